What follows belongs to an exercise in optimizing a design on an open flow for small area; a production flow would make more cautious choices. Where RTL was checked, it was by simulation tests only, not by an equivalence proof against the original. Order is by start time. A run may have started before the one above it ended, and the first run may already hold edits. Some runs may be left out. An edit can pass the tests and still lose a function that they never use. Function not checked in run 1: the RTL went through the layout flow alone. Power is estimated from default activity; no workload was simulated.

==> flow/design.v <==
module cwe_table (
    input  wire [4:0]  id,
    output reg  [31:0] rt0,         
    output reg  [31:0] rt1,         
    output reg  [31:0] wt0,         
    output reg  [31:0] wt1,         
    output reg  [31:0] value_max,
    output reg  [4:0]  value_shift,
    output reg         len8         
);
    always @(*) begin
        rt0         = 32'h0E000000 | {27'd0, id};
        rt1         = 32'h00000000;
        wt0         = 32'h0F000000;
        wt1         = 32'h00000000;
        value_max   = 32'h0000FFFF;
        value_shift = 5'd0;
        len8        = 1'b0;
        case (id)
            5'h03: begin
                rt0 = 32'h0A030000; wt0 = 32'h0B030000;
                value_max = 32'h00000FFF; value_shift = 5'd0;
            end
            5'h05: begin
                rt0 = 32'h0C050000; rt1 = 32'h0C060000;
                wt0 = 32'h0C850000; wt1 = 32'h0C860000;
                value_max = 32'd1000; value_shift = 5'd4; len8 = 1'b1;
            end
            5'h07: begin
                rt0 = 32'h0A070000; wt0 = 32'h0D070001;
                value_max = 32'd5; value_shift = 5'd13;
            end
            5'h10: begin
                rt0 = 32'h0A100000; wt0 = 32'h00000000;
                value_max = 32'd255; value_shift = 5'd0;
            end
            5'h11: begin
                rt0 = 32'h0A110000; wt0 = 32'h00000000;
                value_max = 32'hFFFFFFFF; value_shift = 5'd0;
            end
            default: ;
        endcase
    end
endmodule
module cwe_codec #(
    parameter TABLE_SIZE = 18
) (
    input  wire [31:0] reg_id,
    input  wire [31:0] value,
    input  wire        dir_write,    
    input  wire [31:0] wbuf0,        
    input  wire [31:0] wbuf1,
    output wire        valid_id,     
    output wire [31:0] enc_x0,       
    output wire [31:0] enc_x1,
    output wire        enc_len8,
    output wire [31:0] dec_value     
);
    wire [31:0] rt0, rt1, wt0, wt1, vmax;
    wire [4:0]  shift;
    wire        len8;
    assign valid_id = (reg_id < TABLE_SIZE);
    cwe_table u_table (
        .id(reg_id[4:0]), .rt0(rt0), .rt1(rt1), .wt0(wt0), .wt1(wt1),
        .value_max(vmax), .value_shift(shift), .len8(len8)
    );
    reg [31:0] mask;
    integer i;
    always @(*) begin
        mask = 32'd0;
        for (i = 0; i < 32; i = i + 1)
            if (vmax >= (32'd1 << i))
                mask[i] = 1'b1;
    end
    wire [31:0] field = (value & mask) << shift;
    wire [31:0] t0 = dir_write ? wt0 : rt0;
    wire [31:0] t1 = len8 ? (dir_write ? wt1 : rt1) : 32'd0;
    assign enc_len8 = len8;
    assign enc_x0   = (dir_write && !len8) ? (t0 | field) : t0;
    assign enc_x1   = (dir_write &&  len8) ? (t1 | field) : t1;
    wire [31:0] lane = len8 ? wbuf1 : wbuf0;
    assign dec_value = (lane >> shift) & mask;
endmodule
module cwe_core (
    input  wire        clk,
    input  wire        rst,             
    input  wire        req_valid,
    output wire        req_ready,
    input  wire [3:0]  req_op,
    input  wire        req_dir,         
    input  wire [31:0] req_a0,
    input  wire [31:0] req_a1,
    output reg         res_valid,
    output reg  [3:0]  res_status,
    output reg  [31:0] res_value,
    output reg  [31:0] res_x1,
    output reg         res_len8,
    output reg  [7:0]  res_terr,
    output reg         t_req_valid,
    output reg  [2:0]  t_req_kind,      
    output reg  [31:0] t_req_word,      
    output reg  [15:0] t_req_len,       
    input  wire        t_ack,
    input  wire        t_err,
    input  wire [7:0]  t_errcode,
    input  wire [31:0] t_rdata,         
    output reg         p_resume_req,    
    input  wire        p_done,
    input  wire        p_ok,
    output reg         p_release,       
    output reg         clk_enable,      
    input  wire        completion,
    input  wire        tick,
    input  wire [31:0] now,
    output reg  [31:0] last_resp,
    output reg  [31:0] last_ts,
    output reg         last_valid,
    output reg         cmode,           
    output reg  [2:0]  wstate
);
    localparam [15:0] OPC_WDB           = 16'h0A01;
    localparam [15:0] OPC_RDB           = 16'h0A02;
    localparam [31:0] SYNC_WORD         = 32'h0B000000;
    localparam [31:0] SYNC_INTR_WORD    = 32'h1B000001;
    localparam [31:0] STATUS_QUERY_WORD = 32'h0C000000;
    localparam [31:0] SMOOTH_MUTE_WORD  = 32'h0D000000;
    localparam [15:0] STATE_OK_A        = 16'h0001;
    localparam [15:0] STATE_OK_B        = 16'h0004;
    localparam [12:0] T_ACK_TIMEOUT     = 13'd5000;
    localparam [31:0] MAX_CHUNK         = 32'd1024;
    localparam [3:0]  T_INTERCHUNK      = 4'd10;
    localparam [3:0]  T_ACK_RETRY       = 4'd2;
    localparam [1:0]  ACK_MAX_ATTEMPTS  = 2'd3;
    localparam [4:0]  WAKE_BUDGET       = 5'd20;
    localparam [3:0]  T_CLK_STAB        = 4'd5;
    localparam [6:0]  T_WAKE_TIMEOUT    = 7'd100;
    localparam [3:0] ST_OK = 4'd0, ST_INVADDR = 4'd1, ST_TIMEOUT = 4'd2,
                     ST_PROTO = 4'd3, ST_ACKTO = 4'd4, ST_PWRFAIL = 4'd5,
                     ST_INVSIZE = 4'd6, ST_TRANSPORT = 4'd7, ST_UNSUPPORTED = 4'd8;
    localparam [2:0] K_SEND_PRI = 3'd0, K_SEND_HBW = 3'd1, K_HBW_WRITE = 3'd2,
                     K_HBW_READ = 3'd3, K_WAKE = 3'd4;
    localparam [2:0] W_ASLEEP = 3'd0, W_SIGNALING = 3'd1, W_AWAITING = 3'd2,
                     W_INTMODE = 3'd3, W_READY = 3'd4, W_FAILED = 3'd5;
    localparam [2:0] C_EXECUTE = 3'd0, C_REG = 3'd1, C_WBLK = 3'd2, C_RBLK = 3'd3,
                     C_WK_QUERY = 3'd4, C_WK_SYNCI = 3'd5, C_WK_SYNC = 3'd6, C_WK_MUTE = 3'd7;
    localparam [5:0]
        S_IDLE       = 6'd0,
        S_RESUME     = 6'd1,
        S_BODY       = 6'd2,
        S_ENC        = 6'd3,
        S_EX_START   = 6'd4,
        S_EX_SEND    = 6'd5,
        S_EX_WAIT    = 6'd6,
        S_EX_DONE    = 6'd7,
        S_WB_LOOP    = 6'd8,
        S_WB_DELAY   = 6'd9,
        S_WB_CMD     = 6'd10,
        S_WB_DATA    = 6'd11,
        S_WB_ACKRD   = 6'd12,
        S_WB_ACKCHK  = 6'd13,
        S_WB_ACKDLY  = 6'd14,
        S_BODY_END   = 6'd15,
        S_FINISH     = 6'd16,
        S_CODEC      = 6'd17,
        S_RB_CMD     = 6'd18,
        S_RB_SIZE    = 6'd19,
        S_RB_LOOP    = 6'd20,
        S_RB_READ    = 6'd21,
        S_RB_DRAIN   = 6'd22,
        S_WK_ATTEMPT = 6'd23,
        S_WK_CLKSTAB = 6'd24,
        S_WK_SIGNAL  = 6'd25,
        S_WK_WAKE    = 6'd26,
        S_WK_AWAIT   = 6'd27,
        S_WK_QUERY   = 6'd28,
        S_WK_FAIL    = 6'd29;
    reg [5:0] state;
    reg [3:0]  op;
    reg        dir;
    reg [31:0] a0, a1;
    reg [31:0] wbuf0, wbuf1;
    reg        msglen8;
    reg        lane;            
    reg [31:0] resp;
    reg [2:0]  caller;          
    reg        exec_sr;         
    reg        exec_mode;       
    reg [31:0] exec_word;
    reg        exec_hbw;        
    reg        pend, cseen;
    reg [12:0] tmr;
    reg [3:0]  dcnt;
    reg        pvote;
    reg [31:0] reqlen, rem, moved;
    reg [15:0] chunk;
    reg        first;
    reg [31:0] ackw;
    reg [1:0]  ackcnt;
    reg [15:0] dsz;
    reg [31:0] xfer;
    reg [1:0]  extra;
    reg [4:0]  att;
    reg [3:0]  lasterr;
    reg [7:0]  lasterr_terr;
    wire        c_valid;
    wire [31:0] c_x0, c_x1, c_dec;
    wire        c_len8;
    wire        c_dir_write = (op[2:0] == 3'd6) ? dir : (op[2:0] == 3'd2);
    cwe_codec u_codec (
        .reg_id(a0), .value(a1), .dir_write(c_dir_write),
        .wbuf0(wbuf0), .wbuf1(wbuf1),
        .valid_id(c_valid), .enc_x0(c_x0), .enc_x1(c_x1), .enc_len8(c_len8),
        .dec_value(c_dec)
    );
    assign req_ready = (state == S_IDLE);
    wire [31:0] ack_word = {t_rdata[7:0], t_rdata[15:8], t_rdata[23:16], t_rdata[31:24]};
    wire [31:0] next_chunk = (rem < MAX_CHUNK) ? rem : MAX_CHUNK;
    wire [31:0] rb_left    = xfer - moved;
    wire [31:0] rb_n       = (rb_left < 32'd4) ? rb_left : 32'd4;
    wire in_attempt = (caller == C_WK_QUERY) || (caller == C_WK_SYNCI) || (caller == C_WK_SYNC);
    always @(posedge clk) begin
        if (rst) begin
            state        <= S_IDLE;
            res_valid    <= 1'b0;
            t_req_valid  <= 1'b0;
            p_resume_req <= 1'b0;
            p_release    <= 1'b0;
            clk_enable   <= 1'b0;
            pend         <= 1'b0;
            cseen        <= 1'b0;
            tmr          <= 13'd0;
            pvote        <= 1'b0;
            last_valid   <= 1'b0;
            cmode        <= 1'b0;
            wstate       <= W_ASLEEP;
            att          <= 5'd0;
        end else begin
            res_valid  <= 1'b0;
            p_release  <= 1'b0;
            clk_enable <= 1'b0;
            if (pend && completion)
                cseen <= 1'b1;
            case (state)
            S_IDLE: begin
                if (req_valid) begin
                    op  <= req_op;
                    dir <= req_dir;
                    a0  <= req_a0;
                    a1  <= req_a1;
                    res_status <= ST_OK;
                    if (req_op == 4'h6 || req_op == 4'h7)
                        state <= S_CODEC;
                    else if (req_op == 4'hE || req_op == 4'hF) begin
                        res_status <= ST_UNSUPPORTED;
                        state <= S_FINISH;
                    end else if (req_op[3])
                        state <= S_RESUME;
                    else
                        state <= S_BODY;
                end
            end
            S_RESUME: begin
                p_resume_req <= 1'b1;
                if (p_resume_req && p_done) begin
                    p_resume_req <= 1'b0;
                    if (p_ok) begin
                        pvote <= 1'b1;
                        state <= S_BODY;
                    end else begin
                        res_status <= ST_PWRFAIL;
                        state <= S_FINISH;
                    end
                end
            end
            S_BODY_END: begin
                if (pvote) begin
                    p_release <= 1'b1;
                    pvote     <= 1'b0;
                end
                state <= S_FINISH;
            end
            S_FINISH: begin
                res_valid <= 1'b1;
                state     <= S_IDLE;
            end
            S_BODY: begin
                case (op[2:0])
                3'd0: begin
                    exec_word <= a0;
                    exec_hbw  <= 1'b0;
                    caller    <= C_EXECUTE;
                    state     <= S_EX_START;
                end
                3'd1, 3'd2: state <= S_ENC;
                3'd3: begin
                    reqlen <= a1;
                    rem    <= a1;
                    moved  <= 32'd0;
                    first  <= 1'b1;
                    state  <= S_WB_LOOP;
                end
                3'd4: begin
                    reqlen <= a1;
                    moved  <= 32'd0;
                    state  <= S_RB_CMD;
                end
                default: begin
                    att   <= 5'd0;
                    state <= S_WK_ATTEMPT;
                end
                endcase
            end
            S_ENC: begin
                if (!c_valid) begin
                    res_status <= ST_INVADDR;
                    state      <= S_BODY_END;
                end else begin
                    wbuf0     <= c_x0;
                    wbuf1     <= c_x1;
                    msglen8   <= c_len8;
                    lane      <= 1'b0;
                    exec_word <= c_x0;
                    exec_hbw  <= 1'b0;
                    caller    <= C_REG;
                    state     <= S_EX_START;
                end
            end
            S_CODEC: begin
                if (!c_valid) begin
                    res_status <= ST_INVADDR;
                end else if (op[0] == 1'b0) begin
                    wbuf0     <= c_x0;
                    wbuf1     <= c_x1;
                    msglen8   <= c_len8;
                    res_value <= c_x0;
                    res_x1    <= c_x1;
                    res_len8  <= c_len8;
                end else begin
                    res_value <= c_dec;
                end
                state <= S_FINISH;
            end
            S_EX_START: begin
                exec_sr   <= exec_word[28];
                exec_mode <= cmode;
                if (cmode && !exec_word[28]) begin
                    pend  <= 1'b1;
                    cseen <= 1'b0;
                end
                t_req_valid <= 1'b1;
                t_req_kind  <= exec_hbw ? K_SEND_HBW : K_SEND_PRI;
                t_req_word  <= exec_word;
                t_req_len   <= 16'd0;
                state       <= S_EX_SEND;
            end
            S_EX_SEND: begin
                if (t_ack) begin
                    t_req_valid <= 1'b0;
                    if (t_err) begin
                        pend  <= 1'b0;
                        cseen <= 1'b0;
                        if (in_attempt) begin
                            lasterr      <= ST_TRANSPORT;
                            lasterr_terr <= t_errcode;
                            state        <= S_WK_FAIL;
                        end else begin
                            res_status <= ST_TRANSPORT;
                            res_terr   <= t_errcode;
                            if (caller == C_WK_MUTE)
                                wstate <= W_FAILED;
                            state      <= S_BODY_END;
                        end
                    end else if (exec_sr) begin
                        state <= S_EX_DONE;
                    end else if (!exec_mode) begin
                        resp       <= t_rdata;
                        last_resp  <= t_rdata;
                        last_ts    <= now;
                        last_valid <= 1'b1;
                        state      <= S_EX_DONE;
                    end else begin
                        resp  <= t_rdata;
                        tmr   <= T_ACK_TIMEOUT;
                        state <= S_EX_WAIT;
                    end
                end
            end
            S_EX_WAIT: begin
                if (cseen || completion) begin
                    pend       <= 1'b0;
                    cseen      <= 1'b0;
                    tmr        <= 13'd0;
                    last_resp  <= resp;
                    last_ts    <= now;
                    last_valid <= 1'b1;
                    state      <= S_EX_DONE;
                end else if (tmr == 13'd0) begin
                    pend  <= 1'b0;
                    cseen <= 1'b0;
                    if (in_attempt) begin
                        lasterr <= ST_TIMEOUT;
                        state   <= S_WK_FAIL;
                    end else begin
                        res_status <= ST_TIMEOUT;
                        if (caller == C_WK_MUTE)
                            wstate <= W_FAILED;
                        state      <= S_BODY_END;
                    end
                end else if (tick) begin
                    tmr <= tmr - 13'd1;
                end
            end
            S_EX_DONE: begin
                case (caller)
                C_EXECUTE: begin
                    res_value <= resp;
                    state     <= S_BODY_END;
                end
                C_REG: begin
                    if (!lane && msglen8) begin
                        lane      <= 1'b1;
                        exec_word <= wbuf1;
                        state     <= S_EX_START;
                    end else begin
                        res_value <= {16'd0, last_resp[15:0]};
                        state     <= S_BODY_END;
                    end
                end
                C_WBLK: begin
                    if (resp[31:16] != OPC_WDB) begin
                        res_status <= ST_PROTO;
                        state      <= S_BODY_END;
                    end else begin
                        t_req_valid <= 1'b1;
                        t_req_kind  <= K_HBW_WRITE;
                        t_req_word  <= moved;
                        t_req_len   <= chunk;
                        state       <= S_WB_DATA;
                    end
                end
                C_RBLK: begin
                    if (resp[31:16] != OPC_RDB) begin
                        res_status <= ST_PROTO;
                        state      <= S_BODY_END;
                    end else begin
                        dsz   <= resp[15:0];
                        state <= S_RB_SIZE;
                    end
                end
                C_WK_QUERY: begin
                    if (resp[15:0] != STATE_OK_A && resp[15:0] != STATE_OK_B) begin
                        lasterr <= ST_PROTO;
                        state   <= S_WK_FAIL;
                    end else begin
                        exec_word <= SYNC_INTR_WORD;
                        exec_hbw  <= 1'b0;
                        caller    <= C_WK_SYNCI;
                        state     <= S_EX_START;
                    end
                end
                C_WK_SYNCI: begin
                    cmode     <= 1'b1;
                    wstate    <= W_INTMODE;
                    exec_word <= SYNC_WORD;
                    caller    <= C_WK_SYNC;
                    state     <= S_EX_START;
                end
                C_WK_SYNC: begin
                    if (resp != SYNC_WORD) begin
                        lasterr <= ST_PROTO;
                        state   <= S_WK_FAIL;
                    end else begin
                        wstate    <= W_READY;
                        exec_word <= SMOOTH_MUTE_WORD;
                        caller    <= C_WK_MUTE;
                        state     <= S_EX_START;
                    end
                end
                default: begin
                    state <= S_BODY_END;
                end
                endcase
            end
            S_WB_LOOP: begin
                if (rem == 32'd0) begin
                    res_value <= moved;
                    state     <= S_BODY_END;
                end else if (!first) begin
                    dcnt  <= T_INTERCHUNK;
                    state <= S_WB_DELAY;
                end else begin
                    state <= S_WB_CMD;
                end
            end
            S_WB_DELAY: begin
                if (dcnt == 4'd0)
                    state <= S_WB_CMD;
                else if (tick)
                    dcnt <= dcnt - 4'd1;
            end
            S_WB_CMD: begin
                first     <= 1'b0;
                chunk     <= next_chunk[15:0];
                exec_word <= {OPC_WDB, next_chunk[15:0]};
                exec_hbw  <= 1'b1;
                caller    <= C_WBLK;
                state     <= S_EX_START;
            end
            S_WB_DATA: begin
                if (t_ack) begin
                    t_req_valid <= 1'b0;
                    if (t_err) begin
                        res_status <= ST_TRANSPORT;
                        res_terr   <= t_errcode;
                        state      <= S_BODY_END;
                    end else begin
                        ackcnt      <= 2'd0;
                        t_req_valid <= 1'b1;
                        t_req_kind  <= K_HBW_READ;
                        t_req_word  <= 32'hFFFFFFFF;
                        t_req_len   <= 16'd4;
                        state       <= S_WB_ACKRD;
                    end
                end
            end
            S_WB_ACKRD: begin
                if (t_ack) begin
                    t_req_valid <= 1'b0;
                    if (t_err) begin
                        res_status <= ST_TRANSPORT;
                        res_terr   <= t_errcode;
                        state      <= S_BODY_END;
                    end else begin
                        ackw   <= ack_word;
                        ackcnt <= ackcnt + 2'd1;
                        state  <= S_WB_ACKCHK;
                    end
                end
            end
            S_WB_ACKCHK: begin
                if (ackw == {OPC_WDB, 16'd0}) begin
                    moved <= moved + {16'd0, chunk};
                    rem   <= rem - {16'd0, chunk};
                    state <= S_WB_LOOP;
                end else if (ackcnt == ACK_MAX_ATTEMPTS) begin
                    res_status <= ST_ACKTO;
                    state      <= S_BODY_END;
                end else begin
                    dcnt  <= T_ACK_RETRY;
                    state <= S_WB_ACKDLY;
                end
            end
            S_WB_ACKDLY: begin
                if (dcnt == 4'd0) begin
                    t_req_valid <= 1'b1;
                    t_req_kind  <= K_HBW_READ;
                    t_req_word  <= 32'hFFFFFFFF;
                    t_req_len   <= 16'd4;
                    state       <= S_WB_ACKRD;
                end else if (tick) begin
                    dcnt <= dcnt - 4'd1;
                end
            end
            S_RB_CMD: begin
                exec_word <= {OPC_RDB, a0[15:0]};
                exec_hbw  <= 1'b1;
                caller    <= C_RBLK;
                state     <= S_EX_START;
            end
            S_RB_SIZE: begin
                if (dsz == 16'd0 || dsz[1:0] != 2'd0) begin
                    res_status <= ST_INVSIZE;
                    state      <= S_BODY_END;
                end else begin
                    if (reqlen < {16'd0, dsz}) begin
                        xfer  <= reqlen;
                        extra <= dsz[1:0] - reqlen[1:0];
                    end else begin
                        xfer  <= {16'd0, dsz};
                        extra <= 2'd0;
                    end
                    state <= S_RB_LOOP;
                end
            end
            S_RB_LOOP: begin
                if (moved != xfer) begin
                    t_req_valid <= 1'b1;
                    t_req_kind  <= K_HBW_READ;
                    t_req_word  <= moved;
                    t_req_len   <= rb_n[15:0];
                    state       <= S_RB_READ;
                end else if (extra != 2'd0) begin
                    t_req_valid <= 1'b1;
                    t_req_kind  <= K_HBW_READ;
                    t_req_word  <= 32'hFFFFFFFF;
                    t_req_len   <= {14'd0, extra};
                    state       <= S_RB_DRAIN;
                end else begin
                    res_value <= moved;
                    state     <= S_BODY_END;
                end
            end
            S_RB_READ: begin
                if (t_ack) begin
                    t_req_valid <= 1'b0;
                    if (t_err) begin
                        res_status <= ST_TRANSPORT;
                        res_terr   <= t_errcode;
                        state      <= S_BODY_END;
                    end else begin
                        moved <= moved + {16'd0, t_req_len};
                        state <= S_RB_LOOP;
                    end
                end
            end
            S_RB_DRAIN: begin
                if (t_ack) begin
                    t_req_valid <= 1'b0;
                    if (t_err) begin
                        res_status <= ST_TRANSPORT;
                        res_terr   <= t_errcode;
                    end else begin
                        res_value <= moved;
                    end
                    state <= S_BODY_END;
                end
            end
            S_WK_ATTEMPT: begin
                att        <= att + 5'd1;
                wstate     <= W_ASLEEP;
                clk_enable <= 1'b1;
                dcnt       <= T_CLK_STAB;
                state      <= S_WK_CLKSTAB;
            end
            S_WK_CLKSTAB: begin
                if (dcnt == 4'd0)
                    state <= S_WK_SIGNAL;
                else if (tick)
                    dcnt <= dcnt - 4'd1;
            end
            S_WK_SIGNAL: begin
                wstate      <= W_SIGNALING;
                pend        <= 1'b1;
                cseen       <= 1'b0;
                t_req_valid <= 1'b1;
                t_req_kind  <= K_WAKE;
                t_req_word  <= 32'd0;
                t_req_len   <= 16'd0;
                state       <= S_WK_WAKE;
            end
            S_WK_WAKE: begin
                if (t_ack) begin
                    t_req_valid <= 1'b0;
                    if (t_err) begin
                        pend         <= 1'b0;
                        cseen        <= 1'b0;
                        lasterr      <= ST_TRANSPORT;
                        lasterr_terr <= t_errcode;
                        state        <= S_WK_FAIL;
                    end else begin
                        wstate <= W_AWAITING;
                        tmr    <= {6'd0, T_WAKE_TIMEOUT};
                        state  <= S_WK_AWAIT;
                    end
                end
            end
            S_WK_AWAIT: begin
                if (cseen || completion) begin
                    pend  <= 1'b0;
                    cseen <= 1'b0;
                    tmr   <= 13'd0;
                    state <= S_WK_QUERY;
                end else if (tmr == 13'd0) begin
                    pend    <= 1'b0;
                    cseen   <= 1'b0;
                    lasterr <= ST_TIMEOUT;
                    state   <= S_WK_FAIL;
                end else if (tick) begin
                    tmr <= tmr - 13'd1;
                end
            end
            S_WK_QUERY: begin
                exec_word <= STATUS_QUERY_WORD;
                exec_hbw  <= 1'b0;
                caller    <= C_WK_QUERY;
                state     <= S_EX_START;
            end
            S_WK_FAIL: begin
                cmode <= 1'b0;
                if (att == WAKE_BUDGET) begin
                    wstate     <= W_FAILED;
                    res_status <= lasterr;
                    res_terr   <= lasterr_terr;
                    state      <= S_BODY_END;
                end else begin
                    state <= S_WK_ATTEMPT;
                end
            end
            default: state <= S_IDLE;
            endcase
        end
    end
endmodule
==> flow/run.sh <==
#!/bin/bash
# synth_recipe.tcl (not shown) runs the flow's synth.tcl, then flattens the netlist and writes it again
# the make line also repeats each setting of config.mk as NAME=value (left out here)
make -C /OpenROAD-flow-scripts/flow DESIGN_CONFIG=/design/flow/config.mk WORK_HOME=/design/flow/orfs CLKGATE_MAP_FILE= SYNTH_SCRIPT=/design/flow/synth_recipe.tcl finish
==> flow/config.mk <==
export PLATFORM = sky130hd
export DESIGN_NAME = cwe_core
export DESIGN_NICKNAME = cwe_core
export VERILOG_FILES = /design/flow/design.v
export SDC_FILE = /design/flow/constraint.sdc
export NUM_CORES = 4
export LEC_CHECK = 0
export CAP_MARGIN = 20
export CORE_MARGIN = 2
export CORE_UTILIZATION = 40
export SLEW_MARGIN = 20
==> flow/constraint.sdc <==
create_clock -name core_clock -period 10.0 [get_ports {clk}]
set_input_delay 2.0000 -clock core_clock [delete_from_list [all_inputs] [get_ports {clk}]]
set_output_delay 2.0000 -clock core_clock [all_outputs]
set_load 0.01 [all_outputs]
==> results of run 1 <==
[worst max-delay path, delay by kind of cell (launching register included)]
kind            cells  cell delay [ns]
xor+xnor            1             0.13
flops               1             0.32
mux                 1             0.38
compound gates      7             1.60
buf+inv             2             0.55
fa+ha+maj           2             0.64
simple gates        5             1.39
[flip-flops by register name (all words and copies together) (netlist names), 5 cells and up]
name and cells:
wbuf0 32, res_value 32, chunk 16, att 5
lasterr_terr 8, a1 32, ackw 32, res_terr 8
a0 32, state 5, t_req_len 16, xfer 32
tmr 13, resp 32, moved 32, t_req_word 32
last_resp 32, res_x1 28, wbuf1 28, reqlen 32
dsz 16, exec_word 32, last_ts 32, rem 32
[path summary, 6_finish.rpt]
check                              start                      end  slack, ns
hold / removal    wstate[0]$_SDFFE_PP0P_   wstate[0]$_SDFFE_PP0P_       0.46
setup reg to reg   state[2]$_SDFFE_PP0P_  moved[30]$_SDFFCE_PN0P_       4.68
hold reg to reg   wstate[0]$_SDFFE_PP0P_   wstate[0]$_SDFFE_PP0P_       0.46
setup / recovery   state[2]$_SDFFE_PP0P_  moved[30]$_SDFFCE_PN0P_       4.68
[per-layer routing]
layer  GRT usage  vias up
li1            -    11100
met4       0.101        2
met3      0.0586      216
met5           0        -
met2       0.436     1264
met1       0.394    12200
[cell usage after synthesis, types with 8 or more instances]
cell type and n:
nor3_1 72, xor2_1 25, o22ai_1 20, a32oi_1 9, dfxtp_1 36, nand4_1 31
a22oi_1 35, o21ai_0 190, a211oi_1 19, inv_1 112, mux2_2 58, edfxtp_1 599
xnor2_1 50, nor2b_1 23, mux2i_1 32, nor2_1 278, or2_2 9, a2111oi_0 9
and3_1 24, a222oi_1 17, nand3_1 52, nand2_1 293, or3_1 20, o21bai_1 8
clkbuf_1 110, o211ai_1 18, nor4_1 49, a21oi_1 178, ha_1 87, nor3b_1 8
a21o_1 24, o21a_1 10, a31oi_1 26, and2_1 49, nand3b_1 10, o221ai_1 17
buf_1 8, nand2b_1 25
[layout make-up]
| cell class | instances | area, sq um | area share |
|---|---|---|---|
| clock inverter | 50 | 626 | 0.0162 |
| multi-input combinational | 1946 | 11900 | 0.308 |
| clock buffer | 81 | 1840 | 0.0474 |
| inverter | 113 | 424 | 0.0110 |
| tap | 1040 | 1300 | 0.0336 |
| sequential | 635 | 18700 | 0.484 |
| timing repair buffer | 398 | 3870 | 0.100 |
[power by group through the flow]
stage | registers [mW] | logic, mW | clock network (mW)
final | 3.32 | 1.72 | 2.76
after global routing | 3.33 | 1.82 | 2.91
after CTS | 3.32 | 1.67 | 2.81
after detailed placement | 3.37 | 1.66 | 0
after global placement | 3.37 | 1.67 | 0
after floorplan | 3.32 | 0.908 | 0
[kinds of logic after synthesis]
group / Yosys count / share of synthesized area
xor+xnor: 75 / 0.0210
flops: 635 / 0.599
buf+inv: 239 / 0.0294
compound gates: 670 / 0.137
fa+ha+maj: 91 / 0.0371
simple gates: 965 / 0.146
mux: 90 / 0.0312
other cells: 1 / 0.000120
==> summary.txt, run 1 <==
status finished clean; crit-path max FO 34; # DRC 0; post-placement cell count 4131; total CTS buffers 72; Final Util 0.500; Final Total Pwr 7.79 mW; Hold Crit Class register to register; Initial Util 0.404; largest net degree at the start of global routing 69; most frequent cells in the layout 599 x edfxtp_1, 351 x clkdlybuf4s50_1, 292 x nand2_1; syn avg cell area 11.3 sq um; Final nets 3406; DR pass1 iterations 9; Comb power frac 0.220; Metal-1 WL 48900 microns; Clk pwr share 0.354; critical path launch point type register; port bufs 352; Final ANT Viol Nets 0; Synth cell types 83; part of the power in registers 0.426; post-DR wirelength/cell 27.3 microns; clock skew 0.0321 ns; commonest non-fill, non-tap cell in the layout edfxtp_1; Seq cells post-synth 635; cells taking the most area after synthesis edfxtp_1 58%, nand2_1 3.5%, ha_1 3.5%; clock slew at reported path FFs 0.06 ns; Pint 5.33 mW; fin cells 4263; HPWL Detailed 87500 microns; met2 wire length 52600 microns; Final Hold Viols 0; Switching Fraction 0.316; CP peak stage delay 0.77 ns; Resize count post-CTS 0; cell accounting for the most synthesized area edfxtp_1; number of synthesized flops with an enable pin 599; share of the synthesized area in the top cell type 0.576; chip height 283 microns; chip width 283 microns; fraction of registers with async set/reset 0; pre-CTS WS 4.67 ns; # IOs 353; Setup CP Type register to register; Final min period 5.32 ns; CTS tree done; initial antenna violation count 2; H-tree Lvls 3; Clock Latency Late Sink 0.64 ns; Final TNS setup 0 ns; Sink Count 635; vias in the first global route 24100; global-route wire length before repair 167000 microns; PnR worst setup slack 4.68 ns; sequential area share after synthesis 0.599; via count 24800; Max IR drop VDD 0.128 mV; Tcrit/Tclk final 0.532; max-cap check violation count 0; hold depth 2; gr usage total 0.282; DR top layer met5; Power Density 201 mW/mm^2; Max Clk Rate 188 MHz; Core ar. 0.0773 sq mm; cell area after synthesis 0.0312 sq mm; Setup crit end kind register; met3 wire len 10200 microns; share of layout cells above drive strength 1 0.0838; Hold Buf Count CTS 0; Worst slew margin 0.246; P_leak 13.6 nW; Max Root-Sink Buffers 3; fin. max-slew vios 0; grt ovf 0; Worst EP arrival 5.68 ns; Syn-to-layout area delta 23.8%; WP data required 10.36 ns; main flop type after synthesis edfxtp_1; Filler cells 6983; Slew @ Worst Pin 1.13 ns; Vias/cell 5.83; synthesized instance count 2766; Net Sw Power 2.46 mW; CTS Root Cell clkbuf_16; Final Cell Area 0.0387 sq mm; gpl congestion 0.960; # diodes 0; Setup Viol. Count Final 0; RSZ-0062 raised after global routing false; Die ar. 0.0804 sq mm; worst reg2reg path depth 18; Worst Hold Slack 0.457 ns; Warnings, synthesis 3; Slowest-stage cell, CP nor2_1; post-placement cell area 0.0362 sq mm; drt total wl 116000 microns; setup bufs post-CTS 0; row cnt 102; number of DRC markers in iteration 0 3249; CP cell instances inv_1 -> nor2_1 -> nand2_1 -> nor2_2 -> buf_4 -> mux2_2 -> ha_1 -> fa_1 -> a21o_1 -> a21oi_1 -> o21ai_0 -> a41oi_1 -> a211o_1 -> o21ai_0 -> a21bo_2 -> nand4_1 -> xnor2_1 -> nor2_1
==> inputs of run 2 (changes only) <==
==> flow/design.v (replaced) <==
module cwe_codec (
    input  wire [31:0] reg_id,
    input  wire [31:0] value,
    input  wire        dir_write,
    input  wire [31:0] wb_p,        
    input  wire        wb_5w,
    output wire        valid_id,    
    output wire        len8,        
    output reg  [31:0] enc_p,       
    output wire        enc_5w,
    output wire [31:0] x0,          
    output wire [9:0]  x1f,
    output reg  [31:0] dec_value    
);
    wire [4:0] id = reg_id[4:0];
    assign valid_id = (reg_id[31:5] == 27'd0) && (!id[4] || id[3:1] == 3'b000);
    wire is3  = (id == 5'h03);
    wire is5  = (id == 5'h05);
    wire is7  = (id == 5'h07);
    wire is10 = (id == 5'h10);
    wire is11 = (id == 5'h11);
    assign len8   = is5;
    assign enc_5w = dir_write && is5;
    always @(*) begin
        if (!dir_write) begin
            if (is3)       enc_p = 32'h0A030000;
            else if (is5)  enc_p = 32'h0C050000;
            else if (is7)  enc_p = 32'h0A070000;
            else if (is10) enc_p = 32'h0A100000;
            else if (is11) enc_p = 32'h0A110000;
            else           enc_p = {27'h0700000, id};
        end else begin
            if (is3)       enc_p = {20'h0B030, value[11:0]};
            else if (is5)  enc_p = {22'h032140, value[9:0]};
            else if (is7)  enc_p = {16'h0D07, value[2:0], 13'h0001};
            else if (is10) enc_p = {24'h000000, value[7:0]};
            else if (is11) enc_p = value;
            else           enc_p = {16'h0F00, value[15:0]};
        end
    end
    assign x0  = {wb_p[31:10], wb_5w ? 10'd0 : wb_p[9:0]};
    assign x1f = wb_5w ? wb_p[9:0] : 10'd0;
    always @(*) begin
        if (is5)       dec_value = {22'd0, x1f};
        else if (is7)  dec_value = {29'd0, x0[15:13]};
        else if (is3)  dec_value = {20'd0, x0[11:0]};
        else if (is10) dec_value = {24'd0, x0[7:0]};
        else if (is11) dec_value = x0;
        else           dec_value = {16'd0, x0[15:0]};
    end
endmodule
module cwe_core (
    input  wire        clk,
    input  wire        rst,             
    input  wire        req_valid,
    output wire        req_ready,
    input  wire [3:0]  req_op,
    input  wire        req_dir,         
    input  wire [31:0] req_a0,
    input  wire [31:0] req_a1,
    output wire        res_valid,
    output wire [3:0]  res_status,
    output reg  [31:0] res_value,
    output wire [31:0] res_x1,
    output wire        res_len8,
    output wire [7:0]  res_terr,
    output wire        t_req_valid,
    output reg  [2:0]  t_req_kind,      
    output reg  [31:0] t_req_word,      
    output reg  [15:0] t_req_len,       
    input  wire        t_ack,
    input  wire        t_err,
    input  wire [7:0]  t_errcode,
    input  wire [31:0] t_rdata,         
    output wire        p_resume_req,    
    input  wire        p_done,
    input  wire        p_ok,
    output wire        p_release,       
    output wire        clk_enable,      
    input  wire        completion,
    input  wire        tick,
    input  wire [31:0] now,
    output reg  [31:0] last_resp,
    output reg  [31:0] last_ts,
    output reg         last_valid,
    output reg         cmode,           
    output wire [2:0]  wstate
);
    localparam [3:0] ST_OK = 4'd0, ST_INVADDR = 4'd1, ST_TIMEOUT = 4'd2,
                     ST_PROTO = 4'd3, ST_ACKTO = 4'd4, ST_PWRFAIL = 4'd5,
                     ST_INVSIZE = 4'd6, ST_TRANSPORT = 4'd7, ST_UNSUPPORTED = 4'd8;
    localparam [4:0]
        S_IDLE   = 5'd0,
        S_RES    = 5'd1,
        S_BODY   = 5'd2,
        S_FIN    = 5'd3,
        S_WAIT   = 5'd4,    
        S_DONE   = 5'd5,    
        S_DLY    = 5'd6,    
        S_RBLP   = 5'd7,
        S_WKATT  = 5'd8,
        S_WKAW   = 5'd9,
        S_WKFAIL = 5'd10,
        S_GAP    = 5'd11,   
        S_SEND   = 5'd16,   
        S_WBDATA = 5'd17,
        S_WBACK  = 5'd18,
        S_RBRD   = 5'd19,
        S_RBDRN  = 5'd20,
        S_WKWAKE = 5'd21;
    reg [4:0]  st;
    reg [3:0]  op;
    reg [31:0] R, W;
    reg [21:0] M;
    reg [12:0] T;
    reg [3:0]  status;
    reg [1:0]  ph;
    reg        cseen;
    reg [31:0] wb_p;         
    reg        wb_5w;
    reg        ws_fail, ws_done;
    wire [2:0] o  = op[2:0];
    wire       dir = op[2] ? op[3] : op[1];
    wire       wk = (o == 3'd5);
    wire        c_valid, c_len8;
    wire [31:0] c_p, x0, c_dec;
    wire        c_5w;
    wire [9:0]  x1f;
    cwe_codec u_codec (
        .reg_id(R), .value(W), .dir_write(dir), .wb_p(wb_p), .wb_5w(wb_5w),
        .valid_id(c_valid), .len8(c_len8), .enc_p(c_p), .enc_5w(c_5w), .x0(x0), .x1f(x1f),
        .dec_value(c_dec)
    );
    wire        eq       = (M == W[31:10]);
    wire        blk_done = eq && (W[9:0] == 10'd0);
    wire [15:0] chunk    = eq ? {6'd0, W[9:0]} : 16'd1024;
    assign req_ready    = (st == S_IDLE);
    assign res_valid    = (st == S_FIN);
    assign t_req_valid  = st[4];
    assign p_resume_req = (st == S_RES);
    assign p_release    = (st == S_FIN) && op[3] && (op[2:1] != 2'b11) && (status != ST_PWRFAIL);
    assign clk_enable   = (st == S_WKATT);
    assign wstate       = {ws_done, 1'b0, ws_fail};
    assign res_status = status;
    assign res_terr   = R[7:0];
    assign res_len8   = c_len8;
    assign res_x1     = {4'h0, c_len8, c_len8, 2'b00, dir & c_len8, 4'h0, c_len8, c_len8, 1'b0,
                         2'b00, x1f, 4'h0};
    always @(*) begin
        case (o)
        3'd0:    res_value = last_resp;
        3'd1:    res_value = {16'd0, last_resp[15:0]};
        3'd4:    res_value = {16'd0, W[23:8]};
        3'd6:    res_value = x0;
        3'd7:    res_value = c_dec;
        default: res_value = W;
        endcase
    end
    always @(*) begin
        case (st)
        S_WBDATA:        t_req_word = {M, 10'd0};
        S_RBRD:          t_req_word = {16'd0, M[13:0], 2'b00};
        S_WBACK, S_RBDRN: t_req_word = 32'hFFFFFFFF;
        default:
            case (o)
            3'd0:       t_req_word = R;
            3'd1, 3'd2: t_req_word = ph[0] ? {8'h0C, dir, 7'h06, 2'b00, x1f, 4'h0} : x0;
            3'd3:       t_req_word = {16'h0A01, chunk};
            3'd4:       t_req_word = {16'h0A02, R[15:0]};
            default:
                case (ph)
                2'd0:    t_req_word = 32'h0C000000;
                2'd1:    t_req_word = 32'h1B000001;
                2'd2:    t_req_word = 32'h0B000000;
                default: t_req_word = 32'h0D000000;
                endcase
            endcase
        endcase
    end
    always @(*) begin
        case (st)
        S_SEND:                  t_req_kind = (o == 3'd3 || o == 3'd4) ? 3'd1 : 3'd0;
        S_WBDATA:                t_req_kind = 3'd2;
        S_WBACK, S_RBRD, S_RBDRN: t_req_kind = 3'd3;
        default:                 t_req_kind = 3'd4;
        endcase
    end
    always @(*) begin
        case (st)
        S_WBACK: t_req_len = 16'd4;
        S_RBRD:  t_req_len = eq ? {14'd0, W[9:8]} : 16'd4;
        S_RBDRN: t_req_len = {14'd0, ph};
        default: t_req_len = chunk;
        endcase
    end
    wire armed = ((st == S_SEND) && cmode && !t_req_word[28]) || (st == S_WAIT) ||
                 (st == S_WKWAKE) || (st == S_WKAW);
    wire [4:0] fail_st = (wk && ph != 2'd3) ? S_WKFAIL : S_FIN;
    always @(posedge clk) begin
        cseen <= armed && (cseen || completion);
        if (t_ack)
            R <= {t_rdata[31:8], t_err ? t_errcode : t_rdata[7:0]};
        if (rst) begin
            st         <= S_IDLE;
            last_valid <= 1'b0;
            cmode      <= 1'b0;
            ws_fail    <= 1'b0;
            ws_done    <= 1'b0;
        end else begin
            case (st)
            S_IDLE: begin
                op  <= {(req_op[2:1] == 2'b11) ? req_dir : req_op[3], req_op[2:0]};
                R   <= req_a0;
                W   <= req_a1;
                status <= (req_op[3:1] == 3'b111) ? ST_UNSUPPORTED : ST_OK;
                if (req_valid)
                    st <= (req_op[3:1] == 3'b111) ? S_FIN : req_op[3] ? S_RES : S_BODY;
            end
            S_RES: begin
                if (p_done) begin
                    if (p_ok)
                        st <= S_BODY;
                    else begin
                        status <= ST_PWRFAIL;
                        st     <= S_FIN;
                    end
                end
            end
            S_BODY: begin
                M <= 22'd0;
                T <= 13'd10;
                ph <= {c_len8, 1'b0};
                case (o)
                3'd0, 3'd4: st <= S_SEND;
                3'd3: begin
                    ph <= 2'd3;
                    st <= S_DLY;
                end
                3'd5: st <= S_WKATT;
                default: begin
                    if (!c_valid) begin
                        status <= ST_INVADDR;
                        st     <= S_FIN;
                    end else begin
                        if (o != 3'd7) begin
                            wb_p  <= c_p;
                            wb_5w <= c_5w;
                        end
                        st <= o[2] ? S_FIN : S_SEND;
                    end
                end
                endcase
            end
            S_FIN: st <= S_IDLE;
            S_GAP: st <= S_DONE;
            S_SEND: begin
                if (t_ack) begin
                    if (t_err) begin
                        status <= ST_TRANSPORT;
                        if (wk && ph == 2'd3) ws_fail <= 1'b1;
                        st <= fail_st;
                    end else if (t_req_word[28]) begin
                        st <= S_GAP;
                    end else if (!cmode) begin
                        cseen <= 1'b1;
                        st    <= S_WAIT;
                    end else begin
                        T  <= 13'd5000;
                        st <= S_WAIT;
                    end
                end
            end
            S_WAIT: begin
                if (cseen || completion) begin
                    last_resp  <= R;
                    last_ts    <= now;
                    last_valid <= 1'b1;
                    st         <= S_DONE;
                end else if (T == 13'd0) begin
                    status <= ST_TIMEOUT;
                    if (wk && ph == 2'd3) ws_fail <= 1'b1;
                    st <= fail_st;
                end else if (tick)
                    T <= T - 13'd1;
            end
            S_DONE: begin
                case (o)
                3'd1, 3'd2: begin
                    if (ph == 2'b10) begin
                        ph <= 2'b11;
                        st <= S_SEND;
                    end else
                        st <= S_FIN;
                end
                3'd3: begin
                    if (last_resp[31:16] != 16'h0A01) begin
                        status <= ST_PROTO;
                        st     <= S_FIN;
                    end else
                        st <= S_WBDATA;
                end
                3'd4: begin
                    if (last_resp[31:16] != 16'h0A02) begin
                        status <= ST_PROTO;
                        st     <= S_FIN;
                    end else if (last_resp[15:0] == 16'd0 || last_resp[1:0] != 2'd0) begin
                        status <= ST_INVSIZE;
                        st     <= S_FIN;
                    end else begin
                        if (W < {16'd0, last_resp[15:0]}) begin
                            W  <= {8'd0, W[15:0], 8'd0};
                            ph <= 2'd0 - W[1:0];
                        end else begin
                            W  <= {8'd0, last_resp[15:0], 8'd0};
                            ph <= 2'd0;
                        end
                        st <= S_RBLP;
                    end
                end
                3'd5: begin
                    case (ph)
                    2'd0: begin
                        if (last_resp[15:0] != 16'h0001 && last_resp[15:0] != 16'h0004) begin
                            status <= ST_PROTO;
                            st     <= S_WKFAIL;
                        end else begin
                            ph <= 2'd1;
                            st <= S_SEND;
                        end
                    end
                    2'd1: begin
                        cmode <= 1'b1;
                        ph    <= 2'd2;
                        st    <= S_SEND;
                    end
                    2'd2: begin
                        if (last_resp != 32'h0B000000) begin
                            status <= ST_PROTO;
                            st     <= S_WKFAIL;
                        end else begin
                            ph <= 2'd3;
                            st <= S_SEND;
                        end
                    end
                    default: begin
                        status  <= ST_OK;
                        ws_fail <= 1'b0;
                        st      <= S_FIN;
                    end
                    endcase
                end
                default: st <= S_FIN;
                endcase
            end
            S_DLY: begin
                if (!wk && ph == 2'd3 && blk_done)
                    st <= S_FIN;
                else if (T == 13'd0)
                    st <= wk ? S_WKWAKE : (ph == 2'd3) ? S_SEND : S_WBACK;
                else if (tick)
                    T <= T - 13'd1;
            end
            S_WBDATA: begin
                if (t_ack) begin
                    if (t_err) begin
                        status <= ST_TRANSPORT;
                        st     <= S_FIN;
                    end else begin
                        ph <= 2'd0;
                        st <= S_WBACK;
                    end
                end
            end
            S_WBACK: begin
                if (t_ack) begin
                    if (t_err) begin
                        status <= ST_TRANSPORT;
                        st     <= S_FIN;
                    end else if (t_rdata == 32'h0000010A) begin
                        if (eq)
                            st <= S_FIN;
                        else begin
                            M  <= M + 22'd1;
                            ph <= 2'd3;
                            T  <= 13'd10;
                            st <= S_DLY;
                        end
                    end else if (ph == 2'd2) begin
                        status <= ST_ACKTO;
                        st     <= S_FIN;
                    end else begin
                        ph <= ph + 2'd1;
                        T  <= 13'd2;
                        st <= S_DLY;
                    end
                end
            end
            S_RBLP: begin
                if (blk_done)
                    st <= (ph != 2'd0) ? S_RBDRN : S_FIN;
                else
                    st <= S_RBRD;
            end
            S_RBRD: begin
                if (t_ack) begin
                    if (t_err) begin
                        status <= ST_TRANSPORT;
                        st     <= S_FIN;
                    end else if (eq)
                        st <= (ph != 2'd0) ? S_RBDRN : S_FIN;
                    else begin
                        M  <= M + 22'd1;
                        st <= S_RBLP;
                    end
                end
            end
            S_RBDRN: begin
                if (t_ack) begin
                    if (t_err)
                        status <= ST_TRANSPORT;
                    st <= S_FIN;
                end
            end
            S_WKATT: begin
                ws_done <= 1'b1;
                M  <= M + 22'd1;
                T  <= 13'd5;
                st <= S_DLY;
            end
            S_WKWAKE: begin
                if (t_ack) begin
                    if (t_err) begin
                        status <= ST_TRANSPORT;
                        st     <= S_WKFAIL;
                    end else begin
                        T  <= 13'd100;
                        st <= S_WKAW;
                    end
                end
            end
            S_WKAW: begin
                if (cseen || completion) begin
                    cseen <= 1'b0;
                    ph    <= 2'd0;
                    st    <= S_SEND;
                end else if (T == 13'd0) begin
                    status <= ST_TIMEOUT;
                    st     <= S_WKFAIL;
                end else if (tick)
                    T <= T - 13'd1;
            end
            S_WKFAIL: begin
                cmode <= 1'b0;
                if (M[4:0] == 5'd20) begin
                    ws_fail <= 1'b1;
                    st      <= S_FIN;
                end else
                    st <= S_WKATT;
            end
            default: st <= S_IDLE;
            endcase
        end
    end
endmodule
--- a/flow/config.mk
+++ b/flow/config.mk
@@ -8,4 +8,4 @@
 export CAP_MARGIN = 20
 export CORE_MARGIN = 2
-export CORE_UTILIZATION = 40
+export CORE_UTILIZATION = 30
 export SLEW_MARGIN = 20
==> summary.txt, run 2 <==
status finished clean; busiest layer in global routing met2; Slew @ Worst Pin 1.10 ns; vias in the first global route 13700; total CTS buffers 27; synthesized instance count 1535; Synth top cells by count 174 x edfxtp_1, 148 x nand2_1, 145 x o21ai_0; Max Root-Sink Buffers 3; RSZ-0062 raised after global routing false; Final Hold Viols 0; clock skew 0.0344 ns; Synth cell types 82; HPWL Detailed 51300 microns; largest net degree at the start of global routing 69; Max IR drop VDD 0.133 mV; Vias/cell 5.75; Final Util 0.405; number of DRC markers in iteration 0 1888; Setup CP Type register to primary output; P_leak 6.58 nW; crit-path max FO 24; post-placement cell area 0.0175 sq mm; initial antenna violation count 0; Tcrit/Tclk final 0.660; # DRC 0; met3 Use GR 0.0632; fraction of registers with async set/reset 0; Setup Viol. Count Final 0; met2 Use GR 0.464; sequential area share after synthesis 0.438; Max Clk Rate 151 MHz; # IOs 353; max-cap check violation count 0; fin. max-slew vios 0; number of synthesized flops with an enable pin 174; pre-CTS WS 4.13 ns; most frequent cells in the layout 328 x clkdlybuf4s50_1, 174 x edfxtp_1, 147 x nand2_1; fin cells 2425; main flop type after synthesis edfxtp_1; internal reg-to-reg setup slack 5.87 ns; Final min period 6.60 ns; Clock Latency Late Sink 0.58 ns; port bufs 329; Initial Util 0.304; row cnt 78; Worst slew margin 0.267; gpl congestion 0.968; share of the synthesized area in the top cell type 0.377; Worst EP arrival 4.60 ns; Hold Crit Class register to register; Die ar. 0.0479 sq mm; cells taking the most area after synthesis edfxtp_1 38%, dfxtp_1 6.1%, o21ai_0 5.2%; Power Density 233 mW/mm^2; commonest non-fill, non-tap cell in the layout clkdlybuf4s50_1; most common cell in the netlist edfxtp_1; Final ANT Viol Nets 0; met1 Track Usage GR 0.340; WP data required 8.00 ns; gr usage total 0.275; drt total wl 67700 microns; Warnings, synthesis 2; via count 13900; Core ar. 0.0455 sq mm; post-DR wirelength/cell 27.9 microns; global-route wire length before repair 96200 microns; share of layout cells above drive strength 1 0.0630; Final nets 1977; Seq cells post-synth 216; Filler cells 4621; Final TNS setup 0 ns; Syn-to-layout area delta 33.1%; Sink Count 216; setup bufs post-CTS 0; clock slew at reported path FFs 0.07 ns; Worst Hold Slack 0.459 ns; grt ovf 0; Final Cell Area 0.0184 sq mm; Final Total Pwr 4.29 mW; chip width 219 microns; DR pass1 iterations 10; PnR worst setup slack 3.40 ns; cell area after synthesis 0.0138 sq mm; CTS Root Cell clkbuf_16; CTS tree done; Resize count post-CTS 0; chip height 219 microns; Setup crit end kind primary output; syn avg cell area 9.02 sq um; critical path launch point type register; Hold Buf Count CTS 0; H-tree Lvls 1; cell accounting for the most synthesized area edfxtp_1; post-placement cell count 2374
==> run 2: cell types whose count changed after synthesis, moves of 45 or more <==
cell      delta
a21oi_1     -80
ha_1        -63
edfxtp_1   -425
nand2_1    -145
o21ai_0     -45
nor3_1      -47
inv_1       -55
nor2_1     -136
mux2_2      -56
==> run 2: final timing paths <==
path	start	to	depth (start not counted)
max	st[4]$_SDFFE_PP0P_	t_req_word[11]	6
min	last_valid$_SDFFE_PP0P_	last_valid$_SDFFE_PP0P_	2
max reg2reg	last_resp[15]$_DFFE_PP_	W[13]$_DFFE_PP_	9
min reg2reg	last_valid$_SDFFE_PP0P_	last_valid$_SDFFE_PP0P_	2
==> run 2: cell type report <==
| class | instances | area, sq um | area share |
|---|---|---|---|
| sequential | 216 | 6070 | 0.329 |
| inverter | 59 | 221 | 0.0120 |
| clock inverter | 14 | 131 | 0.00713 |
| clock buffer | 36 | 759 | 0.0412 |
| tap | 600 | 751 | 0.0407 |
| antenna | 1 | 2.50 | 0.000136 |
| timing repair buffer | 362 | 3540 | 0.192 |
| multi-input combinational | 1137 | 6960 | 0.378 |
==> run 2: cell families (layout without fill, tap and decap cells) <==
family,Yosys count,in the layout,share of synthesized area
xor gates and xnor gates,54,54,0.0342
DFF,216,216,0.438
AOI/OAI and AO/OA,421,421,0.193
adders and majority gates,24,24,0.0217
muxes,56,56,0.0407
and+or+nand+nor,559,559,0.202
other,1,24,0.000271
buffers and inverters,204,471,0.0697
==> run 2: worst max-delay path, cell delays in order, from the launching register on <==
cell and delay (ns):
dfxtp_1 0.81, nor2b_1 0.58, nand2_1 0.41, nor2_2 0.95, a221oi_1 0.31, o211ai_1 0.31
clkdlybuf4s50_1 0.63
==> run 2: power by group <==
group	internal (mW)	switching, mW
Clock	0.584	0.417
Combinational	0.691	1.03
Sequential	1.21	0.354
==> run 2: metal layers <==
metal | routed length, microns | part of all wire
met1 | 26000 | 0.38
met3 | 6810 | 0.10
met4 | 2840 | 0.042
met2 | 32000 | 0.47
met5 | 0 | 0
==> inputs of run 3 (changes only) <==
--- a/flow/design.v
+++ b/flow/design.v
@@ -3,13 +3,11 @@
     input  wire [31:0] value,
     input  wire        dir_write,
-    input  wire [31:0] wb_p,        
-    input  wire        wb_5w,
+    input  wire [31:0] wbuf0,
+    input  wire [9:0]  wbuf1f,
     output wire        valid_id,    
     output wire        len8,        
-    output reg  [31:0] enc_p,       
-    output wire        enc_5w,
-    output wire [31:0] x0,          
-    output wire [9:0]  x1f,
-    output reg  [31:0] dec_value    
+    output reg  [31:0] enc_x0,
+    output wire [9:0]  enc_x1f,
+    output reg  [31:0] dec_value
 );
     wire [4:0] id = reg_id[4:0];
@@ -20,32 +18,30 @@
     wire is10 = (id == 5'h10);
     wire is11 = (id == 5'h11);
-    assign len8   = is5;
-    assign enc_5w = dir_write && is5;
+    assign len8 = is5;
     always @(*) begin
         if (!dir_write) begin
-            if (is3)       enc_p = 32'h0A030000;
-            else if (is5)  enc_p = 32'h0C050000;
-            else if (is7)  enc_p = 32'h0A070000;
-            else if (is10) enc_p = 32'h0A100000;
-            else if (is11) enc_p = 32'h0A110000;
-            else           enc_p = {27'h0700000, id};
+            if (is3)       enc_x0 = 32'h0A030000;
+            else if (is5)  enc_x0 = 32'h0C050000;
+            else if (is7)  enc_x0 = 32'h0A070000;
+            else if (is10) enc_x0 = 32'h0A100000;
+            else if (is11) enc_x0 = 32'h0A110000;
+            else           enc_x0 = {27'h0700000, id};
         end else begin
-            if (is3)       enc_p = {20'h0B030, value[11:0]};
-            else if (is5)  enc_p = {22'h032140, value[9:0]};
-            else if (is7)  enc_p = {16'h0D07, value[2:0], 13'h0001};
-            else if (is10) enc_p = {24'h000000, value[7:0]};
-            else if (is11) enc_p = value;
-            else           enc_p = {16'h0F00, value[15:0]};
+            if (is3)       enc_x0 = {20'h0B030, value[11:0]};
+            else if (is5)  enc_x0 = 32'h0C850000;
+            else if (is7)  enc_x0 = {16'h0D07, value[2:0], 13'h0001};
+            else if (is10) enc_x0 = {24'h000000, value[7:0]};
+            else if (is11) enc_x0 = value;
+            else           enc_x0 = {16'h0F00, value[15:0]};
         end
     end
-    assign x0  = {wb_p[31:10], wb_5w ? 10'd0 : wb_p[9:0]};
-    assign x1f = wb_5w ? wb_p[9:0] : 10'd0;
+    assign enc_x1f = (dir_write && is5) ? value[9:0] : 10'd0;
     always @(*) begin
-        if (is5)       dec_value = {22'd0, x1f};
-        else if (is7)  dec_value = {29'd0, x0[15:13]};
-        else if (is3)  dec_value = {20'd0, x0[11:0]};
-        else if (is10) dec_value = {24'd0, x0[7:0]};
-        else if (is11) dec_value = x0;
-        else           dec_value = {16'd0, x0[15:0]};
+        if (is5)       dec_value = {22'd0, wbuf1f};
+        else if (is7)  dec_value = {29'd0, wbuf0[15:13]};
+        else if (is3)  dec_value = {20'd0, wbuf0[11:0]};
+        else if (is10) dec_value = {24'd0, wbuf0[7:0]};
+        else if (is11) dec_value = wbuf0;
+        else           dec_value = {16'd0, wbuf0[15:0]};
     end
 endmodule
@@ -111,4 +107,5 @@
     reg [4:0]  st;
     reg [3:0]  op;
+    reg        dir;
     reg [31:0] R, W;
     reg [21:0] M;
@@ -117,18 +114,15 @@
     reg [1:0]  ph;
     reg        cseen;
-    reg [31:0] wb_p;         
-    reg        wb_5w;
+    reg [31:0] wbuf0;
+    reg [9:0]  wbuf1f;       
     reg        ws_fail, ws_done;
     wire [2:0] o  = op[2:0];
-    wire       dir = op[2] ? op[3] : op[1];
     wire       wk = (o == 3'd5);
     wire        c_valid, c_len8;
-    wire [31:0] c_p, x0, c_dec;
-    wire        c_5w;
-    wire [9:0]  x1f;
+    wire [31:0] c_x0, c_dec;
+    wire [9:0]  c_x1f;
     cwe_codec u_codec (
-        .reg_id(R), .value(W), .dir_write(dir), .wb_p(wb_p), .wb_5w(wb_5w),
-        .valid_id(c_valid), .len8(c_len8), .enc_p(c_p), .enc_5w(c_5w), .x0(x0), .x1f(x1f),
-        .dec_value(c_dec)
+        .reg_id(R), .value(W), .dir_write(dir), .wbuf0(wbuf0), .wbuf1f(wbuf1f),
+        .valid_id(c_valid), .len8(c_len8), .enc_x0(c_x0), .enc_x1f(c_x1f), .dec_value(c_dec)
     );
     wire        eq       = (M == W[31:10]);
@@ -146,5 +140,5 @@
     assign res_len8   = c_len8;
     assign res_x1     = {4'h0, c_len8, c_len8, 2'b00, dir & c_len8, 4'h0, c_len8, c_len8, 1'b0,
-                         2'b00, x1f, 4'h0};
+                         2'b00, wbuf1f, 4'h0};
     always @(*) begin
         case (o)
@@ -152,5 +146,5 @@
         3'd1:    res_value = {16'd0, last_resp[15:0]};
         3'd4:    res_value = {16'd0, W[23:8]};
-        3'd6:    res_value = x0;
+        3'd6:    res_value = wbuf0;
         3'd7:    res_value = c_dec;
         default: res_value = W;
@@ -165,5 +159,5 @@
             case (o)
             3'd0:       t_req_word = R;
-            3'd1, 3'd2: t_req_word = ph[0] ? {8'h0C, dir, 7'h06, 2'b00, x1f, 4'h0} : x0;
+            3'd1, 3'd2: t_req_word = ph[0] ? {8'h0C, dir, 7'h06, 2'b00, wbuf1f, 4'h0} : wbuf0;
             3'd3:       t_req_word = {16'h0A01, chunk};
             3'd4:       t_req_word = {16'h0A02, R[15:0]};
@@ -210,5 +204,6 @@
             case (st)
             S_IDLE: begin
-                op  <= {(req_op[2:1] == 2'b11) ? req_dir : req_op[3], req_op[2:0]};
+                op  <= req_op;
+                dir <= req_op[2] ? req_dir : req_op[1];
                 R   <= req_a0;
                 W   <= req_a1;
@@ -244,6 +239,6 @@
                     end else begin
                         if (o != 3'd7) begin
-                            wb_p  <= c_p;
-                            wb_5w <= c_5w;
+                            wbuf0  <= c_x0;
+                            wbuf1f <= c_x1f;
                         end
                         st <= o[2] ? S_FIN : S_SEND;
--- a/flow/config.mk
+++ b/flow/config.mk
@@ -8,4 +8,4 @@
 export CAP_MARGIN = 20
 export CORE_MARGIN = 2
-export CORE_UTILIZATION = 30
+export CORE_UTILIZATION = 40
 export SLEW_MARGIN = 20
==> summary.txt, run 3 <==
most common cell in the netlist edfxtp_1; synthesized instance count 1513; total CTS buffers 27; worst reg2reg path depth 8; Final Total Pwr 4.51 mW; commonest non-fill, non-tap cell in the layout clkdlybuf4s50_1; port bufs 329; Final nets 1951; DR pass1 iterations 12; complex-gate fraction of the synthesized area 0.184; Seq cells post-synth 226; post-synthesis xor/xnor area fraction 0.0326; Worst path most repeated cell a21oi_1; Worst slew margin 0.218; hold depth 2; Max IR drop VDD 0.154 mV; cells taking the most area after synthesis edfxtp_1 40%, dfxtp_1 6.0%, o21ai_0 5.9%; setup bufs post-CTS 0; Final Hold Viols 0; gr usage total 0.336; Die ar. 0.0364 sq mm; number of synthesized flops with an enable pin 184; main flop type after synthesis edfxtp_1; share of the synthesized area in the top cell type 0.396; Synth cell types 81; Setup crit end kind primary output; crit-path max FO 35; CP cell instances nand2b_1 -> a21oi_1 -> buf_4 -> and2_0 -> a22oi_1 -> nor2_1 -> a21oi_1 -> o21ai_0 -> clkdlybuf4s50_1; part of the power in registers 0.391; cell accounting for the most synthesized area edfxtp_1; fin. max-slew vios 0; largest net degree at the start of global routing 69; Worst EP arrival 4.58 ns; Filler cells 3202; vias in the first global route 13200; crit-path leading delay family simple AND/OR/NAND/NOR gates; max-cap check violation count 0; Final min period 6.58 ns; grt ovf 0; PnR worst setup slack 3.42 ns; WP data required 8.00 ns; via count 14000; Final ANT Viol Nets 0; Resize count post-CTS 0; Initial Util 0.405; register cell area after layout 0.00637 sq mm; drt total wl 62700 microns; CP peak stage delay 1.09 ns; Final TNS setup 0 ns; critical path launch point type register; CTS Root Cell clkbuf_16; H-tree Lvls 1; Hold Crit Class register to register; Multi-input gate area 0.00682 sq mm; simple-gate share of the synthesized area 0.193; clock slew at reported path FFs 0.06 ns; Net Sw Power 1.86 mW; Slowest-stage cell, CP edfxtp_1; post-placement cell area 0.0175 sq mm; portion of netlist area occupied by mux cells 0.0477; area share of fa/ha/maj cells after synthesis 0.0215; Vias/cell 6.19; Max Root-Sink Buffers 3; RSZ-0062 raised after global routing false; number of DRC markers in iteration 0 2086; cell area after synthesis 0.0140 sq mm; CP Depth 9; row cnt 68; post-DR wirelength/cell 27.8 microns; gpl congestion 1.02; Switching Fraction 0.413; fraction of registers with async set/reset 0; Syn-to-layout area delta 32.0%; syn avg cell area 9.23 sq um; CTS tree done; Pint 2.65 mW; Max Clk Rate 152 MHz; sequential area share after synthesis 0.456; Slew @ Worst Pin 1.16 ns; Core ar. 0.0345 sq mm; clock skew 0.0391 ns; Tcrit/Tclk final 0.658; pre-CTS WS 4.26 ns; initial antenna violation count 1; Warnings, synthesis 2; share of layout cells above drive strength 1 0.0607; Sink Count 226; chip height 191 microns; global-route wire length before repair 89800 microns; largest family of logic cells by synthesized area simple AND/OR/NAND/NOR gates; most frequent cells in the layout 328 x clkdlybuf4s50_1, 184 x edfxtp_1, 164 x o21ai_0; Buf/Inv on CP 2; Synth top cells by count 184 x edfxtp_1, 164 x o21ai_0, 143 x nor2_1; Comb power frac 0.375; Power Density 245 mW/mm^2; # IOs 353; Setup Viol. Count Final 0; Final Cell Area 0.0184 sq mm; chip width 191 microns; Worst Hold Slack 0.461 ns; Clock Latency Late Sink 0.57 ns; Setup CP Type register to primary output; P_leak 6.65 nW; # DRC 0; Clk pwr share 0.234; Hold Buf Count CTS 0; status finished clean; HPWL Detailed 47300 microns
## run 3: area by class of cell
cell class / instances / share of cell area
Tap cell: 455 / 0.0309
Clock buffer: 46 / 0.0512
Multi-Input combinational cell: 1105 / 0.370
Timing Repair Buffer: 358 / 0.190
Clock inverter: 3 / 0.000882
Sequential cell: 226 / 0.345
Antenna cell: 1 / 0.000136
Inverter: 59 / 0.0120
## run 3: worst paths after layout
| kind | startpoint | endpoint | slack, ns |
|---|---|---|---|
| setup / recovery | op[1]$_DFFE_PP_ | t_req_word[24] | 3.42 |
| setup reg to reg | ph[0]$_DFFE_PP_ | T[1]$_DFFE_PP_ | 5.86 |
| hold / removal | last_valid$_SDFFE_PP0P_ | last_valid$_SDFFE_PP0P_ | 0.46 |
| hold reg to reg | last_valid$_SDFFE_PP0P_ | last_valid$_SDFFE_PP0P_ | 0.46 |
## run 3: worst register-to-register path, stage by stage (launching register included)
cell	delay (ns)
edfxtp_1	0.81
ha_1	0.50
and2_1	0.22
a221oi_1	0.29
a21boi_0	0.28
or2_2	0.38
o311a_1	0.35
nor3_1	0.27
and3_1	0.65
## run 3: through the flow
stage | instances | utilization
after floorplan | 1535 | -
after global placement | 2203 | 0.507
after detailed placement | 2203 | 0.507
after CTS | 2252 | 0.535
after global routing | 2252 | 0.535
final | 2253 | 0.535
## run 3: cells by family (layout without fill, tap and decap cells)
| family | Yosys count | in the layout |
|---|---|---|
| other | 1 | 24 |
| AO/OA/AOI/OAI | 406 | 406 |
| adder cells (fa/ha/maj) | 24 | 24 |
| XOR/XNOR | 52 | 52 |
| flip-flops | 226 | 226 |
| AND/OR/NAND/NOR | 535 | 535 |
| buffers and inverters | 204 | 466 |
| multiplexers | 65 | 65 |
## run 3: per-layer routing
layer  track usage  share of wire
met2         0.506           0.43
met3         0.104           0.14
met4         0.103          0.033
met5             0        0.00029
met1         0.460           0.39
## run 3: power groups by stage
stage / registers [mW] / logic (mW) / clock network, mW
floorplan: 1.45 / 0.990 / 0
detailed placement: 1.75 / 1.65 / 0
finish: 1.77 / 1.69 / 1.05
global placement: 1.75 / 1.65 / 0
CTS: 1.73 / 1.66 / 1.06
global route: 1.77 / 1.82 / 1.10
==> inputs of run 4 (changes only) <==
==> flow/design.v: back to that of run 2 <==
==> flow/flow/run.sh (new file) <==
#!/bin/bash
# Standard layout with an area-oriented ABC mapping.
# 2. The same synthesis script again, with ABC's mapping script swapped for
#    flow/abc_area.script (every other pass unchanged, so the registers are the same).
# 3. If both netlists have the same registers (instance names and cell types), the area
#    netlist replaces the standard one; otherwise the standard one is kept.
# 4. standard.sh lays the netlist out (floorplan to finish) and writes out/final.def.
# Each tool's full output goes to a log file in this folder (and ORFS's own logs under orfs/logs).
set -euo pipefail
W=$(pwd)
F=$W/flow
R=$W/orfs/results/$FLOW_PLATFORM/cwe_core/base

bash standard.sh synth > "$W/std_synth.log" 2>&1
cp "$R/1_2_yosys.v" "$W/std_1_2_yosys.v"

{
  cat <<TCL
proc abc {args} {
  set i [lsearch -exact \$args -script]
  if {\$i >= 0} { set args [lreplace \$args \$i [expr {\$i + 1}]] }
  yosys abc -script $F/abc_area.script {*}\$args
}
TCL
  cat "$W/synth_recipe.tcl"
} > "$W/area_synth.tcl"

use_area=0
if make -C "$FLOW_HOME" DESIGN_CONFIG="$W/config.mk" WORK_HOME="$W/orfs" CLKGATE_MAP_FILE= \
     SYNTH_SCRIPT="$W/area_synth.tcl" do-yosys > "$W/area_synth.log" 2>&1; then
  # registers: cell instances with a clock (or latch gate) pin
  regs() {
    awk '/^[ \t]*sky130_fd_sc_hd__/ {cell=$1; name=$2; clk=0}
         /\.(CLK|CLK_N|GATE|GATE_N)\(/ {clk=1}
         /\);/ {if (cell != "" && clk) print cell, name; cell=""}' "$1" | sort
  }
  regs "$W/std_1_2_yosys.v" > "$W/regs_std.txt"
  regs "$R/1_2_yosys.v" > "$W/regs_area.txt"
  if [[ -s "$W/regs_std.txt" ]] && cmp -s "$W/regs_std.txt" "$W/regs_area.txt"; then
    use_area=1
  fi
fi
if [[ $use_area == 1 ]]; then
  echo "area netlist used" > "$W/netlist_choice.log"
else
  echo "standard netlist used" > "$W/netlist_choice.log"
  cp "$W/std_1_2_yosys.v" "$R/1_2_yosys.v"
fi
cp "$W/std_synth.log" "$W/orfs/logs/$FLOW_PLATFORM/cwe_core/base/1_2_yosys_std.log" 2>/dev/null || true

bash standard.sh > "$W/std_finish.log" 2>&1
==> flow/flow/abc_area.script (new file) <==
strash
ifraig
dc2
strash
&get -n
&dch -f
&nf -R 1000 -p -C 32 -F 8 -A 8
&put
strash
&get -n
&dch -f
&nf -R 1000 -p -C 32 -F 8 -A 8
&put
==> flow/standard.sh (new file) <==
#!/bin/bash
# synth_recipe.tcl (not shown) runs the flow's synth.tcl, then flattens the netlist and writes it again
# the make line also repeats each setting of config.mk as NAME=value (left out here)
make -C /OpenROAD-flow-scripts/flow DESIGN_CONFIG=/design/flow/config.mk WORK_HOME=/design/flow/orfs CLKGATE_MAP_FILE= SYNTH_SCRIPT=/design/flow/synth_recipe.tcl "${@:-finish}"
--- a/flow/config.mk
+++ b/flow/config.mk
@@ -8,4 +8,7 @@
 export CAP_MARGIN = 20
 export CORE_MARGIN = 2
-export CORE_UTILIZATION = 40
+export CORE_UTILIZATION = 25
+export CTS_BUF_LIST = sky130_fd_sc_hd__clkbuf_16
+export CTS_CLUSTER_DIAMETER = 100
+export CTS_CLUSTER_SIZE = 20
 export SLEW_MARGIN = 20
removed: flow/run.sh
==> summary.txt, run 4 <==
number of DRC markers in iteration 0 1902; share of the synthesized area in the top cell type 0.420; grt ovf 0; status finished clean; pre-CTS WS 3.82 ns; cell accounting for the most synthesized area edfxtp_1; Vias/cell 5.58; Setup CP Type register to primary output; Setup crit end kind primary output; Slew @ Worst Pin 1.19 ns; Seq cells post-synth 216; most frequent cells in the layout 328 x clkdlybuf4s50_1, 174 x edfxtp_1, 140 x o21ai_0; post-DR wirelength/cell 27.7 microns; Core ar. 0.0491 sq mm; chip height 227 microns; CP cell instances nor2_2 -> or2_0 -> nor2_2 -> a222oi_1 -> o21ai_0 -> clkdlybuf4s50_1; setup bufs post-CTS 0; Sink Count 216; Syn-to-layout area delta 38.5%; share of layout cells above drive strength 1 0.0461; post-placement cell count 2304; Clock Latency Late Sink 0.53 ns; Max Clk Rate 146 MHz; chip width 227 microns; drt total wl 64800 microns; global-route wire length before repair 89500 microns; Setup Viol. Count Final 0; H-tree Lvls 1; CTS tree done; syn avg cell area 9.61 sq um; HPWL Detailed 48300 microns; Hold Buf Count CTS 0; crit-path max FO 20; P_leak 5.91 nW; internal reg-to-reg setup slack 5.21 ns; Filler cells 5070; sequential area share after synthesis 0.488; Slowest-stage cell, CP o21ai_0; crit-path leading delay family simple AND/OR/NAND/NOR gates; RSZ-0062 raised after global routing false; cells taking the most area after synthesis edfxtp_1 42%, dfxtp_1 6.8%, o21ai_0 5.6%; Warnings, synthesis 2; Initial Util 0.253; largest net degree at the start of global routing 69; Synth top cells by count 174 x edfxtp_1, 140 x o21ai_0, 133 x nand2_1; Final Hold Viols 0; gpl congestion 0.935; Power Density 227 mW/mm^2; PnR worst setup slack 3.14 ns; row cnt 81; Final ANT Viol Nets 0; Hold Crit Class register to register; Final TNS setup 0 ns; Worst EP arrival 4.86 ns; DR pass1 iterations 9; critical path launch point type register; cell area after synthesis 0.0124 sq mm; CP peak stage delay 0.90 ns; CTS Root Cell clkbuf_16; most common cell in the netlist edfxtp_1; Final nets 1833; Worst path most repeated cell nor2_2; register cell area after layout 0.00607 sq mm; Max Root-Sink Buffers 3; Resize count post-CTS 0; Synth cell types 58; Max IR drop VDD 0.122 mV; WP data required 8.00 ns; Worst slew margin 0.204; Final min period 6.86 ns; number of synthesized flops with an enable pin 174; initial antenna violation count 1; max-cap check violation count 0; Buf/Inv on CP 1; fin cells 2334; Die ar. 0.0515 sq mm; synthesized instance count 1293; clock skew 0.0311 ns; # IOs 353; gr usage total 0.241; main flop type after synthesis edfxtp_1; vias in the first global route 12400; commonest non-fill, non-tap cell in the layout clkdlybuf4s50_1; Multi-input gate area 0.00603 sq mm; clock slew at reported path FFs 0.09 ns; fraction of registers with async set/reset 0; via count 13000; fin. max-slew vios 0; total CTS buffers 16; port bufs 329; # DRC 0; Tcrit/Tclk final 0.686
[run 4: cell count changes in the layout (fill, tap and decap cells not counted), sizes merged, moves of 21 or more]
cell	before	now
a222oi	26	47
clkbuf	46	16
clkinv	4	64
inv	58	11
mux2i	53	29
nor2	143	112
o21ai	165	140
xor2	35	11
[run 4: layout make-up]
| cell class | instances | share of cell area |
|---|---|---|
| Antenna cell | 1 | 0.000145 |
| Clock buffer | 16 | 0.0233 |
| Clock inverter | 12 | 0.00531 |
| Inverter | 63 | 0.0137 |
| Multi-Input combinational cell | 998 | 0.350 |
| Sequential cell | 216 | 0.353 |
| Tap cell | 664 | 0.0483 |
| Timing Repair Buffer | 364 | 0.206 |
[run 4: metrics by stage]
step	util	power [mW]	hold WS (ns)	instance area, sq um
2_1_floorplan	-	2.19	0.442	12500
3_3_place_gp	0.340	3.20	0.430	16700
3_5_place_dp	0.340	3.20	0.431	16700
4_1_cts	0.350	3.89	0.444	17200
5_1_grt	0.351	4.06	0.480	17200
6_report	0.351	3.91	0.441	17200
[run 4: cell families (layout without fill, tap and decap cells)]
| group | after synthesis | after routing | share of synthesized area |
|---|---|---|---|
| buffers and inverters | 101 | 455 | 0.0420 |
| DFF | 216 | 216 | 0.488 |
| other | 1 | 24 | 0.000302 |
| and+or+nand+nor | 498 | 498 | 0.196 |
| adders and majority gates | 24 | 24 | 0.0242 |
| AOI/OAI and AO/OA | 395 | 395 | 0.205 |
| xor gates and xnor gates | 27 | 27 | 0.0190 |
| muxes | 31 | 31 | 0.0252 |
[run 4: per-layer routing]
metal	track usage	up-vias	part of all wire
met4	0.110	0	0.049
met2	0.398	837	0.47
met5	0	-	0
met3	0.0444	154	0.091
li1	-	5691	-
met1	0.307	6336	0.39
[run 4: final timing paths]
| check | startpoint | to | depth (start not counted) |
|---|---|---|---|
| worst max-delay path | op[0]$_DFFE_PP_ | t_req_word[28] | 6 |
| worst min-delay path | last_valid$_SDFFE_PP0P_ | last_valid$_SDFFE_PP0P_ | 2 |
| worst max register to register | W[16]$_DFFE_PP_ | st[4]$_SDFFE_PP0P_ | 13 |
| worst min register to register | last_valid$_SDFFE_PP0P_ | last_valid$_SDFFE_PP0P_ | 2 |
[run 4: where the power goes]
| part | switching [mW] | internal, mW |
|---|---|---|
| sequential | 0.311 | 1.20 |
| clock | 0.383 | 0.307 |
| combinational | 1.02 | 0.685 |
[run 4: worst reg2reg max path: stages (launching register included)]
cell,delay [ns]
edfxtp_1,0.56
xnor2_1,0.23
nand3_1,0.11
a2111oi_0,0.50
o2111ai_1,0.26
nor4_4,0.84
nand4_1,0.47
nor2_1,0.24
a21oi_1,0.13
nor2_1,0.13
o221ai_1,0.13
o21bai_1,0.35
a2111oi_0,0.60
nor3_1,0.10
==> inputs of run 5 (changes only) <==
--- a/flow/design.v
+++ b/flow/design.v
@@ -132,6 +132,7 @@
         .dec_value(c_dec)
     );
-    wire        eq       = (M == W[31:10]);
-    wire        blk_done = eq && (W[9:0] == 10'd0);
+    wire        rb       = (o == 3'd4);
+    wire        eq       = (M == (rb ? {8'd0, W[15:2]} : W[31:10]));
+    wire        blk_done = eq && (rb ? (W[1:0] == 2'd0) : (W[9:0] == 10'd0));
     wire [15:0] chunk    = eq ? {6'd0, W[9:0]} : 16'd1024;
     assign req_ready    = (st == S_IDLE);
@@ -149,7 +150,6 @@
     always @(*) begin
         case (o)
-        3'd0:    res_value = last_resp;
-        3'd1:    res_value = {16'd0, last_resp[15:0]};
-        3'd4:    res_value = {16'd0, W[23:8]};
+        3'd0:    res_value = R;
+        3'd1:    res_value = {16'd0, R[15:0]};
         3'd6:    res_value = x0;
         3'd7:    res_value = c_dec;
@@ -189,5 +189,5 @@
         case (st)
         S_WBACK: t_req_len = 16'd4;
-        S_RBRD:  t_req_len = eq ? {14'd0, W[9:8]} : 16'd4;
+        S_RBRD:  t_req_len = eq ? {14'd0, W[1:0]} : 16'd4;
         S_RBDRN: t_req_len = {14'd0, ph};
         default: t_req_len = chunk;
@@ -309,8 +309,7 @@
                     end else begin
                         if (W < {16'd0, last_resp[15:0]}) begin
-                            W  <= {8'd0, W[15:0], 8'd0};
                             ph <= 2'd0 - W[1:0];
                         end else begin
-                            W  <= {8'd0, last_resp[15:0], 8'd0};
+                            W  <= {16'd0, last_resp[15:0]};
                             ph <= 2'd0;
                         end
--- a/flow/flow/run.sh
+++ b/flow/flow/run.sh
@@ -5,5 +5,6 @@
 # 3. If both netlists have the same registers (instance names and cell types), the area
 #    netlist replaces the standard one; otherwise the standard one is kept.
-# 4. standard.sh lays the netlist out (floorplan to finish) and writes out/final.def.
+# 4. standard.sh lays the netlist out (floorplan to finish) and writes out/final.def, with
+#    buf_1 as the port buffer.
 # Each tool's full output goes to a log file in this folder (and ORFS's own logs under orfs/logs).
 set -euo pipefail
@@ -49,3 +50,5 @@
 cp "$W/std_synth.log" "$W/orfs/logs/$FLOW_PLATFORM/cwe_core/base/1_2_yosys_std.log" 2>/dev/null || true
 
-bash standard.sh > "$W/std_finish.log" 2>&1
+# every input and output port gets a buffer, as in the standard flow; the buffer is the
+# platform's smallest one (buf_1) instead of the 10 um2 delay buffer buffer_ports picks by itself
+BUFFER_PORTS_ARGS="-buffer_cell sky130_fd_sc_hd__buf_1" bash standard.sh > "$W/std_finish.log" 2>&1
==> summary.txt, run 5 <==
status finished clean; worst reg2reg path depth 17; gr usage total 0.226; Net Sw Power 1.83 mW; P_leak 5.08 nW; Core ar. 0.0490 sq mm; most frequent cells in the layout 328 x buf_1, 174 x edfxtp_1, 134 x nand2_1; worst hold path startpoint last_valid$_SDFFE_PP0P_; port bufs 329; Max Clk Rate 149 MHz; commonest non-fill, non-tap cell in the layout buf_1; global-route wire length before repair 84400 microns; fraction of registers with async set/reset 0; Final nets 1816; Warnings, synthesis 2; via count 12800; grt ovf 0; Tcrit/Tclk final 0.672; PnR worst setup slack 3.28 ns; Max IR drop VDD 0.127 mV; crit-path max FO 22; number of synthesized flops with an enable pin 174; CP peak stage delay 0.74 ns; Final Hold Viols 0; Syn-to-layout area delta 21.6%; clock skew 0.0394 ns; vias in the first global route 12000; fin. max-slew vios 0; cells taking the most area after synthesis edfxtp_1 42%, dfxtp_1 6.8%, o21ai_0 4.8%; Clock Latency Late Sink 0.54 ns; initial antenna violation count 0; Switching Fraction 0.468; largest net degree at the start of global routing 65; Filler cells 5226; hold depth 2; Sink Count 216; chip height 227 microns; Hold Buf Count CTS 0; Setup Viol. Count Final 0; internal reg-to-reg setup slack 4.51 ns; # IOs 353; H-tree Lvls 1; synthesized instance count 1277; Final ANT Viol Nets 0; row cnt 81; crit-path leading delay family compound AO/OA/AOI/OAI gates; Max Root-Sink Buffers 3; pre-CTS WS 4.07 ns; sequential area share after synthesis 0.489; WP data required 8.00 ns; chip width 227 microns; setup bufs post-CTS 0; HPWL Detailed 46200 microns; Resize count post-CTS 0; Setup crit end kind primary output; Worst Hold Slack 0.486 ns; Synth cell types 59; Initial Util 0.253; fin cells 2314; Hold Crit Class register to register; # DRC 0; Clk pwr share 0.176; cell accounting for the most synthesized area edfxtp_1; Vias/cell 5.52; total CTS buffers 16; cell area after synthesis 0.0124 sq mm; CTS Root Cell clkbuf_16; hold worst-path end last_valid$_SDFFE_PP0P_; Final TNS setup 0 ns; drt total wl 60000 microns; number of DRC markers in iteration 0 1740; Synth top cells by count 174 x edfxtp_1, 134 x nand2_1, 118 x o21ai_0; DR pass1 iterations 9; CP cell instances nor2_1 -> nand2_1 -> buf_4 -> mux2i_1 -> o21ai_0 -> a2111oi_0 -> nand4_1 -> nor3_1 -> buf_4 -> nand2_1 -> o22ai_1 -> a21oi_1 -> o21ai_0 -> buf_1; Final min period 6.72 ns; Seq cells post-synth 216; Buf/Inv on CP 3; Pint 2.08 mW; Power Density 259 mW/mm^2; post-placement cell count 2287; post-DR wirelength/cell 25.9 microns; R2R Path End st[2]$_SDFFE_PP0P_; Worst slew margin 0.271; share of the synthesized area in the top cell type 0.421; # diodes 0; part of the power in registers 0.414; CTS tree done; main flop type after synthesis edfxtp_1; max-cap check violation count 0; RSZ-0062 raised after global routing false; Die ar. 0.0514 sq mm; syn avg cell area 9.71 sq um; gpl congestion 0.967; Worst EP arrival 4.72 ns; Slowest-stage cell, CP edfxtp_1; Comb power frac 0.410; critical path launch point type register; worst reg2reg startpoint op[0]$_DFFE_PP_; Slew @ Worst Pin 1.09 ns; clock slew at reported path FFs 0.10 ns; share of layout cells above drive strength 1 0.0412; Setup CP Type register to primary output; most common cell in the netlist edfxtp_1
[run 5: cell types whose count changed in the layout (fill, tap and decap cells not counted), moves of 6 or more]
cell             change
clkdlybuf4s50_1    -328
and2_0               -7
buf_1              +328
o21ai_0             -22
a21oi_1              +9
clkinv_1             -6
nor2b_1             +13
and3_1               -9
mux2i_1             +11
nand3_1              -9
a22o_1               +6
a222oi_1            -11
[run 5: routing by layer]
metal  global-route usage  share of wire
met4               0.0732          0.035
met1                0.300           0.40
met3               0.0680           0.12
met5                    0              0
met2                0.349           0.44
[run 5: worst register-to-register path, stage by stage (launching register included)]
cell and delay, ns:
edfxtp_1 0.74, nor2_1 0.13, nand2_1 0.33, buf_4 0.39, mux2i_1 0.35, o21ai_0 0.12
a2111oi_0 0.30, nand4_1 0.24, nor3_1 0.20, buf_4 0.25, nand2_1 0.08, a21oi_1 0.37
a31oi_1 0.22, a21o_1 0.21, a21oi_1 0.13, o221ai_1 0.48, a2111oi_0 0.69, nor3_1 0.11
[run 5: cells by family after synthesis]
| logic type | Yosys count | share of synthesized area |
|---|---|---|
| buffers and inverters | 95 | 0.0403 |
| flip-flops | 216 | 0.489 |
| AND/OR/NAND/NOR | 490 | 0.195 |
| multiplexers | 41 | 0.0332 |
| other | 1 | 0.000302 |
| XOR/XNOR | 27 | 0.0191 |
| adder cells (fa/ha/maj) | 25 | 0.0252 |
| AO/OA/AOI/OAI | 382 | 0.198 |
[run 5: per-stage QoR]
| stage | util | instance area, sq um | power [mW] |
|---|---|---|---|
| 3_5_place_dp | 0.298 | 14600 | 3.20 |
| 2_1_floorplan | - | 12500 | 2.37 |
| 4_1_cts | 0.308 | 15100 | 3.89 |
| 5_1_grt | 0.308 | 15100 | 4.10 |
| 6_report | 0.308 | 15100 | 3.91 |
| 3_3_place_gp | 0.297 | 14600 | 3.19 |
[run 5: power by group through the flow]
stage / logic (mW) / clock network, mW / registers [mW]
4_1_cts: 1.58 / 0.707 / 1.60
2_1_floorplan: 0.914 / 0 / 1.46
3_5_place_dp: 1.57 / 0 / 1.62
3_3_place_gp: 1.57 / 0 / 1.62
6_report: 1.60 / 0.686 / 1.62
5_1_grt: 1.73 / 0.730 / 1.63
[run 5: final cells by class]
cell class,instances,area (sq um),share of cell area
sequential,216,6070,0.402
multi-input combinational,988,5980,0.396
timing repair buffer,362,1480,0.0984
tap,664,831,0.0551
clock buffer,17,425,0.0282
inverter,57,214,0.0142
clock inverter,10,83.8,0.00556
[run 5: how the worst max path moves through the flow]
stage                         start              to  cells past startpoint
floorplan                t_rdata[5]  T[0]$_DFFE_PP_                      8
global placement    op[0]$_DFFE_PP_   t_req_word[9]                     16
detailed placement  op[0]$_DFFE_PP_   t_req_word[9]                     14
CTS                 op[0]$_DFFE_PP_   t_req_word[9]                     14
global route        op[0]$_DFFE_PP_   t_req_word[9]                     16
finish              op[0]$_DFFE_PP_   t_req_word[9]                     14
==> inputs of run 6 (changes only) <==
--- a/flow/flow/run.sh
+++ b/flow/flow/run.sh
@@ -2,5 +2,6 @@
 # Standard layout with an area-oriented ABC mapping.
 # 2. The same synthesis script again, with ABC's mapping script swapped for
-#    flow/abc_area.script (every other pass unchanged, so the registers are the same).
+#    flow/abc_area.script and buf_1 for the buffers on pass-through outputs (every other
+#    pass unchanged, so the registers are the same).
 # 3. If both netlists have the same registers (instance names and cell types), the area
 #    netlist replaces the standard one; otherwise the standard one is kept.
@@ -29,5 +30,6 @@
 use_area=0
 if make -C "$FLOW_HOME" DESIGN_CONFIG="$W/config.mk" WORK_HOME="$W/orfs" CLKGATE_MAP_FILE= \
-     SYNTH_SCRIPT="$W/area_synth.tcl" do-yosys > "$W/area_synth.log" 2>&1; then
+     SYNTH_SCRIPT="$W/area_synth.tcl" MIN_BUF_CELL_AND_PORTS="sky130_fd_sc_hd__buf_1 A X" \
+     do-yosys > "$W/area_synth.log" 2>&1; then
   # registers: cell instances with a clock (or latch gate) pin
   regs() {
@@ -52,3 +54,6 @@
 # every input and output port gets a buffer, as in the standard flow; the buffer is the
 # platform's smallest one (buf_1) instead of the 10 um2 delay buffer buffer_ports picks by itself
-BUFFER_PORTS_ARGS="-buffer_cell sky130_fd_sc_hd__buf_1" bash standard.sh > "$W/std_finish.log" 2>&1
+# clock tree: the clustering of config.mk, without the dummy loads CTS adds to balance leaf loads
+export BUFFER_PORTS_ARGS="-buffer_cell sky130_fd_sc_hd__buf_1"
+export CTS_ARGS="-sink_clustering_enable -repair_clock_nets -sink_clustering_size 20 -sink_clustering_max_diameter 100 -buf_list sky130_fd_sc_hd__clkbuf_16 -dont_use_dummy_load"
+bash standard.sh > "$W/std_finish.log" 2>&1
==> summary.txt, run 6 <==
post-DR wirelength/cell 26.2 microns; Net Sw Power 1.77 mW; part of the power in registers 0.427; Hold Crit Class register to register; Die ar. 0.0508 sq mm; largest net degree at the start of global routing 65; H-tree Lvls 1; critical path launch point type register; chip height 225 microns; fin. max-slew vios 0; main flop type after synthesis edfxtp_1; DR pass1 iterations 7; Slowest-stage cell, CP edfxtp_1; Resize count post-CTS 0; DR top layer met4; worst reg2reg path depth 19; Synth top cells by count 174 x edfxtp_1, 134 x nand2_1, 118 x o21ai_0; share of the synthesized area in the top cell type 0.426; Initial Util 0.252; Seq cells post-synth 216; number of DRC markers in iteration 0 1590; Max Root-Sink Buffers 3; internal reg-to-reg setup slack 4.65 ns; initial antenna violation count 0; CTS tree done; Metal-1 WL 24300 microns; synthesized instance count 1277; Multi-input gate area 0.00597 sq mm; via count 12500; RSZ-0062 raised after global routing false; most common cell in the netlist edfxtp_1; setup bufs post-CTS 0; syn avg cell area 9.60 sq um; register cell area after layout 0.00607 sq mm; status finished clean; Worst slew margin 0.249; most frequent cells in the layout 328 x buf_1, 174 x edfxtp_1, 134 x nand2_1; Hold Buf Count CTS 0; Max Clk Rate 150 MHz; max-cap check violation count 0; sequential area share after synthesis 0.495; Max IR drop VDD 0.149 mV; drt total wl 59300 microns; grt ovf 0; commonest non-fill, non-tap cell in the layout buf_1; Final min period 6.66 ns; Filler cells 5248; met3 wire len 6180 microns; cells taking the most area after synthesis edfxtp_1 43%, dfxtp_1 6.9%, o21ai_0 4.8%; Setup CP Type register to primary output; Setup Viol. Count Final 0; Power Density 255 mW/mm^2; chip width 225 microns; gr usage total 0.226; cell area after synthesis 0.0123 sq mm; Core ar. 0.0486 sq mm; crit-path max FO 22; # IOs 353; Vias/cell 5.55; hold depth 2; vias in the first global route 11900; Sink Count 216; number of synthesized flops with an enable pin 174; Comb power frac 0.415; Pint 2.03 mW; Worst path most repeated cell nand2_1; Clk pwr share 0.158; Final ANT Viol Nets 0; total CTS buffers 15; Slew @ Worst Pin 1.12 ns; CP cell instances nor2_1 -> nand2_1 -> buf_4 -> nand2_1 -> xnor2_1 -> a21oi_1 -> o21ai_0 -> a2111oi_0 -> nand4_1 -> nor3_1 -> buf_4 -> nand2_1 -> o22ai_1 -> a21oi_1 -> o21ai_0 -> buf_1; global-route wire length before repair 84000 microns; Final TNS setup 0 ns; WP data required 8.00 ns; # DRC 0; Synth cell types 59; Worst EP arrival 4.66 ns; Tcrit/Tclk final 0.666; CP peak stage delay 0.79 ns; P_leak 5.00 nW; Final nets 1814; fraction of registers with async set/reset 0; cell accounting for the most synthesized area edfxtp_1; HPWL Detailed 45500 microns; met2 wire length 27000 microns; CTS Root Cell clkbuf_16; gpl congestion 0.946; Switching Fraction 0.466; clock skew 0.0423 ns; Final Hold Viols 0; clock slew at reported path FFs 0.10 ns; Final Util 0.306; Clock Latency Late Sink 0.53 ns; share of layout cells above drive strength 1 0.0354; Syn-to-layout area delta 21.4%; row cnt 81; Warnings, synthesis 2; port bufs 329; Setup crit end kind primary output
==> run 6: area by class of cell <==
cell class,instances,share of cell area
diodes,1,0.000168
clock buffers,15,0.0252
inverters,57,0.0144
multi-input cells,988,0.401
flip-flops and latches,216,0.407
well taps,622,0.0523
repair buffers,361,0.0992
==> run 6: cells by family after synthesis <==
logic type	share of synthesized area
AO/OA/AOI/OAI	0.200
multiplexers	0.0336
other	0.000306
buffers and inverters	0.0291
XOR/XNOR	0.0193
AND/OR/NAND/NOR	0.197
adder cells (fa/ha/maj)	0.0255
flip-flops	0.495
==> run 6: metal layers <==
layer	global-route usage	vias up
met5	0	-
met4	0.0711	0
met3	0.0571	93
met2	0.363	807
met1	0.299	6034
li1	-	5601
==> run 6: final timing paths <==
path | from | endpoint
worst max register to register | op[0]$_DFFE_PP_ | st[2]$_SDFFE_PP0P_
worst max-delay path | op[0]$_DFFE_PP_ | t_req_word[7]
worst min-delay path | last_valid$_SDFFE_PP0P_ | last_valid$_SDFFE_PP0P_
worst min register to register | last_valid$_SDFFE_PP0P_ | last_valid$_SDFFE_PP0P_
==> run 6: power by group through the flow <==
stage | clock network, mW | logic [mW] | registers, mW
after floorplan | 0 | 0.893 | 1.46
after global placement | 0 | 1.55 | 1.63
after detailed placement | 0 | 1.56 | 1.63
after CTS | 0.616 | 1.56 | 1.61
after global routing | 0.637 | 1.72 | 1.64
final | 0.601 | 1.58 | 1.62
==> run 6: worst max-delay path: cells and delay by family, from the launching register on <==
family | cells | cell delay, ns
compound gates | 6 | 1.22
xor+xnor | 1 | 0.15
buf+inv | 3 | 0.83
flops | 1 | 0.79
simple gates | 6 | 1.13
==> run 6: metrics by stage <==
stage	setup WS (ns)	instance area [sq um]	total power [mW]	cells	hold WS (ns)
2_1_floorplan	3.51	12300	2.35	1299	0.438
3_3_place_gp	4.21	14500	3.18	2244	0.448
3_5_place_dp	4.05	14500	3.19	2244	0.467
4_1_cts	3.47	14900	3.79	2259	0.488
5_1_grt	2.98	14900	4.00	2259	0.526
6_report	3.34	14900	3.80	2260	0.478
==> inputs of run 7 (changes only) <==
--- a/flow/design.v
+++ b/flow/design.v
@@ -94,5 +94,4 @@
         S_RES    = 5'd1,
         S_BODY   = 5'd2,
-        S_FIN    = 5'd3,
         S_WAIT   = 5'd4,    
         S_DONE   = 5'd5,    
@@ -101,6 +100,6 @@
         S_WKATT  = 5'd8,
         S_WKAW   = 5'd9,
-        S_WKFAIL = 5'd10,
         S_GAP    = 5'd11,   
+        S_FIN8   = 5'd12,
         S_SEND   = 5'd16,   
         S_WBDATA = 5'd17,
@@ -108,5 +107,6 @@
         S_RBRD   = 5'd19,
         S_RBDRN  = 5'd20,
-        S_WKWAKE = 5'd21;
+        S_WKWAKE = 5'd21,
+        S_FIN    = 5'd24;   
     reg [4:0]  st;
     reg [3:0]  op;
@@ -114,5 +114,4 @@
     reg [21:0] M;
     reg [12:0] T;
-    reg [3:0]  status;
     reg [1:0]  ph;
     reg        cseen;
@@ -137,11 +136,12 @@
     wire [15:0] chunk    = eq ? {6'd0, W[9:0]} : 16'd1024;
     assign req_ready    = (st == S_IDLE);
-    assign res_valid    = (st == S_FIN);
-    assign t_req_valid  = st[4];
+    wire   fin          = (st[4:3] == 2'b11);
+    assign res_valid    = fin || (st == S_FIN8);
+    assign t_req_valid  = (st[4:3] == 2'b10);
     assign p_resume_req = (st == S_RES);
-    assign p_release    = (st == S_FIN) && op[3] && (op[2:1] != 2'b11) && (status != ST_PWRFAIL);
+    assign p_release    = fin && op[3] && (op[2:1] != 2'b11) && (st[2:0] != ST_PWRFAIL[2:0]);
     assign clk_enable   = (st == S_WKATT);
     assign wstate       = {ws_done, 1'b0, ws_fail};
-    assign res_status = status;
+    assign res_status = {!st[4], st[2:0] & {3{st[4]}}};
     assign res_terr   = R[7:0];
     assign res_len8   = c_len8;
@@ -196,5 +196,9 @@
     wire armed = ((st == S_SEND) && cmode && !t_req_word[28]) || (st == S_WAIT) ||
                  (st == S_WKWAKE) || (st == S_WKAW);
-    wire [4:0] fail_st = (wk && ph != 2'd3) ? S_WKFAIL : S_FIN;
+    wire       wk_att   = wk && (ph != 2'd3);
+    wire       wk_last  = (M[4:0] == 5'd20);
+    function [4:0] fail_st(input [2:0] s);
+        fail_st = (wk_att && !wk_last) ? S_WKATT : (S_FIN | {2'b00, s});
+    endfunction
     always @(posedge clk) begin
         cseen <= armed && (cseen || completion);
@@ -213,17 +217,10 @@
                 R   <= req_a0;
                 W   <= req_a1;
-                status <= (req_op[3:1] == 3'b111) ? ST_UNSUPPORTED : ST_OK;
                 if (req_valid)
-                    st <= (req_op[3:1] == 3'b111) ? S_FIN : req_op[3] ? S_RES : S_BODY;
+                    st <= (req_op[3:1] == 3'b111) ? S_FIN8 : req_op[3] ? S_RES : S_BODY;
             end
             S_RES: begin
-                if (p_done) begin
-                    if (p_ok)
-                        st <= S_BODY;
-                    else begin
-                        status <= ST_PWRFAIL;
-                        st     <= S_FIN;
-                    end
-                end
+                if (p_done)
+                    st <= p_ok ? S_BODY : (S_FIN | ST_PWRFAIL[2:0]);
             end
             S_BODY: begin
@@ -239,8 +236,7 @@
                 3'd5: st <= S_WKATT;
                 default: begin
-                    if (!c_valid) begin
-                        status <= ST_INVADDR;
-                        st     <= S_FIN;
-                    end else begin
+                    if (!c_valid)
+                        st <= S_FIN | ST_INVADDR[2:0];
+                    else begin
                         if (o != 3'd7) begin
                             wb_p  <= c_p;
@@ -252,12 +248,13 @@
                 endcase
             end
-            S_FIN: st <= S_IDLE;
             S_GAP: st <= S_DONE;
             S_SEND: begin
                 if (t_ack) begin
                     if (t_err) begin
-                        status <= ST_TRANSPORT;
-                        if (wk && ph == 2'd3) ws_fail <= 1'b1;
-                        st <= fail_st;
+                        if (wk) begin
+                            if (ph != 2'd3) cmode <= 1'b0;
+                            if (ph == 2'd3 || wk_last) ws_fail <= 1'b1;
+                        end
+                        st <= fail_st(ST_TRANSPORT[2:0]);
                     end else if (t_req_word[28]) begin
                         st <= S_GAP;
@@ -278,7 +275,9 @@
                     st         <= S_DONE;
                 end else if (T == 13'd0) begin
-                    status <= ST_TIMEOUT;
-                    if (wk && ph == 2'd3) ws_fail <= 1'b1;
-                    st <= fail_st;
+                    if (wk) begin
+                        if (ph != 2'd3) cmode <= 1'b0;
+                        if (ph == 2'd3 || wk_last) ws_fail <= 1'b1;
+                    end
+                    st <= fail_st(ST_TIMEOUT[2:0]);
                 end else if (tick)
                     T <= T - 13'd1;
@@ -294,18 +293,15 @@
                 end
                 3'd3: begin
-                    if (last_resp[31:16] != 16'h0A01) begin
-                        status <= ST_PROTO;
-                        st     <= S_FIN;
-                    end else
+                    if (last_resp[31:16] != 16'h0A01)
+                        st <= S_FIN | ST_PROTO[2:0];
+                    else
                         st <= S_WBDATA;
                 end
                 3'd4: begin
-                    if (last_resp[31:16] != 16'h0A02) begin
-                        status <= ST_PROTO;
-                        st     <= S_FIN;
-                    end else if (last_resp[15:0] == 16'd0 || last_resp[1:0] != 2'd0) begin
-                        status <= ST_INVSIZE;
-                        st     <= S_FIN;
-                    end else begin
+                    if (last_resp[31:16] != 16'h0A02)
+                        st <= S_FIN | ST_PROTO[2:0];
+                    else if (last_resp[15:0] == 16'd0 || last_resp[1:0] != 2'd0)
+                        st <= S_FIN | ST_INVSIZE[2:0];
+                    else begin
                         if (W < {16'd0, last_resp[15:0]}) begin
                             ph <= 2'd0 - W[1:0];
@@ -319,10 +315,13 @@
                 3'd5: begin
                     case (ph)
-                    2'd0: begin
-                        if (last_resp[15:0] != 16'h0001 && last_resp[15:0] != 16'h0004) begin
-                            status <= ST_PROTO;
-                            st     <= S_WKFAIL;
+                    2'd0, 2'd2: begin
+                        if ((ph == 2'd0) ? (last_resp[15:0] != 16'h0001 &&
+                                            last_resp[15:0] != 16'h0004)
+                                         : (last_resp != 32'h0B000000)) begin
+                            cmode <= 1'b0;
+                            if (wk_last) ws_fail <= 1'b1;
+                            st <= fail_st(ST_PROTO[2:0]);
                         end else begin
-                            ph <= 2'd1;
+                            ph <= ph + 2'd1;
                             st <= S_SEND;
                         end
@@ -333,15 +332,5 @@
                         st    <= S_SEND;
                     end
-                    2'd2: begin
-                        if (last_resp != 32'h0B000000) begin
-                            status <= ST_PROTO;
-                            st     <= S_WKFAIL;
-                        end else begin
-                            ph <= 2'd3;
-                            st <= S_SEND;
-                        end
-                    end
                     default: begin
-                        status  <= ST_OK;
                         ws_fail <= 1'b0;
                         st      <= S_FIN;
@@ -362,8 +351,7 @@
             S_WBDATA: begin
                 if (t_ack) begin
-                    if (t_err) begin
-                        status <= ST_TRANSPORT;
-                        st     <= S_FIN;
-                    end else begin
+                    if (t_err)
+                        st <= S_FIN | ST_TRANSPORT[2:0];
+                    else begin
                         ph <= 2'd0;
                         st <= S_WBACK;
@@ -373,8 +361,7 @@
             S_WBACK: begin
                 if (t_ack) begin
-                    if (t_err) begin
-                        status <= ST_TRANSPORT;
-                        st     <= S_FIN;
-                    end else if (t_rdata == 32'h0000010A) begin
+                    if (t_err)
+                        st <= S_FIN | ST_TRANSPORT[2:0];
+                    else if (t_rdata == 32'h0000010A) begin
                         if (eq)
                             st <= S_FIN;
@@ -385,8 +372,7 @@
                             st <= S_DLY;
                         end
-                    end else if (ph == 2'd2) begin
-                        status <= ST_ACKTO;
-                        st     <= S_FIN;
-                    end else begin
+                    end else if (ph == 2'd2)
+                        st <= S_FIN | ST_ACKTO[2:0];
+                    else begin
                         ph <= ph + 2'd1;
                         T  <= 13'd2;
@@ -403,8 +389,7 @@
             S_RBRD: begin
                 if (t_ack) begin
-                    if (t_err) begin
-                        status <= ST_TRANSPORT;
-                        st     <= S_FIN;
-                    end else if (eq)
+                    if (t_err)
+                        st <= S_FIN | ST_TRANSPORT[2:0];
+                    else if (eq)
                         st <= (ph != 2'd0) ? S_RBDRN : S_FIN;
                     else begin
@@ -415,9 +400,6 @@
             end
             S_RBDRN: begin
-                if (t_ack) begin
-                    if (t_err)
-                        status <= ST_TRANSPORT;
-                    st <= S_FIN;
-                end
+                if (t_ack)
+                    st <= t_err ? (S_FIN | ST_TRANSPORT[2:0]) : S_FIN;
             end
             S_WKATT: begin
@@ -430,6 +412,7 @@
                 if (t_ack) begin
                     if (t_err) begin
-                        status <= ST_TRANSPORT;
-                        st     <= S_WKFAIL;
+                        cmode <= 1'b0;
+                        if (wk_last) ws_fail <= 1'b1;
+                        st <= wk_last ? (S_FIN | ST_TRANSPORT[2:0]) : S_WKATT;
                     end else begin
                         T  <= 13'd100;
@@ -444,17 +427,10 @@
                     st    <= S_SEND;
                 end else if (T == 13'd0) begin
-                    status <= ST_TIMEOUT;
-                    st     <= S_WKFAIL;
+                    cmode <= 1'b0;
+                    if (wk_last) ws_fail <= 1'b1;
+                    st <= wk_last ? (S_FIN | ST_TIMEOUT[2:0]) : S_WKATT;
                 end else if (tick)
                     T <= T - 13'd1;
             end
-            S_WKFAIL: begin
-                cmode <= 1'b0;
-                if (M[4:0] == 5'd20) begin
-                    ws_fail <= 1'b1;
-                    st      <= S_FIN;
-                end else
-                    st <= S_WKATT;
-            end
             default: st <= S_IDLE;
             endcase
--- a/flow/flow/run.sh
+++ b/flow/flow/run.sh
@@ -54,6 +54,7 @@
 # every input and output port gets a buffer, as in the standard flow; the buffer is the
 # platform's smallest one (buf_1) instead of the 10 um2 delay buffer buffer_ports picks by itself
-# clock tree: the clustering of config.mk, without the dummy loads CTS adds to balance leaf loads
+# clock tree: clkbuf_8 in clusters of up to 15 sinks within 80 um, without the dummy loads CTS
+# adds to balance leaf loads
 export BUFFER_PORTS_ARGS="-buffer_cell sky130_fd_sc_hd__buf_1"
-export CTS_ARGS="-sink_clustering_enable -repair_clock_nets -sink_clustering_size 20 -sink_clustering_max_diameter 100 -buf_list sky130_fd_sc_hd__clkbuf_16 -dont_use_dummy_load"
+export CTS_ARGS="-sink_clustering_enable -repair_clock_nets -sink_clustering_size 15 -sink_clustering_max_diameter 80 -buf_list sky130_fd_sc_hd__clkbuf_8 -dont_use_dummy_load"
 bash standard.sh > "$W/std_finish.log" 2>&1
--- a/flow/config.mk
+++ b/flow/config.mk
@@ -9,6 +9,6 @@
 export CORE_MARGIN = 2
 export CORE_UTILIZATION = 25
-export CTS_BUF_LIST = sky130_fd_sc_hd__clkbuf_16
-export CTS_CLUSTER_DIAMETER = 100
-export CTS_CLUSTER_SIZE = 20
+export CTS_BUF_LIST = sky130_fd_sc_hd__clkbuf_8
+export CTS_CLUSTER_DIAMETER = 80
+export CTS_CLUSTER_SIZE = 15
 export SLEW_MARGIN = 20
==> summary.txt, run 7 <==
P_leak 4.99 nW; Synth cell types 59; cell accounting for the most synthesized area edfxtp_1; simple-gate share of the synthesized area 0.193; share of layout cells above drive strength 1 0.0392; Switching Fraction 0.476; Synth top cells by count 170 x edfxtp_1, 133 x nand2_1, 121 x nor2_1; Buf/Inv on CP 3; critical path launch point type register; register cell area after layout 0.00595 sq mm; Clk pwr share 0.136; area share of fa/ha/maj cells after synthesis 0.0249; Setup crit end kind primary output; Sink Count 212; share of the synthesized area in the top cell type 0.423; global-route wire length before repair 80900 microns; commonest non-fill, non-tap cell in the layout buf_1; Core ar. 0.0477 sq mm; fin. max-slew vios 0; fraction of registers with async set/reset 0; Max Clk Rate 136 MHz; Tcrit/Tclk final 0.734; crit-path leading delay family simple AND/OR/NAND/NOR gates; Final Util 0.306; Final Cell Area 0.0146 sq mm; Syn-to-layout area delta 20.8%; CTS Root Cell clkbuf_8; Net Sw Power 1.73 mW; sequential area share after synthesis 0.492; post-synthesis xor/xnor area fraction 0.0218; # IOs 353; grt ovf 0; chip width 224 microns; via count 12500; clock slew at reported path FFs 0.11 ns; Final TNS setup 0 ns; # DRC 0; largest family of logic cells by synthesized area compound AO/OA/AOI/OAI gates; Slowest-stage cell, CP nor2_2; initial antenna violation count 0; most common cell in the netlist edfxtp_1; number of synthesized flops with an enable pin 170; complex-gate fraction of the synthesized area 0.201; CP peak stage delay 0.65 ns; crit-path max FO 19; DR pass1 iterations 9; max-cap check violation count 0; Hold Buf Count CTS 0; Warnings, synthesis 2; synthesized instance count 1267; number of DRC markers in iteration 0 1814; Final nets 1808; largest net degree at the start of global routing 66; status finished clean; WP data required 8.00 ns; drt total wl 56500 microns; main flop type after synthesis edfxtp_1; Seq cells post-synth 212; H-tree Lvls 1; Setup CP Type register to primary output; Hold Crit Class register to register; Pint 1.90 mW; Resize count post-CTS 0; Slew @ Worst Pin 1.15 ns; Clock Latency Late Sink 0.60 ns; Setup Viol. Count Final 0; part of the power in registers 0.431; Worst slew margin 0.226; Final ANT Viol Nets 0; CTS tree done; Multi-input gate area 0.00589 sq mm; Max Root-Sink Buffers 3; Final Hold Viols 0; port bufs 329; cell area after synthesis 0.0121 sq mm; cells taking the most area after synthesis edfxtp_1 42%, dfxtp_1 7.0%, o21ai_0 4.4%; total CTS buffers 20; post-placement cell area 0.0143 sq mm; Filler cells 5116; vias in the first global route 11700; Final min period 7.34 ns; syn avg cell area 9.53 sq um; post-DR wirelength/cell 25.2 microns; gpl congestion 0.955; setup bufs post-CTS 0; # diodes 0; clock skew 0.0525 ns; Initial Util 0.253; chip height 224 microns; HPWL Detailed 43600 microns; Comb power frac 0.433; gr usage total 0.217; Max IR drop VDD 0.134 mV; most frequent cells in the layout 328 x buf_1, 170 x edfxtp_1, 133 x nand2_1; row cnt 80; RSZ-0062 raised after global routing false; Power Density 249 mW/mm^2; CP cell instances nor2_2 -> nand2_1 -> buf_4 -> mux2i_1 -> xor2_1 -> nand3_1 -> nor4_1 -> nand4_1 -> nor3_2 -> buf_4 -> nand2_1 -> o21ai_0 -> a31oi_1 -> o21ai_0 -> buf_1; portion of netlist area occupied by mux cells 0.0350; Worst EP arrival 5.34 ns; Vias/cell 5.58; Die ar. 0.0501 sq mm
==> run 7: power groups by stage <==
stage | clock network (mW) | registers [mW] | logic, mW
finish | 0.494 | 1.57 | 1.57
global route | 0.533 | 1.58 | 1.70
CTS | 0.511 | 1.55 | 1.56
detailed placement | 0 | 1.57 | 1.55
global placement | 0 | 1.57 | 1.54
floorplan | 0 | 1.44 | 0.894
==> run 7: cell type report <==
class                      count  share of cell area
clock buffer                  20              0.0189
tap                          615              0.0527
timing repair buffer         361               0.101
multi-input combinational    977               0.404
sequential                   212               0.408
inverter                      62              0.0160
==> run 7: cell families after synthesis <==
logic type,count (synthesis)
buffers and inverters,100
other,1
adder cells (fa/ha/maj),24
AND/OR/NAND/NOR,483
AO/OA/AOI/OAI,375
flip-flops,212
XOR/XNOR,30
multiplexers,42
==> run 7: worst reg2reg max path: cells and delay by family, from the launching register on <==
kind,cells,cell delay (ns)
buffers and inverters,2,0.71
multiplexers,1,0.20
AO/OA/AOI/OAI,2,0.31
flip-flops,1,0.57
XOR/XNOR,1,0.18
AND/OR/NAND/NOR,10,3.42
==> run 7: metrics by stage <==
stage | hold WS (ns) | instances | total power, mW | setup slack [ns]
finish | 0.442 | 2247 | 3.63 | 2.66
global route | 0.465 | 2247 | 3.82 | 2.29
CTS | 0.447 | 2247 | 3.62 | 2.31
detailed placement | 0.436 | 2227 | 3.12 | 2.94
global placement | 0.428 | 2227 | 3.11 | 3.02
floorplan | 0.438 | 1289 | 2.33 | 2.34
==> run 7: path summary, 6_finish.rpt <==
path	startpoint	endpoint	slack (ns)	depth (start not counted)
min	last_valid$_SDFFE_PP0P_	last_valid$_SDFFE_PP0P_	0.44	2
max reg2reg	op[1]$_DFFE_PP_	st[0]$_SDFFE_PP0P_	4.43	16
min reg2reg	last_valid$_SDFFE_PP0P_	last_valid$_SDFFE_PP0P_	0.44	2
max	op[1]$_DFFE_PP_	t_req_word[3]	2.66	15
==> run 7: per-layer routing <==
layer	up-vias	GRT usage	routed length, microns
li1	5553	-	-
met3	90	0.0556	6060
met1	6095	0.296	23600
met4	0	0.0587	1610
met2	809	0.341	25200
met5	-	0	0
==> inputs of run 8 (changes only) <==
--- a/flow/flow/abc_area.script
+++ b/flow/flow/abc_area.script
@@ -3,4 +3,7 @@
 dc2
 strash
+&get -n
+&deepsyn -T 40
+&put
 &get -n
 &dch -f
==> summary.txt, run 8 <==
status finished clean; Worst EP arrival 5.40 ns; DR pass1 iterations 9; Initial Util 0.254; Synth top cells by count 170 x edfxtp_1, 134 x nor2_1, 115 x nand2_1; syn avg cell area 9.64 sq um; CP cell instances nor2_1 -> nand2_1 -> buf_4 -> mux2i_1 -> o22ai_1 -> nor4_1 -> nand3_1 -> nor4_2 -> buf_4 -> clkinv_1 -> nor4_4 -> a221o_1 -> buf_1; HPWL Detailed 43300 microns; worst reg2reg startpoint op[0]$_DFFE_PP_; gr usage total 0.227; H-tree Lvls 1; Setup crit end kind primary output; Max IR drop VDD 0.125 mV; via count 12100; Synth cell types 57; share of layout cells above drive strength 1 0.0354; Final nets 1728; Worst path most repeated cell buf_4; Core ar. 0.0456 sq mm; Resize count post-CTS 0; critical path launch point type register; worst hold path startpoint last_valid$_SDFFE_PP0P_; cell accounting for the most synthesized area edfxtp_1; drt total wl 56600 microns; Seq cells post-synth 212; R2R Path End st[1]$_SDFFE_PP0P_; Final Cell Area 0.0140 sq mm; pre-CTS WS 3.50 ns; cell area after synthesis 0.0116 sq mm; Final min period 7.40 ns; # IOs 353; CP peak stage delay 0.83 ns; clock skew 0.0477 ns; # DRC 0; most common cell in the netlist edfxtp_1; crit-path max FO 21; CTS Root Cell clkbuf_8; most frequent cells in the layout 329 x buf_1, 170 x edfxtp_1, 127 x nor2_1; Tcrit/Tclk final 0.740; Slew @ Worst Pin 1.14 ns; max-cap check violation count 0; Die ar. 0.0481 sq mm; Clk pwr share 0.128; Comb power frac 0.424; gpl congestion 0.927; synthesized instance count 1201; PnR worst setup slack 2.60 ns; vias in the first global route 11600; Clock Latency Late Sink 0.57 ns; Max Root-Sink Buffers 3; Worst slew margin 0.238; setup bufs post-CTS 0; row cnt 78; cells taking the most area after synthesis edfxtp_1 44%, dfxtp_1 7.3%, nor2_1 4.3%; Sink Count 212; grt ovf 0; Hold Buf Count CTS 0; Hold Crit Class register to register; Final Util 0.307; Final ANT Viol Nets 0; fin cells 2152; post-placement cell area 0.0138 sq mm; internal reg-to-reg setup slack 4.39 ns; worst reg2reg path depth 18; Power Density 262 mW/mm^2; commonest non-fill, non-tap cell in the layout buf_1; Vias/cell 5.64; RSZ-0062 raised after global routing false; sequential area share after synthesis 0.514; share of the synthesized area in the top cell type 0.441; Warnings, synthesis 2; fraction of registers with async set/reset 0; port bufs 329; Max Clk Rate 135 MHz; number of DRC markers in iteration 0 2173; Syn-to-layout area delta 21.0%; clock slew at reported path FFs 0.11 ns; Final TNS setup 0 ns; chip width 219 microns; fin. max-slew vios 0; P_leak 4.77 nW; largest net degree at the start of global routing 65; Final Hold Viols 0; chip height 219 microns; Filler cells 4888; Switching Fraction 0.488; initial antenna violation count 1; # diodes 0; WP data required 8.00 ns; part of the power in registers 0.449; hold worst-path end last_valid$_SDFFE_PP0P_; main flop type after synthesis edfxtp_1; global-route wire length before repair 79700 microns; Pint 1.87 mW; total CTS buffers 18; Setup CP Type register to primary output; post-placement cell count 2134; post-DR wirelength/cell 26.3 microns; CTS tree done; number of synthesized flops with an enable pin 170; hold depth 2; Slowest-stage cell, CP nor4_4; Setup Viol. Count Final 0; Net Sw Power 1.79 mW
-- run 8: worst max-delay path by stage --
stage,from,to,slack (ns),cells past startpoint
final,op[0]$_DFFE_PP_,t_req_word[0],2.60,13
after global routing,op[0]$_DFFE_PP_,t_req_word[0],2.55,13
after CTS,op[0]$_DFFE_PP_,t_req_word[0],2.87,13
after detailed placement,op[0]$_DFFE_PP_,t_req_word[0],3.50,13
after global placement,op[0]$_DFFE_PP_,t_req_word[0],3.58,13
after floorplan,op[0]$_DFFE_PP_,t_req_word[4],3.42,10
-- run 8: power groups by stage --
stage	registers, mW	clock network, mW	logic, mW
5_1_grt	1.66	0.505	1.67
4_1_cts	1.63	0.478	1.53
3_3_place_gp	1.65	0	1.51
6_report	1.64	0.468	1.55
3_5_place_dp	1.65	0	1.52
2_1_floorplan	1.43	0	0.922
-- run 8: cell families after synthesis --
group / synth area share
XOR/XNOR: 0.0121
flip-flops: 0.514
buffers and inverters: 0.0366
other: 0.000324
AO/OA/AOI/OAI: 0.188
AND/OR/NAND/NOR: 0.210
adder cells (fa/ha/maj): 0.0259
multiplexers: 0.0132
-- run 8: through the flow --
step | hold WS (ns) | power, mW
final | 0.442 | 3.66
after global routing | 0.482 | 3.83
after global placement | 0.425 | 3.16
after CTS | 0.443 | 3.63
after floorplan | 0.438 | 2.35
after detailed placement | 0.430 | 3.17
-- run 8: critical path, delay by kind of cell, from the launching register on --
family / cells / cell delay (ns)
and+or+nand+nor: 6 / 2.44
muxes: 1 / 0.24
AOI/OAI and AO/OA: 2 / 0.51
DFF: 1 / 0.63
buffers and inverters: 4 / 0.96
-- run 8: layout make-up --
cell class | count | area (sq um) | area share
inverters | 75 | 282 | 0.0201
well taps | 600 | 751 | 0.0536
flip-flops and latches | 212 | 5950 | 0.424
repair buffers | 349 | 1390 | 0.0989
clock buffers | 18 | 248 | 0.0177
multi-input cells | 898 | 5400 | 0.385
-- run 8: metal layers --
layer	vias to the layer above	wire [microns]	GRT usage
met4	2	2280	0.0806
met2	878	25500	0.361
met5	-	7	0
met1	5849	22900	0.308
li1	5296	-	-
met3	123	5830	0.0405
==> inputs of run 9 (changes only) <==
--- a/flow/config.mk
+++ b/flow/config.mk
@@ -6,9 +6,9 @@
 export NUM_CORES = 4
 export LEC_CHECK = 0
-export CAP_MARGIN = 20
+export CAP_MARGIN = 10
 export CORE_MARGIN = 2
-export CORE_UTILIZATION = 25
+export CORE_UTILIZATION = 30
 export CTS_BUF_LIST = sky130_fd_sc_hd__clkbuf_8
 export CTS_CLUSTER_DIAMETER = 80
 export CTS_CLUSTER_SIZE = 15
-export SLEW_MARGIN = 20
+export SLEW_MARGIN = 10
==> summary.txt, run 9 <==
H-tree Lvls 1; Die ar. 0.0402 sq mm; crit-path max FO 21; cell area after synthesis 0.0116 sq mm; CP peak stage delay 0.95 ns; global-route wire length before repair 78400 microns; post-DR wirelength/cell 26.4 microns; # DRC 0; via count 12100; post-placement cell count 2045; Hold Buf Count CTS 0; Final TNS setup 0 ns; Worst slew margin 0.175; Core ar. 0.0378 sq mm; Max Clk Rate 135 MHz; largest net degree at the start of global routing 65; Warnings, synthesis 2; Setup crit end kind primary output; main flop type after synthesis edfxtp_1; Final Hold Viols 0; fraction of registers with async set/reset 0; HPWL Detailed 41300 microns; Setup CP Type register to primary output; Sink Count 212; hold depth 2; fin cells 2064; pre-CTS WS 3.46 ns; Hold Crit Class register to register; Power Density 261 mW/mm^2; P_leak 4.77 nW; # IOs 353; internal reg-to-reg setup slack 4.39 ns; Synth top cells by count 170 x edfxtp_1, 134 x nor2_1, 115 x nand2_1; Vias/cell 5.87; Worst Setup SP op[0]$_DFFE_PP_; Max Root-Sink Buffers 3; share of the synthesized area in the top cell type 0.441; grt ovf 0; clock skew 0.0804 ns; cell accounting for the most synthesized area edfxtp_1; share of layout cells above drive strength 1 0.0341; number of synthesized flops with an enable pin 170; drt total wl 54500 microns; worst hold path startpoint last_valid$_SDFFE_PP0P_; Seq cells post-synth 212; CP cell instances nor2_1 -> nand2_1 -> buf_4 -> mux2i_1 -> o22ai_1 -> nor4_1 -> nand3_1 -> nor4_2 -> buf_4 -> clkinv_1 -> nor4_4 -> a221o_1 -> buf_1; R2R Path End st[1]$_SDFFE_PP0P_; total CTS buffers 19; CTS Root Cell clkbuf_8; worst reg2reg startpoint op[0]$_DFFE_PP_; Max IR drop VDD 0.0913 mV; CTS tree done; initial antenna violation count 1; RSZ-0062 raised after global routing false; commonest non-fill, non-tap cell in the layout buf_1; Buf/Inv on CP 4; Slowest-stage cell, CP nor4_4; syn avg cell area 9.64 sq um; WP data required 8.00 ns; Tcrit/Tclk final 0.741; gpl congestion 0.962; post-placement cell area 0.0136 sq mm; Switching Fraction 0.480; Final min period 7.41 ns; PnR worst setup slack 2.59 ns; synthesized instance count 1201; vias in the first global route 11700; DR pass1 iterations 10; Comb power frac 0.420; cells taking the most area after synthesis edfxtp_1 44%, dfxtp_1 7.3%, nor2_1 4.3%; port bufs 329; # diodes 0; part of the power in registers 0.448; Worst path most repeated cell buf_4; Final nets 1729; Resize count post-CTS 0; Clock Latency Late Sink 0.58 ns; Synth cell types 57; most frequent cells in the layout 329 x buf_1, 170 x edfxtp_1, 128 x nor2_1; Initial Util 0.306; Final ANT Viol Nets 0; Final Cell Area 0.0139 sq mm; Pint 1.88 mW; max-cap check violation count 0; critical path launch point type register; number of DRC markers in iteration 0 1619; gr usage total 0.259; Syn-to-layout area delta 20.0%; chip width 200 microns; Net Sw Power 1.74 mW; Setup Viol. Count Final 0; Slew @ Worst Pin 1.23 ns; status finished clean; clock slew at reported path FFs 0.11 ns; fin. max-slew vios 0; most common cell in the netlist edfxtp_1; sequential area share after synthesis 0.514; hold worst-path end last_valid$_SDFFE_PP0P_; chip height 200 microns; crit-path leading delay family simple AND/OR/NAND/NOR gates; Worst EP arrival 5.41 ns; row cnt 71; setup bufs post-CTS 0; Clk pwr share 0.132; worst reg2reg path depth 18
==> run 9: cell counts after synthesis <==
Identical to the previous run, type by type.
==> run 9: worst max path at each step <==
| stage | to | slack, ns | cells past startpoint |
|---|---|---|---|
| floorplan | t_req_word[4] | 3.42 | 10 |
| CTS | t_req_word[6] | 2.83 | 13 |
| global route | t_req_word[5] | 2.49 | 13 |
| detailed placement | t_req_word[6] | 3.46 | 13 |
| global placement | t_req_word[8] | 3.65 | 13 |
| finish | t_req_word[6] | 2.59 | 13 |
==> run 9: through the flow <==
stage / utilization / hold WS [ns] / power (mW)
after global routing: 0.367 / 0.473 / 3.79
after floorplan: - / 0.438 / 2.35
final: 0.367 / 0.448 / 3.62
after global placement: 0.360 / 0.426 / 3.13
after detailed placement: 0.360 / 0.438 / 3.12
after CTS: 0.367 / 0.450 / 3.60
==> run 9: kinds of logic (layout without fill, tap and decap cells) <==
logic type / Yosys count / count (layout) / share of synthesized area
XOR/XNOR: 16 / 16 / 0.0121
buffers and inverters: 113 / 443 / 0.0366
adder cells (fa/ha/maj): 24 / 24 / 0.0259
flip-flops: 212 / 212 / 0.514
AO/OA/AOI/OAI: 316 / 316 / 0.188
multiplexers: 15 / 15 / 0.0132
AND/OR/NAND/NOR: 504 / 504 / 0.210
other: 1 / 23 / 0.000324
==> run 9: power groups by stage <==
stage	clock, mW	sequential (mW)	combinational, mW
after CTS	0.485	1.61	1.50
after detailed placement	0	1.63	1.49
after global placement	0	1.64	1.49
after floorplan	0	1.43	0.922
after global routing	0.508	1.64	1.65
final	0.477	1.62	1.52
==> run 9: per-layer routing <==
layer	vias to the layer above	wire (microns)	GRT usage
li1	5286	-	-
met4	2	2590	0.110
met2	855	24300	0.411
met5	-	23	0
met1	5836	21700	0.341
met3	129	5880	0.0581
==> run 9: cell type report <==
type / instances / area, sq um
fillers: 4003 / 24000
flip-flops and latches: 212 / 5950
multi-input cells: 898 / 5380
repair buffers: 349 / 1390
well taps: 511 / 639
inverters: 75 / 282
clock buffers: 19 / 262
==> run 9: worst min-delay path: cells and delay by family, from the launching register on <==
family | cells | cell delay, ns
flip-flops | 1 | 0.32
buffers and inverters | 1 | 0.04
AO/OA/AOI/OAI | 1 | 0.05
==> inputs of run 10 (changes only) <==
--- a/flow/config.mk
+++ b/flow/config.mk
@@ -12,3 +12,4 @@
 export CTS_CLUSTER_DIAMETER = 80
 export CTS_CLUSTER_SIZE = 15
+export PLACE_DENSITY = 0.75
 export SLEW_MARGIN = 10
==> summary.txt, run 10 <==
setup bufs post-CTS 0; Die ar. 0.0402 sq mm; max-cap check violation count 0; vias in the first global route 11500; CTS tree done; Synth top cells by count 170 x edfxtp_1, 134 x nor2_1, 115 x nand2_1; Seq cells post-synth 212; most common cell in the netlist edfxtp_1; global-route wire length before repair 77000 microns; cells taking the most area after synthesis edfxtp_1 44%, dfxtp_1 7.3%, nor2_1 4.3%; WP data required 8.00 ns; Worst EP arrival 5.80 ns; hold worst-path end last_valid$_SDFFE_PP0P_; Final Hold Viols 0; hold depth 2; Syn-to-layout area delta 20.1%; critical path launch point type register; RSZ-0062 raised after global routing false; CTS Root Cell clkbuf_8; via count 12200; Tcrit/Tclk final 0.780; Resize count post-CTS 0; port bufs 329; Final ANT Viol Nets 0; # diodes 0; # DRC 0; Max IR drop VDD 0.114 mV; fraction of registers with async set/reset 0; R2R Path End st[1]$_SDFFE_PP0P_; Warnings, synthesis 2; largest net degree at the start of global routing 65; clock skew 0.0431 ns; Sink Count 212; drt total wl 53800 microns; P_leak 4.79 nW; most frequent cells in the layout 329 x buf_1, 170 x edfxtp_1, 130 x nor2_1; HPWL Detailed 40600 microns; met1 Track Usage GR 0.340; Setup crit end kind primary output; Core ar. 0.0378 sq mm; status finished clean; Hold Crit Class register to register; number of synthesized flops with an enable pin 170; syn avg cell area 9.64 sq um; sequential area share after synthesis 0.514; Setup Viol. Count Final 0; clock slew at reported path FFs 0.10 ns; Final min period 7.80 ns; H-tree Lvls 1; number of DRC markers in iteration 0 1827; Final Total Pwr 3.64 mW; Final nets 1735; share of the synthesized area in the top cell type 0.441; Final Cell Area 0.0139 sq mm; Max Clk Rate 128 MHz; internal reg-to-reg setup slack 4.04 ns; Hold Buf Count CTS 0; crit-path max FO 15; worst reg2reg path depth 18; initial antenna violation count 0; DR pass1 iterations 10; Initial Util 0.306; grt ovf 0; gr usage total 0.255; worst reg2reg startpoint op[0]$_DFFE_PP_; Clock Latency Late Sink 0.58 ns; post-DR wirelength/cell 26.0 microns; main flop type after synthesis edfxtp_1; cell accounting for the most synthesized area edfxtp_1; row cnt 71; Setup CP Type register to primary output; Synth cell types 57; gpl congestion 0.981; cell area after synthesis 0.0116 sq mm; share of layout cells above drive strength 1 0.0359; Final TNS setup 0 ns; total CTS buffers 18; fin. max-slew vios 0; Worst slew margin 0.226; chip height 200 microns; chip width 200 microns; worst hold path startpoint last_valid$_SDFFE_PP0P_; commonest non-fill, non-tap cell in the layout buf_1; post-placement cell area 0.0137 sq mm; synthesized instance count 1201; busiest layer in global routing met2; Vias/cell 5.89; Slew @ Worst Pin 1.15 ns; met2 Use GR 0.405; Max Root-Sink Buffers 3; # IOs 353; met3 Use GR 0.0659; Power Density 262 mW/mm^2
## run 10: power by group
group          switching (mW)  total, mW  leakage (nW)  internal (mW)
Combinational            1.05       1.54          2.76          0.495
Clock                   0.303      0.465         0.129          0.163
Sequential              0.409       1.63          1.91           1.22
Total                    1.76       3.64          4.79           1.88
## run 10: stage by stage
stage                     instances  hold WS (ns)   util  setup slack (ns)
after floorplan                1223         0.438      -              3.42
after global placement         2052         0.427  0.361              3.38
after detailed placement       2052         0.437  0.361              3.16
after CTS                      2070         0.452  0.368              2.53
after global routing           2070         0.478  0.368              2.04
final                          2070         0.450  0.368              2.20
## run 10: layout make-up
| cell class | instances | area (sq um) |
|---|---|---|
| multi-input combinational | 898 | 5360 |
| inverter | 75 | 282 |
| clock buffer | 18 | 248 |
| timing repair buffer | 356 | 1440 |
| tap | 511 | 639 |
| fill | 3951 | 23900 |
| sequential | 212 | 5950 |
## run 10: worst max-delay path by stage
stage	start	endpoint	depth (start not counted)
3_5_place_dp	op[0]$_DFFE_PP_	t_req_word[0]	13
6_report	op[0]$_DFFE_PP_	t_req_word[0]	13
4_1_cts	op[0]$_DFFE_PP_	t_req_word[0]	13
2_1_floorplan	op[0]$_DFFE_PP_	t_req_word[4]	10
5_1_grt	op[0]$_DFFE_PP_	t_req_word[0]	13
3_3_place_gp	op[0]$_DFFE_PP_	t_req_word[0]	13
## run 10: worst max-delay path, stage by stage, from the launching register on
cell      delay (ns)
edfxtp_1        0.62
nor2_1          0.64
nand2_1         0.57
buf_4           0.38
mux2i_1         0.25
o22ai_1         0.13
nor4_1          0.35
nand3_1         0.14
nor4_2          0.26
buf_4           0.27
clkinv_1        0.18
nor4_4          0.89
a221o_1         0.37
buf_1           0.19
## run 10: layer usage
| metal | share of wire | routed length, microns | up-vias |
|---|---|---|---|
| li1 | - | - | 5304 |
| met1 | 0.39 | 20800 | 5809 |
| met2 | 0.45 | 24300 | 959 |
| met3 | 0.13 | 6890 | 121 |
| met4 | 0.036 | 1940 | 0 |
| met5 | 0 | 0 | - |
## run 10: kinds of logic (layout without fill, tap and decap cells)
kind of cell	count (synthesis)	after routing	share of synthesized area
AO/OA/AOI/OAI	316	316	0.188
flip-flops	212	212	0.514
XOR/XNOR	16	16	0.0121
multiplexers	15	15	0.0132
AND/OR/NAND/NOR	504	504	0.210
other	1	23	0.000324
buffers and inverters	113	449	0.0366
adder cells (fa/ha/maj)	24	24	0.0259
==> inputs of run 11 (changes only) <==
--- a/flow/config.mk
+++ b/flow/config.mk
@@ -12,4 +12,4 @@
 export CTS_CLUSTER_DIAMETER = 80
 export CTS_CLUSTER_SIZE = 15
-export PLACE_DENSITY = 0.75
+export GPL_TIMING_DRIVEN = 0
 export SLEW_MARGIN = 10
==> summary.txt, run 11 <==
largest family of logic cells by synthesized area simple AND/OR/NAND/NOR gates; initial antenna violation count 0; HPWL Detailed 40600 microns; Max IR drop VDD 0.124 mV; post-placement cell area 0.0139 sq mm; Final Util 0.375; drt total wl 52600 microns; largest net degree at the start of global routing 43; portion of netlist area occupied by mux cells 0.0132; CTS tree done; grt ovf 0; Final nets 1770; Clock Latency Late Sink 0.57 ns; fin. max-slew vios 0; Max Root-Sink Buffers 3; number of synthesized flops with an enable pin 170; sequential area share after synthesis 0.514; CTS Root Cell clkbuf_8; main flop type after synthesis edfxtp_1; Sink Count 212; gpl congestion 0.955; gr usage total 0.248; Worst Setup SP op[0]$_DFFE_PP_; Max Clk Rate 123 MHz; Synth top cells by count 170 x edfxtp_1, 134 x nor2_1, 115 x nand2_1; Die ar. 0.0402 sq mm; PnR worst setup slack 1.86 ns; crit-path max FO 24; Vias/cell 5.80; WP data required 8.00 ns; cell area after synthesis 0.0116 sq mm; commonest non-fill, non-tap cell in the layout buf_1; clock slew at reported path FFs 0.10 ns; worst hold path startpoint last_valid$_SDFFE_PP0P_; # IOs 353; Seq cells post-synth 212; pre-CTS WS 2.79 ns; CP cell instances nor2_1 -> nand2_1 -> mux2i_1 -> o22ai_1 -> nor4_1 -> nand3_1 -> nor4_2 -> buf_4 -> clkinv_1 -> nor4_2 -> buf_4 -> nand2_1 -> nand3_1 -> buf_1; synthesized instance count 1201; Hold Crit Class register to register; Slowest-stage cell, CP nand2_1; most frequent cells in the layout 367 x buf_1, 170 x edfxtp_1, 127 x nor2_1; row cnt 71; Worst EP arrival 6.14 ns; Buf/Inv on CP 4; post-synthesis xor/xnor area fraction 0.0121; clock skew 0.0653 ns; Slew @ Worst Pin 1.31 ns; # DRC 0; DR pass1 iterations 9; vias in the first global route 11600; Final min period 8.14 ns; chip height 200 microns; global-route wire length before repair 75500 microns; cell accounting for the most synthesized area edfxtp_1; via count 12200; P_leak 4.87 nW; port bufs 329; post-DR wirelength/cell 25.0 microns; Hold Buf Count CTS 0; Tcrit/Tclk final 0.814; Final Cell Area 0.0142 sq mm; # diodes 0; Final Hold Viols 0; complex-gate fraction of the synthesized area 0.188; Power Density 258 mW/mm^2; share of the synthesized area in the top cell type 0.441; cells taking the most area after synthesis edfxtp_1 44%, dfxtp_1 7.3%, nor2_1 4.3%; critical path launch point type register; share of layout cells above drive strength 1 0.0389; syn avg cell area 9.64 sq um; max-cap check violation count 0; crit-path leading delay family simple AND/OR/NAND/NOR gates; Worst slew margin 0.124; Syn-to-layout area delta 22.4%; simple-gate share of the synthesized area 0.210; Synth cell types 57; H-tree Lvls 1; Setup crit end kind primary output; status finished clean; chip width 200 microns; fraction of registers with async set/reset 0; worst reg2reg startpoint op[0]$_DFFE_PP_; RSZ-0062 raised after global routing false; CP peak stage delay 1.01 ns; number of DRC markers in iteration 0 1879; area share of fa/ha/maj cells after synthesis 0.0259; Setup Viol. Count Final 0; total CTS buffers 19; most common cell in the netlist edfxtp_1; Resize count post-CTS 0; Core ar. 0.0378 sq mm; Final ANT Viol Nets 0; Warnings, synthesis 2; Initial Util 0.306; Setup CP Type register to primary output; setup bufs post-CTS 0
[run 11: cell types whose count changed in the layout (fill, tap and decap cells not counted), moves of 2 or more]
cell    previous run  this run
nor3_2             1         3
nor2_2             3         5
buf_1            329       367
nor4_1            23        21
buf_8              0         5
nor2_1           130       127
nor4_2             3         6
buf_4             27         8
buf_6              0         4
buf_12             0         4
buf_2              0         2
nor3_1            61        59
[run 11: per-layer routing]
metal	track usage	routed length, microns	vias to the layer above
li1	-	-	5377
met5	0	0	-
met1	0.346	21500	5842
met4	0.0913	2310	0
met2	0.391	23300	853
met3	0.0373	5410	129
[run 11: where the power goes]
part           total (mW)  switching [mW]  leakage [nW]  internal, mW
clock network       0.472           0.301         0.137         0.171
logic                1.56            1.04          2.82         0.526
registers            1.62           0.401          1.91          1.22
[run 11: cell type report]
type                    instances  area [sq um]
fillers                      3967         23700
inverters                      75           282
plain buffers                  38           143
flip-flops and latches        212          5950
multi-input cells             898          5400
clock buffers                  19           262
well taps                     511           639
repair buffers                352          1510
[run 11: worst paths after layout]
path | endpoint | slack, ns | cells after the start
min | last_valid$_SDFFE_PP0P_ | 0.44 | 2
min reg2reg | last_valid$_SDFFE_PP0P_ | 0.44 | 2
max | t_req_word[3] | 1.86 | 14
max reg2reg | st[1]$_SDFFE_PP0P_ | 3.08 | 18
[run 11: logic make-up (layout without fill, tap and decap cells)]
kind of cell | Yosys count | in the layout
compound gates | 316 | 316
xor+xnor | 16 | 16
simple gates | 504 | 504
fa+ha+maj | 24 | 24
flops | 212 | 212
buf+inv | 113 | 484
mux | 15 | 15
other cells | 1 | 23
[run 11: through the flow]
| step | power, mW | cells | hold slack [ns] | setup TNS (ns) |
|---|---|---|---|---|
| finish | 3.66 | 2105 | 0.441 | 0 |
| global route | 3.83 | 2105 | 0.485 | 0 |
| CTS | 3.63 | 2105 | 0.441 | 0 |
| detailed placement | 3.16 | 2086 | 0.433 | 0 |
| global placement | 3.10 | 2063 | 0.427 | -0.387 |
| floorplan | 2.35 | 1223 | 0.438 | 0 |
[run 11: worst min-delay path, stage by stage, from the launching register on]
cell and delay (ns):
dfxtp_1 0.31, clkinv_1 0.04, a21oi_1 0.05

## separate check: timing with driven ports
How much do the figures lean on ideal ports? The routed layouts below were timed once more, with nothing changed but the port constraints. Step 1 assumes that a clkbuf_16 drives the clock port and a buf_2 every other input. Step 2 moves the port delays by t, midway between the first and last clock arrival at a register: inputs arrive t later, outputs are due t later. That takes back most of the time a late clock gives input paths. Slacks: no drivers / after step 1 / after step 2; pairs: no drivers / after step 1.
| run | t, ns | setup slack, ns | hold slack, ns | worst setup path at the end | cell pins on the clock port's net |
|---|---|---|---|---|---|
| run 1 | 0.690 | 4.684 / 4.684 / 4.513 | 0.457 / 0.457 / 0.457 | input to register | 1 |
| run 2 | 0.613 | 3.395 / 3.341 / 3.954 | 0.459 / 0.459 / 0.459 | register to output | 1 |
| run 3 | 0.605 | 3.421 / 3.364 / 3.969 | 0.461 / 0.461 / 0.461 | register to output | 1 |
| run 4 | 0.576 | 3.144 / 3.087 / 3.662 | 0.441 / 0.441 / 0.441 | register to output | 1 |
| run 5 | 0.575 | 3.282 / 3.230 / 3.805 | 0.486 / 0.486 / 0.486 | register to output | 1 |
| run 6 | 0.568 | 3.340 / 3.283 / 3.850 | 0.478 / 0.478 / 0.478 | register to output | 1 |
| run 7 | 0.621 | 2.659 / 2.609 / 3.229 | 0.442 / 0.442 / 0.442 | register to output | 1 |
| run 8 | 0.601 | 2.603 / 2.554 / 3.155 | 0.442 / 0.442 / 0.442 | register to output | 1 |
| run 9 | 0.583 | 2.588 / 2.543 / 3.126 | 0.448 / 0.448 / 0.448 | register to output | 1 |
| run 10 | 0.600 | 2.199 / 2.151 / 2.751 | 0.450 / 0.450 / 0.450 | register to output | 1 |
| run 11 | 0.588 | 1.859 / 1.809 / 2.397 | 0.441 / 0.441 / 0.441 | register to output | 1 |
After both steps every run listed still meets setup and hold. For run 1, which loses most, drivers alone change the setup slack by 0.000 ns; drivers and shift together by -0.171 ns.
